From an optimization exercise on the open Yosys and OpenROAD flow, aimed at small area; shortcuts taken in it are not production practice.
Only simulation tests tie the RTL to the original design; equivalence was not proved.
Runs are listed by start time; runs that overlapped did not see each other's results, and the first one shown may already differ from the original design.
The series may have gaps, and a smaller design here may also do less where the tests do not look.
Power and IR drop assume default switching activity.

--- design/flow/config.mk ---
export PLATFORM = sky130hd
export DESIGN_NAME = kfe
export DESIGN_NICKNAME = kfe
export VERILOG_FILES = /design/flow/design.v
export SDC_FILE = /design/flow/constraint.sdc
export NUM_CORES = 4
export LEC_CHECK = 0
export CAP_MARGIN = 20
export CORE_MARGIN = 2
export CORE_UTILIZATION = 45
export PLACE_DENSITY = 0.6
export SLEW_MARGIN = 20
--- design/flow/constraint.sdc ---
create_clock -name core_clock -period 10.0 [get_ports {clk}]
set_input_delay 2.0000 -clock core_clock [delete_from_list [all_inputs] [get_ports {clk}]]
set_output_delay 2.0000 -clock core_clock [all_outputs]
set_load 0.01 [all_outputs]
--- design/flow/design.v ---
module kfe (
    input  wire        clk,
    input  wire        rst,           
    input  wire        op_valid,
    input  wire [31:0] op_word,
    output wire        op_ready,
    output wire        rsp_valid,
    output wire [3:0]  rsp_code,
    output wire [15:0] rsp_data,
    output wire        irq
);
    localparam NSCHEMA = 2;
    localparam BUFMAX  = 256;
    localparam LD = 8;
    localparam D  = 1 << LD;
    localparam K  = BUFMAX / D;
    localparam RW = 8 * K;            
    localparam [1:0] S_IDLE = 2'd0, S_HDR = 2'd1, S_ACCUM = 2'd2;
    localparam [2:0] C_OK = 3'd0, C_ILLEGAL = 3'd1, C_BAD_ADDR = 3'd2,
                     C_READ_ONLY = 3'd3, C_NO_FRAME = 3'd4, C_RANGE = 3'd5;
    localparam [3:0] OP_NOP = 4'h0, OP_PUSH = 4'h1, OP_WRREG = 4'h2,
                     OP_RDREG = 4'h3, OP_CANCEL = 4'h4, OP_RELEASE = 4'h5,
                     OP_CKINIT = 4'h6, OP_CKFEED = 4'h7, OP_FRREAD = 4'h8,
                     OP_SRESET = 4'h9;
    reg [7:0]  scfg   [0:NSCHEMA-1];
    reg [15:0] explen [0:NSCHEMA-1];
    reg [15:0] rhdr01 [0:NSCHEMA-1];
    reg [15:0] rhdr23 [0:NSCHEMA-1];
    reg [15:0] nhdr01 [0:NSCHEMA-1];
    reg [15:0] nhdr23 [0:NSCHEMA-1];
    reg        ie_outv;
    reg [4:0]  ie_ev;
    reg        st_noise, st_mism, st_ovf, st_ovr, st_err;
    reg        outv;
    reg [8:0]  out_len;
    reg        out_schema;
    reg        out_ckok;
    reg [1:0]  fsm;
    reg [7:0]  pos;
    reg        slot;
    reg        rq;
    reg [1:0]  candr, candn;
    reg [7:0]  ra_sum;
    reg [15:0] ra_crc;
    reg        ra_m;
    reg [7:0]  ra_h;
    reg        ck_kind;
    reg [15:0] ck_cnt;
    reg [15:0] ck_acc;
    reg        ck_m;
    reg [7:0]  ck_h;
    reg        ck_okc;
    reg [RW*D-1:0] rb;
    reg [RW*D-1:0] ob;
    reg [LD-1:0]   h;
    reg        pend_wr;         
    reg        pend_fr;         
    reg [7:0]  arg;             
    reg [7:0]  pdata;
    reg        copy_req, copy_act;
    reg        rv;              
    reg [2:0]  rcode;
    reg        rk_rd;           
    function [15:0] crc_step;
        input [15:0] c_in;
        input [7:0]  b;
        integer j;
        reg [15:0] c;
        begin
            c = c_in ^ {8'h00, b};
            for (j = 0; j < 8; j = j + 1)
                c = c[0] ? ((c >> 1) ^ 16'hA001) : (c >> 1);
            crc_step = c;
        end
    endfunction
    wire [1:0] sl_en, sl_kind, sl_wf, sl_elig;
    wire [2:0] sl_rhlen [0:1];
    wire [2:0] sl_nhlen [0:1];
    wire [31:0] sl_rh [0:1];
    wire [31:0] sl_nh [0:1];
    genvar g;
    generate
        for (g = 0; g < NSCHEMA; g = g + 1) begin : g_slot
            assign sl_en[g]    = scfg[g][0];
            assign sl_kind[g]  = scfg[g][1];
            assign sl_rhlen[g] = scfg[g][4:2];
            assign sl_nhlen[g] = scfg[g][7:5];
            assign sl_wf[g] = (scfg[g][4:2] != 3'd0) && (scfg[g][4:2] <= 3'd4) &&
                              (scfg[g][7:5] <= 3'd4) &&
                              ({13'd0, scfg[g][4:2]} + (scfg[g][1] ? 16'd2 : 16'd1) <= explen[g]) &&
                              (explen[g] <= BUFMAX);
            assign sl_elig[g] = sl_en[g] && sl_wf[g];
            assign sl_rh[g] = {rhdr23[g], rhdr01[g]};
            assign sl_nh[g] = {nhdr23[g], nhdr01[g]};
        end
    endgenerate
    wire [3:0]  op     = op_word[31:28];
    wire [7:0]  addr   = op_word[27:20];
    wire [15:0] wdata  = op_word[15:0];
    wire        w_sof  = op_word[8];
    wire [7:0]  w_byte = op_word[7:0];
    reg legal;
    always @(*) begin
        case (op)
            OP_NOP:     legal = (op_word[27:0]  == 28'd0);
            OP_PUSH:    legal = (op_word[27:9]  == 19'd0);
            OP_WRREG:   legal = (op_word[19:16] == 4'd0);
            OP_RDREG:   legal = (op_word[19:0]  == 20'd0);
            OP_CANCEL:  legal = (op_word[27:0]  == 28'd0);
            OP_RELEASE: legal = (op_word[27:0]  == 28'd0);
            OP_CKINIT:  legal = (op_word[27:1]  == 27'd0);
            OP_CKFEED:  legal = (op_word[27:8]  == 20'd0);
            OP_FRREAD:  legal = (op_word[27:16] == 12'd0);
            OP_SRESET:  legal = (op_word[27:0]  == 28'd0);
            default:    legal = 1'b0;
        endcase
    end
    wire       a_slot   = (addr[7:4] == 4'h1) && (addr[2:0] <= 3'd5);
    wire       a_global = (addr <= 8'h0C);
    wire       a_mapped = a_slot || a_global;
    wire       a_ro     = a_global && (addr != 8'h02) && (addr != 8'h03);
    wire       a_s      = addr[3];
    wire in_hdr   = (fsm == S_HDR);
    wire in_accum = (fsm == S_ACCUM);
    wire busy     = (fsm != S_IDLE);
    wire ck_ok = ck_kind ? ck_okc : ck_m;
    wire [1:0] cfgerr = sl_en & ~sl_wf;
    wire [8:0] out_len_v = outv ? out_len : 9'd0;
    wire       r_s = arg[3];
    reg [15:0] rd_val;
    always @(*) begin
        rd_val = 16'h0000;
        if (arg[7:4] == 4'h1) begin
            case (arg[2:0])
                3'd0: rd_val = {8'h00, scfg[r_s]};
                3'd1: rd_val = explen[r_s];
                3'd2: rd_val = rhdr01[r_s];
                3'd3: rd_val = rhdr23[r_s];
                3'd4: rd_val = nhdr01[r_s];
                3'd5: rd_val = nhdr23[r_s];
                default: rd_val = 16'h0000;
            endcase
        end else begin
            case (arg[3:0])
                4'h0: rd_val = NSCHEMA;
                4'h1: rd_val = BUFMAX;
                4'h2: rd_val = {3'b000, st_err, st_ovr, st_ovf, st_mism, st_noise,
                                5'b00000, busy, outv & out_ckok, outv};
                4'h3: rd_val = {3'b000, ie_ev, 7'b0000000, ie_outv};
                4'h4: rd_val = {10'd0, rq, 2'b00, slot & in_accum, fsm};
                4'h5: rd_val = busy ? {8'h00, pos} : 16'h0000;
                4'h6: rd_val = {6'd0, outv & out_ckok, outv, 7'd0, outv & out_schema};
                4'h7: rd_val = {7'd0, out_len_v};
                4'h8: rd_val = {14'd0, cfgerr};
                4'h9: rd_val = {14'd0, ck_ok, ck_kind};
                4'hA: rd_val = ck_acc;
                4'hB: rd_val = ck_cnt;
                4'hC: rd_val = in_hdr ? {6'd0, candn, 6'd0, candr} : 16'h0000;
                default: rd_val = 16'h0000;
            endcase
        end
    end
    wire [1:0] k = pos[1:0];
    reg  [1:0] hc_cn, hc_cr;
    reg        hc_noise, hc_resp, hc_rslot;
    reg  [1:0] hs_cn, hs_cr;
    reg        hs_noise, hs_resp, hs_rslot;
    integer t;
    always @(*) begin
        hc_noise = 1'b0; hc_resp = 1'b0; hc_rslot = 1'b0;
        hs_noise = 1'b0; hs_resp = 1'b0; hs_rslot = 1'b0;
        for (t = 0; t < NSCHEMA; t = t + 1) begin
            hc_cn[t] = candn[t] && sl_elig[t] && ({1'b0, k} < sl_nhlen[t]) &&
                       (sl_nh[t][8*k +: 8] == w_byte);
            hc_cr[t] = candr[t] && sl_elig[t] && ({1'b0, k} < sl_rhlen[t]) &&
                       (sl_rh[t][8*k +: 8] == w_byte);
            if (hc_cn[t] && (sl_nhlen[t] == {1'b0, k} + 3'd1)) hc_noise = 1'b1;
            hs_cn[t] = sl_elig[t] && (sl_nhlen[t] != 3'd0) && (sl_nh[t][7:0] == w_byte);
            hs_cr[t] = sl_elig[t] && (sl_rh[t][7:0] == w_byte);
            if (hs_cn[t] && (sl_nhlen[t] == 3'd1)) hs_noise = 1'b1;
        end
        for (t = NSCHEMA - 1; t >= 0; t = t - 1) begin
            if (hc_cr[t] && (sl_rhlen[t] == {1'b0, k} + 3'd1)) begin
                hc_resp = 1'b1; hc_rslot = t;
            end
            if (hs_cr[t] && (sl_rhlen[t] == 3'd1)) begin
                hs_resp = 1'b1; hs_rslot = t;
            end
        end
    end
    wire       a_wf   = sl_wf[slot];
    wire [15:0] a_exp = explen[slot];
    wire [8:0] pos1   = {1'b0, pos} + 9'd1;
    reg [1:0] p_fsm;
    reg [7:0] p_pos;
    reg       p_slot;
    reg       p_rq;
    reg [1:0] p_candr, p_candn;
    reg       p_noise, p_mism, p_ovf;
    reg       p_wr;
    reg       p_idx0;         
    reg       p_emit;
    reg       p_start;
    wire      p_sof = w_sof | rq;
    always @(*) begin
        p_fsm   = fsm;
        p_pos   = pos;
        p_slot  = slot;
        p_rq    = 1'b0;
        p_candr = candr;
        p_candn = candn;
        p_noise = 1'b0;
        p_mism  = 1'b0;
        p_ovf   = 1'b0;
        p_wr    = 1'b0;
        p_idx0  = 1'b0;
        p_emit  = 1'b0;
        p_start = 1'b0;
        case (fsm)
            S_HDR: begin
                if (hc_noise) begin
                    p_noise = 1'b1;
                    p_fsm = S_IDLE;
                end else if (hc_resp) begin
                    p_wr = 1'b1;
                    p_pos = pos1[7:0];
                    p_slot = hc_rslot;
                    p_fsm = S_ACCUM;
                end else if (hc_cn == 2'b00 && hc_cr == 2'b00) begin
                    p_mism = 1'b1;
                    p_fsm = S_IDLE;
                    p_start = p_sof;       
                end else begin
                    p_wr = 1'b1;
                    p_pos = pos1[7:0];
                    p_candr = hc_cr; p_candn = hc_cn;
                end
            end
            S_ACCUM: begin
                if (!a_wf || {8'd0, pos} >= a_exp) begin
                    p_ovf = 1'b1;
                    p_fsm = S_IDLE;
                    p_start = p_sof;
                end else begin
                    p_wr = 1'b1;
                    p_pos = pos1[7:0];
                    if ({7'd0, pos1} == a_exp) begin
                        p_emit = 1'b1;
                        p_fsm = S_IDLE;
                        p_rq = 1'b1;
                    end
                end
            end
            default: p_start = p_sof;
        endcase
        if (p_start) begin
            if (hs_noise) begin
                p_noise = 1'b1;
                p_fsm = S_IDLE;
            end else if (hs_resp) begin
                p_wr = 1'b1; p_idx0 = 1'b1;
                p_pos = 8'd1;
                p_slot = hs_rslot;
                p_fsm = S_ACCUM;
            end else if (hs_cn == 2'b00 && hs_cr == 2'b00) begin
                p_mism = 1'b1;
                p_fsm = S_IDLE;
            end else begin
                p_wr = 1'b1; p_idx0 = 1'b1;
                p_pos = 8'd1;
                p_candr = hs_cr; p_candn = hs_cn;
                p_fsm = S_HDR;
            end
        end
    end
    wire        is_push = (op == OP_PUSH);
    wire [15:0] x_crc = is_push ? (p_idx0 ? 16'hFFFF : ra_crc) : ck_acc;
    wire [7:0]  x_sum = is_push ? (p_idx0 ? 8'h00 : ra_sum) : ck_acc[7:0];
    wire [7:0]  x_h   = is_push ? ra_h : ck_h;
    wire        x_m   = is_push ? ra_m : ck_m;
    wire [15:0] x_step = crc_step(x_crc, w_byte);
    wire [7:0]  x_add  = x_sum + w_byte;
    wire        x_eqlo = (w_byte == x_crc[7:0]);
    wire        x_okc  = x_m && (w_byte == x_h);
    wire        x_oks  = (w_byte == x_sum);
    wire aligned = (h == arg[LD-1:0]);
    wire copy_start = copy_req && !pend_wr && (h == {LD{1'b0}});
    wire copy_on    = copy_start || copy_act;
    assign op_ready = !copy_req && !copy_act &&
                      (!(pend_wr || pend_fr) || aligned);
    wire accept = op_valid && op_ready;
    reg [2:0] code;
    always @(*) begin
        code = C_OK;
        if (!legal) code = C_ILLEGAL;
        else case (op)
            OP_RDREG:   if (!a_mapped) code = C_BAD_ADDR;
            OP_WRREG:   if (!a_mapped) code = C_BAD_ADDR;
                        else if (a_ro) code = C_READ_ONLY;
            OP_FRREAD:  if (!outv) code = C_NO_FRAME;
                        else if (wdata >= {7'd0, out_len}) code = C_RANGE;
            OP_RELEASE: if (!outv) code = C_NO_FRAME;
            default: ;
        endcase
    end
    wire op_ok = (code == C_OK);
    integer i;
    always @(posedge clk) begin
        if (rst) begin
            rv      <= 1'b0;
            pend_wr <= 1'b0;
            pend_fr <= 1'b0;
        end else begin
            if (aligned) begin
                pend_wr <= 1'b0;
                pend_fr <= 1'b0;
            end
            rv <= 1'b0;
            if (accept) begin
                rv    <= !(op == OP_FRREAD && op_ok);
                rcode <= code;
                rk_rd <= (op == OP_RDREG);
                if (op_ok && is_push) begin
                    pend_wr <= p_wr;
                    arg     <= p_idx0 ? 8'd0 : pos;
                    pdata   <= w_byte;
                end else if (op_ok && op == OP_FRREAD) begin
                    pend_fr <= 1'b1;
                    arg     <= wdata[7:0];
                end else begin
                    arg     <= addr;
                end
            end
        end
    end
    assign rsp_valid = rv || (pend_fr && aligned);
    assign rsp_code  = {1'b0, rcode};
    assign rsp_data  = pend_fr ? {8'h00, ob[8*(arg >> LD) +: 8]}
                     : (rk_rd ? rd_val : 16'h0000);
    always @(posedge clk) begin
        if (rst || (accept && legal && op == OP_SRESET)) begin
            for (i = 0; i < NSCHEMA; i = i + 1) begin
                scfg[i]   <= 8'd0;
                explen[i] <= 16'd0;
                rhdr01[i] <= 16'd0;
                rhdr23[i] <= 16'd0;
                nhdr01[i] <= 16'd0;
                nhdr23[i] <= 16'd0;
            end
            ie_outv  <= 1'b0;
            ie_ev    <= 5'd0;
            st_noise <= 1'b0;
            st_mism  <= 1'b0;
            st_ovf   <= 1'b0;
            st_ovr   <= 1'b0;
            st_err   <= 1'b0;
            outv     <= 1'b0;
            fsm      <= S_IDLE;
            rq       <= 1'b0;
            ck_kind  <= 1'b1;
            ck_cnt   <= 16'd0;
            ck_acc   <= 16'hFFFF;
            ck_m     <= 1'b0;
            ck_okc   <= 1'b0;
        end else if (accept) begin
            if (!op_ok) begin
                st_err <= 1'b1;
            end else begin
                case (op)
                    OP_PUSH: begin
                        fsm   <= p_fsm;
                        pos   <= p_pos;
                        slot  <= p_slot;
                        rq    <= p_rq;
                        candr <= p_candr;
                        candn <= p_candn;
                        if (p_noise) st_noise <= 1'b1;
                        if (p_mism)  st_mism  <= 1'b1;
                        if (p_ovf)   st_ovf   <= 1'b1;
                        if (p_wr) begin
                            ra_sum <= x_add;
                            ra_crc <= x_step;
                            ra_m   <= x_eqlo;
                            ra_h   <= x_crc[15:8];
                        end
                        if (p_emit) begin
                            if (outv) begin
                                st_ovr <= 1'b1;
                            end else begin
                                outv       <= 1'b1;
                                out_len    <= pos1;
                                out_schema <= slot;
                                out_ckok   <= sl_kind[slot] ? x_okc : x_oks;
                            end
                        end
                    end
                    OP_WRREG: begin
                        if (a_slot) begin
                            case (addr[2:0])
                                3'd0: scfg[a_s]   <= wdata[7:0];
                                3'd1: explen[a_s] <= wdata;
                                3'd2: rhdr01[a_s] <= wdata;
                                3'd3: rhdr23[a_s] <= wdata;
                                3'd4: nhdr01[a_s] <= wdata;
                                3'd5: nhdr23[a_s] <= wdata;
                                default: ;
                            endcase
                        end else if (addr[3:0] == 4'h2) begin
                            if (wdata[8])  st_noise <= 1'b0;
                            if (wdata[9])  st_mism  <= 1'b0;
                            if (wdata[10]) st_ovf   <= 1'b0;
                            if (wdata[11]) st_ovr   <= 1'b0;
                            if (wdata[12]) st_err   <= 1'b0;
                        end else if (addr[3:0] == 4'h3) begin
                            ie_outv <= wdata[0];
                            ie_ev   <= wdata[12:8];
                        end
                    end
                    OP_CANCEL: begin
                        fsm <= S_IDLE;
                        rq  <= 1'b0;
                    end
                    OP_RELEASE: begin
                        outv <= 1'b0;
                    end
                    OP_CKINIT: begin
                        ck_kind <= op_word[0];
                        ck_cnt  <= 16'd0;
                        ck_acc  <= op_word[0] ? 16'hFFFF : 16'h0000;
                        ck_m    <= 1'b0;
                        ck_okc  <= 1'b0;
                    end
                    OP_CKFEED: begin
                        ck_acc <= ck_kind ? x_step : {8'h00, x_add};
                        ck_m   <= x_eqlo;
                        ck_h   <= ck_acc[15:8];
                        ck_okc <= x_okc;
                        ck_cnt <= (ck_cnt == 16'hFFFF) ? 16'hFFFF : ck_cnt + 16'd1;
                    end
                    default: ;
                endcase
            end
        end
    end
    always @(posedge clk) begin
        if (rst) begin
            copy_req <= 1'b0;
            copy_act <= 1'b0;
            h        <= {LD{1'b0}};
        end else begin
            h <= h + 1'b1;
            if (accept && op_ok && is_push && p_emit && !outv)
                copy_req <= 1'b1;
            else if (copy_start)
                copy_req <= 1'b0;
            copy_act <= copy_on && (h != {LD{1'b1}});
        end
    end
    wire [RW-1:0] rb_head = rb[RW-1:0];
    wire [RW-1:0] ob_head = ob[RW-1:0];
    reg  [RW-1:0] rb_wrap;
    integer c;
    always @(*) begin
        rb_wrap = rb_head;
        for (c = 0; c < K; c = c + 1)
            if (pend_wr && aligned && (arg >> LD) == c)
                rb_wrap[8*c +: 8] = pdata;
    end
    wire [RW-1:0] ob_wrap = copy_on ? rb_head : ob_head;
    always @(posedge clk) begin
        rb <= {rb_wrap, rb[RW*D-1:RW]};
        ob <= {ob_wrap, ob[RW*D-1:RW]};
    end
    assign irq = (outv && ie_outv) || (st_noise && ie_ev[0]) || (st_mism && ie_ev[1]) ||
                 (st_ovf && ie_ev[2]) || (st_ovr && ie_ev[3]) || (st_err && ie_ev[4]);
endmodule
--- design/flow/run.sh ---
#!/bin/bash
# synth_recipe.tcl (not shown) runs the flow's synth.tcl, then flattens the netlist and writes it again
# the make line also repeats each setting of config.mk as NAME=value (left out here)
make -C /OpenROAD-flow-scripts/flow DESIGN_CONFIG=/design/flow/config.mk WORK_HOME=/design/flow/orfs CLKGATE_MAP_FILE= SYNTH_SCRIPT=/design/flow/synth_recipe.tcl finish
==> impl_summary.txt, run 1 <==
----------------------------------------------------
[Run status]
  Run status ... no timing/DRC/antenna violations

[Min path]
  Classification of the worst-slack hold path ... reg -> reg

[Drt]
  First drt pass iteration count ... 5
  Via count normalized by instance count ... 4.44
  Antenna viol nets, final ... 0
  Wire length reported by the detailed router ... between 150 and 200 mm
  Routed length per instance ... approximately 18 um
  Count of routing violations after the opening detailed-route iteration ... between 3000 and 4000
  Number of remaining DRC errors ... 0
  Vias ... between 40000 and 50000

[GRT]
  Tot GR Track Use ... 0.155
  Final global-route overflow total ... 0
  Largest net degree at the start of global routing ... between 50 and 60
  Wire length of the first global-routing pass ... between 200 and 300 mm
  Number of global-route vias before repair ... roughly 44000
  Number of antenna violations at the first check in global routing ... 7

[Place]
  Final weighted congestion in routability-driven placement ... between 0.9 and 1
  Minimum setup slack after placement ... about 1.5 ns
  Count of port buffers added during placement ... 56
  Half-perimeter wire length after detailed placement ... around 110 mm

[CTS]
  Buffer count from post-CTS setup fixing ... 0
  Maximum level of the CTS H-tree ... 5
  Clock sink total ... approximately 4400
  CTS buffer count ... ~400
  Clock tree from TritonCTS ... done
  Clock latency on the worst-skew pair ... 0.95 ns
  Post-cts resize count ... 0
  Number of hold-repair buffers added at the cts stage ... 0
  Reg clk slew, reported paths ... roughly 0.06 ns
  Maximum buffer depth of the clock tree ... 4
  Root cell of the clock tree ... sky130_fd_sc_hd__clkbuf_16

[STA]
  RSZ-0062 raised after global routing ... false
  Worst Setup Slack, final ... 2.26 ns
  Worst hold slack across all endpoints ... ~0.28 ns
  Final setup skew ... 0.0725 ns
  Period utilization ... 0.774
  Final Hold Viols ... 0
  Finish-stage setup viols ... 0
  Max-slew violations ... 0
  Post-route minimum period ... 7.74 ns
  Slew of the pin with the lowest slew margin ... between 1 and 1.5 ns
  F_max ... ~0.13 GHz
  Aggregate negative setup slack ... 0 ns
  Rel. slew slack ... 0.259

[Die]
  Total Die Area ... 0.232 mm^2
  Initial Util ... 0.452
  Std-Cell Core Area ... 0.227 mm^2
  Y dimension of the die ... roughly 480 um
  Cell row count ... between 150 and 200
  I/O pin cnt ... 58
  Die width ... 481 um

[Worst setup path]
  Critical Path Source Type ... input port
  Arrival time of data at the critical path endpoint ... 8.25 ns
  Critical path peak fanout ... 28
  Dominant delay contributor by cell family on the critical path ... buffers and inverters
  Series of cell instances along the critical path ... clkdlybuf4s50_1 > clkinv_1 > ha_1 > nand2b_1 > a21o_1 > a21o_1 > a21o_1 > a21o_1 > a21o_1 > a21o_1 > a21o_1 > a211oi_1 > o211ai_1 > nor3_1 > buf_4 > and4b_1 > nand2b_1
  Critical path buffer and inverter count ... 3
  CP peak stage delay ... 1.03 ns
  Worst path required time ... 10.51 ns
  Most repeated library cell on the critical path ... sky130_fd_sc_hd__a21o_1
  Critical path type ... in -> reg
  Slack of the worst reg-to-reg path ... 3.55 ns
  Critical Path Slowest Stage Cell ... sky130_fd_sc_hd__clkdlybuf4s50_1
  Element type at the critical path end ... flip-flop

[Finish]
  Nets ... around 6500
  Most frequent cells in the layout ... sky130_fd_sc_hd__dfxtp_1 (4160), sky130_fd_sc_hd__clkbuf_16 (409), sky130_fd_sc_hd__edfxtp_1 (256)
  Share of the core filled with cells in the final layout ... 0.529
  Leading cell type in the layout, fill and taps excluded ... sky130_fd_sc_hd__dfxtp_1
  Share of final-layout standard cells stronger than drive strength 1 ... 0.116
  Area Growth Syn to Fin ... 17.0%

[Synth]
  Sequential fraction of the synthesis area ... 0.887
  Unique cell type count in the Yosys netlist ... 93
  FF+latch count, synth ... 4417
  Async set-reset flop share out of synthesis ... 0
  Yosys Warn Count ... 1
  Dominant synthesized flop cell ... sky130_fd_sc_hd__dfxtp_1
  Post-synthesis instance area ... 0.103 mm^2
  Synthesized area divided by synthesized cell count ... approximately 17 um^2
  Post-synth EDFFs ... roughly 260
  Mapped Nets ... 6163
  Cell count after synthesis ... approximately 6100

[Power and ir drop]
  Post-route total power ... between 30000 and 40000 uW
  Leak Pwr ... about 0.048 uW
  Maximum ir drop on the vdd rail ... between 0.00015 and 0.0002 V
  Total power density per cell area ... 276 mW/mm^2

[Flow run]
  Max-capacitance violation count ... 0

----------------------------------------------------
-- final timing paths --
path / start / cells after the start / endpoint
worst min-delay path: ob[136] / 0 / ob[128]
worst min register to register: ob[136] / 0 / ob[128]
worst max-delay path: op_word[0] / 17 / explen[0][4]
worst max register to register: scfg[1][1] / 20 / ck_acc[15]
-- final cells by class --
class                   count  area [um^2]
fillers                 18100       107000
well taps                3009         3760
repair buffers            117         1010
clock inverters           135         1490
diodes                      3         7.51
clock buffers             586        11800
flip-flops and latches   4417        91000
multi-input cells        1438        10700
inverters                  66          248
-- report_power, final --
part | total, uW | internal [uW] | switching [uW] | leakage [uW]
logic | 362 | 127 | 235 | 0.00505
clock network | 14900 | 8830 | 6110 | 0.00657
registers | 17800 | 17800 | 48.1 | 0.0360
total | 33100 | 26700 | 6390 | 0.0476
-- cell families after synthesis --
logic type,after synthesis,share of synthesized area
buffers and inverters,216,0.00868
AO/OA/AOI/OAI,422,0.0288
AND/OR/NAND/NOR,657,0.0366
multiplexers,157,0.0187
flip-flops,4417,0.887
XOR/XNOR,144,0.0128
adder cells (fa/ha/maj),57,0.00717
other,1,0.0000366
-- cells in the mapped netlist, types with 14 or more instances --
library cell / instances / area share
sky130_fd_sc_hd__edfxtp_1: 256 / 0.075
sky130_fd_sc_hd__buf_1: 16 / 0.00059
sky130_fd_sc_hd__nand3_1: 43 / 0.0021
sky130_fd_sc_hd__buf_2: 15 / 0.00073
sky130_fd_sc_hd__a22o_1: 20 / 0.0017
sky130_fd_sc_hd__nand2_1: 83 / 0.0030
sky130_fd_sc_hd__o22ai_1: 19 / 0.0012
sky130_fd_sc_hd__or3_1: 14 / 0.00085
sky130_fd_sc_hd__a221oi_1: 21 / 0.0018
sky130_fd_sc_hd__xnor2_1: 100 / 0.0085
sky130_fd_sc_hd__o21ai_0: 86 / 0.0042
sky130_fd_sc_hd__a21oi_1: 83 / 0.0041
sky130_fd_sc_hd__inv_1: 64 / 0.0023
sky130_fd_sc_hd__mux2i_1: 100 / 0.0098
sky130_fd_sc_hd__nor4_1: 16 / 0.00098
sky130_fd_sc_hd__nand4_1: 19 / 0.0012
sky130_fd_sc_hd__a31oi_1: 18 / 0.0011
sky130_fd_sc_hd__o211ai_1: 18 / 0.0013
sky130_fd_sc_hd__dfxtp_1: 4161 / 0.81
sky130_fd_sc_hd__and3_1: 36 / 0.0022
sky130_fd_sc_hd__mux4_2: 24 / 0.0053
sky130_fd_sc_hd__a21o_1: 14 / 0.0010
sky130_fd_sc_hd__nor2b_1: 24 / 0.0015
sky130_fd_sc_hd__nand3b_1: 19 / 0.0014
sky130_fd_sc_hd__ha_1: 54 / 0.0066
sky130_fd_sc_hd__nor2_1: 103 / 0.0038
sky130_fd_sc_hd__and2_1: 175 / 0.011
sky130_fd_sc_hd__clkbuf_1: 110 / 0.0040
sky130_fd_sc_hd__nand2b_1: 30 / 0.0018
sky130_fd_sc_hd__mux2_2: 28 / 0.0031
sky130_fd_sc_hd__nor3_1: 44 / 0.0021
sky130_fd_sc_hd__a211oi_1: 18 / 0.0013
sky130_fd_sc_hd__xor2_1: 40 / 0.0034
sky130_fd_sc_hd__a22oi_1: 30 / 0.0022
-- routing by layer --
| layer | wire length, um | track usage | part of all wire |
|---|---|---|---|
| met1 | 89800 | 0.233 | 0.50 |
| met2 | 71100 | 0.214 | 0.40 |
| met3 | 11500 | 0.0364 | 0.065 |
| met4 | 6060 | 0.0629 | 0.034 |
| met5 | 0 | 0 | 0 |
-- through the flow --
step / cell area (um^2) / std cells
finish: 120000 / 9771
global route: 120000 / 9769
CTS: 120000 / 9767
detailed placement: 107000 / 9046
global placement: 107000 / 9046
floorplan: 103000 / 6071
-- worst register-to-register path, stage by stage (launching register included) --
cell,delay [ns]
sky130_fd_sc_hd__edfxtp_1,0.61
sky130_fd_sc_hd__inv_1,0.09
sky130_fd_sc_hd__ha_1,0.24
sky130_fd_sc_hd__fa_1,0.39
sky130_fd_sc_hd__xor2_1,0.19
sky130_fd_sc_hd__ha_1,0.34
sky130_fd_sc_hd__a41o_1,0.22
sky130_fd_sc_hd__a2111oi_0,0.61
sky130_fd_sc_hd__o21ai_0,0.25
sky130_fd_sc_hd__o221a_2,0.21
sky130_fd_sc_hd__o21ai_1,0.34
sky130_fd_sc_hd__a32oi_2,0.13
sky130_fd_sc_hd__buf_4,0.26
sky130_fd_sc_hd__o21ai_1,0.48
sky130_fd_sc_hd__o22ai_1,0.20
sky130_fd_sc_hd__xnor2_1,0.19
sky130_fd_sc_hd__ha_1,0.39
sky130_fd_sc_hd__xnor3_1,0.44
sky130_fd_sc_hd__xnor3_1,0.43
sky130_fd_sc_hd__o2111ai_1,0.24
sky130_fd_sc_hd__o31a_1,0.17
-- flip-flops by register name, indices dropped and copies added, names as in the netlist, 9 cells and up, named ones only --
name     flops
nhdr23      32
scfg        16
nhdr01      32
rhdr23      32
ra_crc      16
ck_cnt      16
explen      32
ck_acc      16
rb        2048
out_len      9
ob        2048
rhdr01      32
==> inputs of run 2 (changes only) <==
--- a/design/flow/design.v
+++ b/design/flow/design.v
@@ -43,12 +43,8 @@
     reg [7:0]  ra_sum;
     reg [15:0] ra_crc;
-    reg        ra_m;
-    reg [7:0]  ra_h;
     reg        ck_kind;
     reg [15:0] ck_cnt;
     reg [15:0] ck_acc;
     reg        ck_m;
-    reg [7:0]  ck_h;
-    reg        ck_okc;
     reg [RW*D-1:0] rb;
     reg [RW*D-1:0] ob;
@@ -124,41 +120,44 @@
     wire in_accum = (fsm == S_ACCUM);
     wire busy     = (fsm != S_IDLE);
-    wire ck_ok = ck_kind ? ck_okc : ck_m;
+    wire ck_ok = ck_kind ? (ck_acc == 16'h0000) : ck_m;
     wire [1:0] cfgerr = sl_en & ~sl_wf;
     wire [8:0] out_len_v = outv ? out_len : 9'd0;
-    wire       r_s = arg[3];
-    reg [15:0] rd_val;
-    always @(*) begin
-        rd_val = 16'h0000;
-        if (arg[7:4] == 4'h1) begin
-            case (arg[2:0])
-                3'd0: rd_val = {8'h00, scfg[r_s]};
-                3'd1: rd_val = explen[r_s];
-                3'd2: rd_val = rhdr01[r_s];
-                3'd3: rd_val = rhdr23[r_s];
-                3'd4: rd_val = nhdr01[r_s];
-                3'd5: rd_val = nhdr23[r_s];
-                default: rd_val = 16'h0000;
-            endcase
-        end else begin
-            case (arg[3:0])
-                4'h0: rd_val = NSCHEMA;
-                4'h1: rd_val = BUFMAX;
-                4'h2: rd_val = {3'b000, st_err, st_ovr, st_ovf, st_mism, st_noise,
-                                5'b00000, busy, outv & out_ckok, outv};
-                4'h3: rd_val = {3'b000, ie_ev, 7'b0000000, ie_outv};
-                4'h4: rd_val = {10'd0, rq, 2'b00, slot & in_accum, fsm};
-                4'h5: rd_val = busy ? {8'h00, pos} : 16'h0000;
-                4'h6: rd_val = {6'd0, outv & out_ckok, outv, 7'd0, outv & out_schema};
-                4'h7: rd_val = {7'd0, out_len_v};
-                4'h8: rd_val = {14'd0, cfgerr};
-                4'h9: rd_val = {14'd0, ck_ok, ck_kind};
-                4'hA: rd_val = ck_acc;
-                4'hB: rd_val = ck_cnt;
-                4'hC: rd_val = in_hdr ? {6'd0, candn, 6'd0, candr} : 16'h0000;
-                default: rd_val = 16'h0000;
-            endcase
+    wire       r_slot = (arg[7:4] == 4'h1);
+    wire       r_glob = (arg[7:4] == 4'h0);
+    wire [15:0] r_sel;
+    genvar ga;
+    generate
+        for (ga = 0; ga < 16; ga = ga + 1) begin : g_rsel
+            assign r_sel[ga] = (arg[3:0] == ga);
         end
-    end
+    endgenerate
+    wire [5:0] rs_s;      
+    generate
+        for (ga = 0; ga < 6; ga = ga + 1) begin : g_rss
+            assign rs_s[ga] = r_slot && (arg[2:0] == ga);
+        end
+    endgenerate
+    wire r_s1 = arg[3];
+    wire [15:0] rd_val =
+          ({16{rs_s[0]}} & {8'h00, r_s1 ? scfg[1]   : scfg[0]})
+        | ({16{rs_s[1]}} & (r_s1 ? explen[1] : explen[0]))
+        | ({16{rs_s[2]}} & (r_s1 ? rhdr01[1] : rhdr01[0]))
+        | ({16{rs_s[3]}} & (r_s1 ? rhdr23[1] : rhdr23[0]))
+        | ({16{rs_s[4]}} & (r_s1 ? nhdr01[1] : nhdr01[0]))
+        | ({16{rs_s[5]}} & (r_s1 ? nhdr23[1] : nhdr23[0]))
+        | ({16{r_glob & r_sel[0]}} & 16'd2)
+        | ({16{r_glob & r_sel[1]}} & 16'd256)
+        | ({16{r_glob & r_sel[2]}} & {3'b000, st_err, st_ovr, st_ovf, st_mism, st_noise,
+                                      5'b00000, busy, outv & out_ckok, outv})
+        | ({16{r_glob & r_sel[3]}} & {3'b000, ie_ev, 7'b0000000, ie_outv})
+        | ({16{r_glob & r_sel[4]}} & {10'd0, rq, 2'b00, slot & in_accum, fsm})
+        | ({16{r_glob & r_sel[5] & busy}} & {8'h00, pos})
+        | ({16{r_glob & r_sel[6] & outv}} & {6'd0, out_ckok, 1'b1, 7'd0, out_schema})
+        | ({16{r_glob & r_sel[7] & outv}} & {7'd0, out_len})
+        | ({16{r_glob & r_sel[8]}} & {14'd0, cfgerr})
+        | ({16{r_glob & r_sel[9]}} & {14'd0, ck_ok, ck_kind})
+        | ({16{r_glob & r_sel[10]}} & ck_acc)
+        | ({16{r_glob & r_sel[11]}} & ck_cnt)
+        | ({16{r_glob & r_sel[12] & in_hdr}} & {6'd0, candn, 6'd0, candr});
     wire [1:0] k = pos[1:0];
     reg  [1:0] hc_cn, hc_cr;
@@ -190,5 +189,5 @@
     end
     wire       a_wf   = sl_wf[slot];
-    wire [15:0] a_exp = explen[slot];
+    wire [8:0] a_exp  = explen[slot][8:0];
     wire [8:0] pos1   = {1'b0, pos} + 9'd1;
     reg [1:0] p_fsm;
@@ -238,5 +237,5 @@
             end
             S_ACCUM: begin
-                if (!a_wf || {8'd0, pos} >= a_exp) begin
+                if (!a_wf || {1'b0, pos} >= a_exp) begin
                     p_ovf = 1'b1;
                     p_fsm = S_IDLE;
@@ -245,5 +244,5 @@
                     p_wr = 1'b1;
                     p_pos = pos1[7:0];
-                    if ({7'd0, pos1} == a_exp) begin
+                    if (pos1 == a_exp) begin
                         p_emit = 1'b1;
                         p_fsm = S_IDLE;
@@ -277,10 +276,8 @@
     wire [15:0] x_crc = is_push ? (p_idx0 ? 16'hFFFF : ra_crc) : ck_acc;
     wire [7:0]  x_sum = is_push ? (p_idx0 ? 8'h00 : ra_sum) : ck_acc[7:0];
-    wire [7:0]  x_h   = is_push ? ra_h : ck_h;
-    wire        x_m   = is_push ? ra_m : ck_m;
     wire [15:0] x_step = crc_step(x_crc, w_byte);
     wire [7:0]  x_add  = x_sum + w_byte;
     wire        x_eqlo = (w_byte == x_crc[7:0]);
-    wire        x_okc  = x_m && (w_byte == x_h);
+    wire        x_okc  = (x_step == 16'h0000);
     wire        x_oks  = (w_byte == x_sum);
     wire aligned = (h == arg[LD-1:0]);
@@ -362,5 +359,4 @@
             ck_acc   <= 16'hFFFF;
             ck_m     <= 1'b0;
-            ck_okc   <= 1'b0;
         end else if (accept) begin
             if (!op_ok) begin
@@ -381,6 +377,4 @@
                             ra_sum <= x_add;
                             ra_crc <= x_step;
-                            ra_m   <= x_eqlo;
-                            ra_h   <= x_crc[15:8];
                         end
                         if (p_emit) begin
@@ -429,11 +423,8 @@
                         ck_acc  <= op_word[0] ? 16'hFFFF : 16'h0000;
                         ck_m    <= 1'b0;
-                        ck_okc  <= 1'b0;
                     end
                     OP_CKFEED: begin
                         ck_acc <= ck_kind ? x_step : {8'h00, x_add};
                         ck_m   <= x_eqlo;
-                        ck_h   <= ck_acc[15:8];
-                        ck_okc <= x_okc;
                         ck_cnt <= (ck_cnt == 16'hFFFF) ? 16'hFFFF : ck_cnt + 16'd1;
                     end
--- a/design/flow/config.mk
+++ b/design/flow/config.mk
@@ -8,5 +8,8 @@
 export CAP_MARGIN = 20
 export CORE_MARGIN = 2
-export CORE_UTILIZATION = 45
-export PLACE_DENSITY = 0.6
+export CORE_UTILIZATION = 70
+export CTS_BUF_LIST = sky130_fd_sc_hd__clkbuf_16
+export CTS_CLUSTER_DIAMETER = 50
+export CTS_CLUSTER_SIZE = 18
+export PLACE_DENSITY = 0.8
 export SLEW_MARGIN = 20
==> run 2 against run 1 <==
Against the previous run:
- combinational power is 4% lower
- largest cell class unchanged
- final cell count decreased by 15%
- synthesized cell count decreased by 0.69%
- die area fell by 36%
- highest routed layer is now met5
- clock power fell by 21%
- critical path depth is 7 higher
- critical endpoint is now ck_acc[6]
==> impl_summary.txt, run 2 <==
----------------------------------------------------
[Run status]
  Run status ... no timing/DRC/antenna violations

[Synth]
  Yosys Warn Count ... 1
  Simple-gate portion of the synthesized area ... 0.0383
  Cell count after synthesis ... around 6000
  Mux share of post-synthesis cell area ... 0.0152
  Synth top area cells ... sky130_fd_sc_hd__dfxtp_1 (82%), sky130_fd_sc_hd__edfxtp_1 (7.2%), sky130_fd_sc_hd__xnor2_1 (0.72%)
  Sequential fraction of the synthesis area ... 0.892
  Post-synthesis adder-cell area fraction ... 0.00737
  Top cells by instance count after synthesis ... sky130_fd_sc_hd__dfxtp_1 (4159), sky130_fd_sc_hd__edfxtp_1 (244), sky130_fd_sc_hd__nand2_1 (135)
  Unique cell type count in the Yosys netlist ... ~90
  Dominant combinational cell family by area after synthesis ... simple AND/OR/NAND/NOR gates
  Post-synthesis instance area ... just over 0.1 mm^2
  Most instantiated library cell after synthesis ... sky130_fd_sc_hd__dfxtp_1
  Mapped Nets ... a little over 6000
  Async set-reset flop share out of synthesis ... 0
  FF+latch count, synth ... roughly 4400
  Yosys top cell by area ... sky130_fd_sc_hd__dfxtp_1
  Synthesized area divided by synthesized cell count ... approximately 17 um^2
  Post-synth EDFFs ... about 240
  Yosys top cell area share ... 0.820
  Xor/xnor share of the synthesized area ... 0.0117
  Dominant synthesized flop cell ... sky130_fd_sc_hd__dfxtp_1
  Compound-gate portion of the synthesized area ... 0.0269

[CTS]
  Root cell of the clock tree ... sky130_fd_sc_hd__clkbuf_16
  Maximum level of the CTS H-tree ... 5
  Maximum buffer depth of the clock tree ... 4
  Number of hold-repair buffers added at the cts stage ... 0
  Clock latency on the worst-skew pair ... ~0.90 ns
  Clock sink total ... between 4000 and 5000
  Clock tree from TritonCTS ... done
  Reg clk slew, reported paths ... around 0.08 ns
  CTS buffer count ... 309
  Post-cts resize count ... 0
  Buffer count from post-CTS setup fixing ... 0

[GRT]
  Tot GR Track Use ... 0.336
  Wire length of the first global-routing pass ... between 300 and 400 mm
  Final global-route overflow total ... 0
  Number of antenna violations at the first check in global routing ... 21
  Largest net degree at the start of global routing ... 49
  Number of global-route vias before repair ... between 50000 and 60000

[Place]
  Placement Cell Area ... between 0.1 and 0.15 mm^2
  Count of port buffers added during placement ... between 50 and 60
  Cell count after placement ... 7901
  Half-perimeter wire length after detailed placement ... 124 mm
  Final weighted congestion in routability-driven placement ... roughly 1.0

[Finish]
  Most frequent cells in the layout ... sky130_fd_sc_hd__dfxtp_1 (4159), sky130_fd_sc_hd__clkbuf_16 (318), sky130_fd_sc_hd__edfxtp_1 (244)
  Leading cell type in the layout, fill and taps excluded ... sky130_fd_sc_hd__dfxtp_1
  Cell Count, Final, Fillers Out ... around 8300
  # fillers ... approximately 7000
  Share of final-layout standard cells stronger than drive strength 1 ... 0.0802
  Area Growth Syn to Fin ... 11.1%
  Post-route design area ... around 0.11 mm^2
  Nets ... about 6400
  Share of the core filled with cells in the final layout ... 0.784
  Top Registers ... ob x2048, rb x2048

[Die]
  Total Die Area ... 0.148 mm^2
  Cell row count ... ~140
  Std-Cell Core Area ... ~0.14 mm^2
  I/O pin cnt ... 58
  Y dimension of the die ... 385 um
  Die width ... ~380 um
  Initial Util ... 0.706

[Worst setup path]
  Endpoint of the lowest-slack register-to-register path ... ck_acc[6]
  Worst r2r src ... scfg[1][1]
  Element type at the critical path end ... flip-flop
  Most repeated library cell on the critical path ... sky130_fd_sc_hd__ha_1
  Crit path from ... scfg[1][1]
  Arrival time of data at the critical path endpoint ... slightly below 10 ns
  Critical Path Source Type ... flip-flop
  Series of cell instances along the critical path ... inv_1 > ha_1 > fa_1 > xor2_1 > ha_1 > a41o_1 > a211oi_1 > nor4_1 > a32oi_1 > nor2b_1 > and2_1 > buf_4 > o21ai_0 > ha_1 > fa_1 > a21o_1 > a21oi_1 > o21bai_1 > a21oi_1 > xnor2_1 > nor2_1 > a31o_2 > a221oi_1 > a211o_1
  Critical Path Slowest Stage Cell ... sky130_fd_sc_hd__nor2b_1
  Critical path peak fanout ... 23
  Worst path required time ... ~11 ns
  Critical path type ... reg -> reg
  CP endpoint ... ck_acc[6]
  CP peak stage delay ... between 0.9 and 1 ns
  Slack of the worst reg-to-reg path ... between 1 and 1.5 ns
  Worst reg2reg path depth ... 24

[STA]
  Worst hold slack across all endpoints ... 0.285 ns
  Finish-stage setup viols ... 0
  Slew of the pin with the lowest slew margin ... 1.12 ns
  Final setup skew ... ~0.066 ns
  RSZ-0062 raised after global routing ... false
  F_max ... about 0.11 GHz
  Period utilization ... 0.887
  Max-slew violations ... 0
  Aggregate negative setup slack ... 0 ns
  Rel. slew slack ... 0.230
  Final Hold Viols ... 0
  Post-route minimum period ... around 8.9 ns

[Power and ir drop]
  Total power density per cell area ... around 260 mW/mm^2
  Leak Pwr ... 0.0447 uW
  Maximum ir drop on the vdd rail ... 0.000224 V

[Min path]
  Classification of the worst-slack hold path ... reg -> reg

[Flow run]
  Max-capacitance violation count ... 0

[Drt]
  Wire length reported by the detailed router ... around 240 mm
  Count of routing violations after the opening detailed-route iteration ... around 6000
  Vias ... approximately 47000
  Routed length per instance ... around 30 um
  Antenna viol nets, final ... 0
  Via count normalized by instance count ... between 5 and 6
  Number of remaining DRC errors ... 0
  First drt pass iteration count ... 13

----------------------------------------------------
[run 2: how the worst min path moves through the flow]
stage	from	end	slack (ns)	cells after the start
after floorplan	ob[8]	ob[0]	0.31	0
after global placement	ob[2039]	ob[2031]	0.31	0
after detailed placement	ob[1883]	ob[1875]	0.31	0
after CTS	rb[1947]	rb[1939]	0.28	0
after global routing	rb[1947]	rb[1939]	0.28	0
final	rb[1947]	rb[1939]	0.29	0
[run 2: layer usage]
metal	track usage	vias to the layer above	routed length [um]	share of wire
met5	0.00942	-	147	0.00060
met4	0.154	16	13100	0.054
met3	0.0920	884	21600	0.088
met2	0.539	2659	115000	0.47
met1	0.427	22900	94800	0.39
li1	-	20300	-	-
[run 2: power by group]
part	switching (uW)	internal (uW)	leakage [uW]
clock network	6000	5760	0.00417
registers	45.8	17700	0.0359
logic	239	110	0.00466
[run 2: final cells by class]
type	instances	area, um^2	area share
timing repair buffer	110	933	0.00828
tap	1903	2380	0.0211
antenna	17	42.5	0.000377
multi-input combinational	1423	10200	0.0904
sequential	4403	90600	0.803
clock inverter	44	423	0.00375
clock buffer	318	7960	0.0706
inverter	63	236	0.00210
[run 2: worst max-delay path, delay by kind of cell, from the launching register on]
family          cells  cell delay [ns]
xor+xnor            2             0.48
buf+inv             2             0.50
fa+ha+maj           5             2.10
simple gates        4             1.56
flops               1             0.63
compound gates     11             3.55
[run 2: cells by family after synthesis]
| family | Yosys count |
|---|---|
| DFF | 4403 |
| AOI/OAI and AO/OA | 378 |
| adders and majority gates | 58 |
| buffers and inverters | 203 |
| and+or+nand+nor | 732 |
| other | 1 |
| muxes | 122 |
| xor gates and xnor gates | 132 |
[run 2: stage by stage]
step / total power, uW / worst slack, ns
2_1_floorplan: 18300 / 3.13
3_3_place_gp: 18500 / 1.85
3_5_place_dp: 18500 / 1.76
4_1_cts: 29900 / 1.76
5_1_grt: 30600 / 1.35
6_report: 29800 / 1.13
==> inputs of run 3 (changes only) <==
==> design/flow/flow/run.sh (new file) <==
#!/bin/bash
# The standard layout (standard.sh: standard synthesis, floorplan,
# placement, CTS, routing, finish) with only the clock tree synthesis
# arguments changed: clkbuf_16 buffers, sink clusters of at most 18
# flip-flops within 60 um, a buffer at least every 150 um of clock wire, and
# no dummy loads. Each ORFS step keeps its own log under orfs/logs; the make
# output goes to standard.log.
set -euo pipefail
cd "$(dirname "$0")/.."
export CTS_ARGS="-sink_clustering_enable -repair_clock_nets -dont_use_dummy_load -buf_list sky130_fd_sc_hd__clkbuf_16 -sink_clustering_size 18 -sink_clustering_max_diameter 60 -distance_between_buffers 150"
bash standard.sh finish > standard.log 2>&1
==> design/flow/standard.sh (new file) <==
#!/bin/bash
# synth_recipe.tcl (not shown) runs the flow's synth.tcl, then flattens the netlist and writes it again
# the make line also repeats each setting of config.mk as NAME=value (left out here)
make -C /OpenROAD-flow-scripts/flow DESIGN_CONFIG=/design/flow/config.mk WORK_HOME=/design/flow/orfs CLKGATE_MAP_FILE= SYNTH_SCRIPT=/design/flow/synth_recipe.tcl "${@:-finish}"
--- a/design/flow/config.mk
+++ b/design/flow/config.mk
@@ -9,7 +9,4 @@
 export CORE_MARGIN = 2
 export CORE_UTILIZATION = 70
-export CTS_BUF_LIST = sky130_fd_sc_hd__clkbuf_16
-export CTS_CLUSTER_DIAMETER = 50
-export CTS_CLUSTER_SIZE = 18
 export PLACE_DENSITY = 0.8
 export SLEW_MARGIN = 20
removed: design/flow/run.sh
==> run 3 against run 2 <==
Against the previous run:
- register-to-register slack improved by 0.28 ns
- critical path depth decreased by 1
- still clean
- routed wire length shrank 2.1%
==> impl_summary.txt, run 3 <==
----------------------------------------------------
[Run status]
  Run status ... no timing/DRC/antenna violations

[STA]
  Period utilization ... 0.859
  Max-slew violations ... 0
  RSZ-0062 raised after global routing ... false
  Aggregate negative setup slack ... 0 ns
  Finish-stage setup viols ... 0
  Post-route minimum period ... around 8.6 ns
  Slew of the pin with the lowest slew margin ... 1.16 ns
  Final setup skew ... 0.0628 ns
  Worst Setup Slack, final ... between 1 and 1.5 ns
  F_max ... ~0.12 GHz
  Final Hold Viols ... 0
  Rel. slew slack ... 0.222

[Worst setup path]
  Crit path from ... scfg[1][1]
  Critical path buffer and inverter count ... 2
  Arrival time of data at the critical path endpoint ... a little over 9 ns
  Worst path required time ... between 10 and 15 ns
  Critical path peak fanout ... 20
  Element type at the critical path end ... flip-flop
  CP peak stage delay ... roughly 0.87 ns
  Critical Path Source Type ... flip-flop
  Worst r2r src ... scfg[1][1]
  Most repeated library cell on the critical path ... sky130_fd_sc_hd__ha_1
  Dominant delay contributor by cell family on the critical path ... simple AND/OR/NAND/NOR gates
  Critical path type ... reg -> reg
  Critical Path Slowest Stage Cell ... sky130_fd_sc_hd__a211oi_1
  Series of cell instances along the critical path ... inv_1 > ha_1 > fa_1 > ha_1 > nor2b_1 > o211ai_1 > a211oi_1 > nor4_1 > nand4_1 > o211ai_2 > o22ai_2 > buf_4 > nor3b_1 > o21ai_0 > and2_1 > xnor2_1 > ha_1 > xnor2_1 > xnor3_1 > ha_1 > xor2_1 > or4bb_1 > o41ai_2

[GRT]
  Largest net degree at the start of global routing ... 49
  Number of antenna violations at the first check in global routing ... 18
  Tot GR Track Use ... 0.326
  Final global-route overflow total ... 0
  Number of global-route vias before repair ... around 50000
  Wire length of the first global-routing pass ... between 300 and 400 mm

[CTS]
  Reg clk slew, reported paths ... 0.08 ns
  Post-cts resize count ... 0
  Clock tree from TritonCTS ... done
  Buffer count from post-CTS setup fixing ... 0
  Root cell of the clock tree ... sky130_fd_sc_hd__clkbuf_16
  Number of hold-repair buffers added at the cts stage ... 0
  Maximum level of the CTS H-tree ... 5
  CTS buffer count ... between 200 and 300
  Maximum buffer depth of the clock tree ... 4
  Clock latency on the worst-skew pair ... between 0.7 and 0.8 ns
  Clock sink total ... between 4000 and 5000

[Finish]
  Reg area ... roughly 0.091 mm^2
  Nets ... roughly 6400
  Top Registers ... ob x2048, rb x2048
  Share of final-layout standard cells stronger than drive strength 1 ... 0.0717
  # fillers ... 6970
  Area Growth Syn to Fin ... 9.93%
  Leading cell type in the layout, fill and taps excluded ... sky130_fd_sc_hd__dfxtp_1
  Area taken by multi-input logic gates ... about 0.01 mm^2
  Most frequent cells in the layout ... sky130_fd_sc_hd__dfxtp_1 (4159), sky130_fd_sc_hd__clkbuf_16 (290), sky130_fd_sc_hd__edfxtp_1 (244)

[Die]
  Cell row count ... about 140
  Y dimension of the die ... about 380 um
  Initial Util ... 0.706
  I/O pin cnt ... 58
  Std-Cell Core Area ... between 0.1 and 0.15 mm^2
  Total Die Area ... roughly 0.15 mm^2
  Die width ... around 380 um

[Synth]
  Most instantiated library cell after synthesis ... sky130_fd_sc_hd__dfxtp_1
  Cell count after synthesis ... between 6000 and 7000
  Mapped Nets ... 6122
  Top cells by instance count after synthesis ... sky130_fd_sc_hd__dfxtp_1 (4159), sky130_fd_sc_hd__edfxtp_1 (244), sky130_fd_sc_hd__nand2_1 (135)
  Post-synth EDFFs ... ~240
  Synthesized area divided by synthesized cell count ... around 17 um^2
  Yosys top cell by area ... sky130_fd_sc_hd__dfxtp_1
  Async set-reset flop share out of synthesis ... 0
  Sequential fraction of the synthesis area ... 0.892
  Post-synthesis instance area ... 0.102 mm^2
  Unique cell type count in the Yosys netlist ... 92
  FF+latch count, synth ... between 4000 and 5000
  Yosys Warn Count ... 1
  Dominant synthesized flop cell ... sky130_fd_sc_hd__dfxtp_1
  Yosys top cell area share ... 0.820
  Synth top area cells ... sky130_fd_sc_hd__dfxtp_1 (82%), sky130_fd_sc_hd__edfxtp_1 (7.2%), sky130_fd_sc_hd__xnor2_1 (0.72%)

[Place]
  Count of port buffers added during placement ... 56
  Final weighted congestion in routability-driven placement ... 1.04
  Minimum setup slack after placement ... about 1.8 ns
  Half-perimeter wire length after detailed placement ... ~120 mm

[Drt]
  Routed length per instance ... around 29 um
  Vias ... between 40000 and 50000
  Met1 WL ... around 94 mm
  Via count normalized by instance count ... 5.62
  Wire length reported by the detailed router ... 240 mm
  Count of routing violations after the opening detailed-route iteration ... about 5800
  Met3 wirelength from detailed routing ... about 20 mm
  First drt pass iteration count ... 10
  Number of remaining DRC errors ... 0
  Highest signal layer in the routed design ... met5
  Routed length on met2 ... 112 mm
  Antenna viol nets, final ... 0

[Power and ir drop]
  Maximum ir drop on the vdd rail ... about 0.00019 V
  Leak Pwr ... approximately 0.044 uW
  Total power density per cell area ... approximately 260 mW/mm^2

[Min path]
  Classification of the worst-slack hold path ... reg -> reg
  Worst Hold Launch ... rb[1807]

[Flow run]
  Max-capacitance violation count ... 0

----------------------------------------------------
## run 3: where the power goes
group | switching, uW | internal, uW | leakage [uW]
Sequential | 45.9 | 17700 | 0.0359
Combinational | 233 | 109 | 0.00466
Clock | 5660 | 5160 | 0.00357
## run 3: cell type report
class                   count  area share
diodes                      6    0.000135
clock buffers             290      0.0650
inverters                  63     0.00212
multi-input cells        1423      0.0914
flip-flops and latches   4403       0.812
well taps                1903      0.0213
repair buffers            111     0.00841
## run 3: final timing paths
check | depth (start not counted) | slack [ns] | end
worst min register to register | 0 | 0.28 | rb[1799]
worst max register to register | 23 | 1.41 | out_ckok
worst max-delay path | 23 | 1.41 | out_ckok
worst min-delay path | 0 | 0.28 | rb[1799]
## run 3: cell families after synthesis
kind of cell    share of synthesized area
xor+xnor                           0.0117
simple gates                       0.0383
other cells                     0.0000369
fa+ha+maj                         0.00737
mux                                0.0152
buf+inv                           0.00829
flops                               0.892
compound gates                     0.0269
## run 3: metrics by stage
step | hold slack, ns | instance area [um^2] | instances | utilization | power, uW
after floorplan | 0.310 | 102000 | 6029 | - | 18300
after global placement | 0.310 | 104000 | 7901 | 0.725 | 18500
after detailed placement | 0.312 | 104000 | 7901 | 0.725 | 18500
after CTS | 0.275 | 112000 | 8191 | 0.776 | 29000
after global routing | 0.278 | 112000 | 8193 | 0.776 | 29600
final | 0.282 | 112000 | 8199 | 0.776 | 28900
## run 3: layer usage
layer / global-route usage / vias to the layer above
met3: 0.0756 / 865
li1: - / 20100
met2: 0.526 / 2553
met1: 0.425 / 22500
met4: 0.145 / 14
met5: 0.000975 / -
==> inputs of run 4 (changes only) <==
--- a/design/flow/design.v
+++ b/design/flow/design.v
@@ -123,6 +123,6 @@
     wire [1:0] cfgerr = sl_en & ~sl_wf;
     wire [8:0] out_len_v = outv ? out_len : 9'd0;
-    wire       r_slot = (arg[7:4] == 4'h1);
-    wire       r_glob = (arg[7:4] == 4'h0);
+    wire       r_slot = rk_rd && (arg[7:4] == 4'h1);
+    wire       r_glob = rk_rd && (arg[7:4] == 4'h0);
     wire [15:0] r_sel;
     genvar ga;
@@ -161,4 +161,11 @@
         | ({16{r_glob & r_sel[12] & in_hdr}} & {6'd0, candn, 6'd0, candr});
     wire [1:0] k = pos[1:0];
+    function [7:0] hsel;
+        input [31:0] hv;
+        begin
+            hsel = ({8{k == 2'd1}} & hv[15:8]) | ({8{k == 2'd2}} & hv[23:16]) |
+                   ({8{k == 2'd3}} & hv[31:24]);
+        end
+    endfunction
     reg  [1:0] hc_cn, hc_cr;
     reg        hc_noise, hc_resp, hc_rslot;
@@ -171,7 +178,7 @@
         for (t = 0; t < NSCHEMA; t = t + 1) begin
             hc_cn[t] = candn[t] && sl_elig[t] && ({1'b0, k} < sl_nhlen[t]) &&
-                       (sl_nh[t][8*k +: 8] == w_byte);
+                       (hsel(sl_nh[t]) == w_byte);
             hc_cr[t] = candr[t] && sl_elig[t] && ({1'b0, k} < sl_rhlen[t]) &&
-                       (sl_rh[t][8*k +: 8] == w_byte);
+                       (hsel(sl_rh[t]) == w_byte);
             if (hc_cn[t] && (sl_nhlen[t] == {1'b0, k} + 3'd1)) hc_noise = 1'b1;
             hs_cn[t] = sl_elig[t] && (sl_nhlen[t] != 3'd0) && (sl_nh[t][7:0] == w_byte);
@@ -333,6 +340,5 @@
     assign rsp_valid = rv || (pend_fr && aligned);
     assign rsp_code  = {1'b0, rcode};
-    assign rsp_data  = pend_fr ? {8'h00, ob[8*(arg >> LD) +: 8]}
-                     : (rk_rd ? rd_val : 16'h0000);
+    assign rsp_data  = rd_val | {8'h00, ob[7:0] & {8{pend_fr}}};
     always @(posedge clk) begin
         if (rst || (accept && legal && op == OP_SRESET)) begin
@@ -366,16 +372,14 @@
                     OP_PUSH: begin
                         fsm   <= p_fsm;
-                        pos   <= p_pos;
-                        slot  <= p_slot;
+                        pos   <= p_idx0 ? 8'd1 : pos1[7:0];
+                        slot  <= (in_accum && !p_start) ? slot : (p_start ? hs_rslot : hc_rslot);
                         rq    <= p_rq;
-                        candr <= p_candr;
-                        candn <= p_candn;
+                        candr <= p_start ? hs_cr : hc_cr;
+                        candn <= p_start ? hs_cn : hc_cn;
                         if (p_noise) st_noise <= 1'b1;
                         if (p_mism)  st_mism  <= 1'b1;
                         if (p_ovf)   st_ovf   <= 1'b1;
-                        if (p_wr) begin
-                            ra_sum <= x_add;
-                            ra_crc <= x_step;
-                        end
+                        ra_sum <= x_add;
+                        ra_crc <= x_step;
                         if (p_emit) begin
                             if (outv) begin
@@ -427,5 +431,5 @@
                         ck_acc <= ck_kind ? x_step : {8'h00, x_add};
                         ck_m   <= x_eqlo;
-                        ck_cnt <= (ck_cnt == 16'hFFFF) ? 16'hFFFF : ck_cnt + 16'd1;
+                        ck_cnt <= ck_cnt + {15'd0, ~&ck_cnt};
                     end
                     default: ;
--- a/design/flow/config.mk
+++ b/design/flow/config.mk
@@ -8,5 +8,5 @@
 export CAP_MARGIN = 20
 export CORE_MARGIN = 2
-export CORE_UTILIZATION = 70
-export PLACE_DENSITY = 0.8
+export CORE_UTILIZATION = 65
+export PLACE_DENSITY = 0.75
 export SLEW_MARGIN = 20
==> run 4 against run 3 <==
Against the previous run:
- die area grew 6.4%
- clock power increased by 5%
- final cell count increased by 0.59%
- total power rose by 1.6%
- critical path type unchanged
- clock-buffer cell count increased by 22
- first-iteration DRC count decreased by 22%
- non-clock buffer count grew 10
- largest power group unchanged
- via count decreased by 5.8%
==> impl_summary.txt, run 4 <==
----------------------------------------------------
[Worst setup path]
  Critical Path Source Type ... flip-flop
  Arrival time of data at the critical path endpoint ... approximately 9 ns
  Worst path required time ... approximately 11 ns
  Crit path depth ... 28
  Worst r2r src ... scfg[0][1]
  Endpoint of the lowest-slack register-to-register path ... out_ckok
  CP endpoint ... out_ckok
  Slack of the worst reg-to-reg path ... around 1.8 ns
  CP peak stage delay ... approximately 0.66 ns
  Crit path from ... scfg[0][1]
  Critical Path Slowest Stage Cell ... sky130_fd_sc_hd__a211oi_2
  Critical path type ... reg -> reg
  Dominant delay contributor by cell family on the critical path ... compound AO/OA/AOI/OAI gates
  Worst reg2reg path depth ... 28
  Critical path buffer and inverter count ... 2
  Element type at the critical path end ... flip-flop
  Critical path peak fanout ... 15

[STA]
  Slew of the pin with the lowest slew margin ... 1.14 ns
  Finish-stage setup viols ... 0
  Final setup skew ... roughly 0.11 ns
  Rel. slew slack ... 0.235
  Final Hold Viols ... 0
  Post-route minimum period ... slightly above 8 ns
  Period utilization ... 0.816
  Aggregate negative setup slack ... 0 ns
  Max-slew violations ... 0
  RSZ-0062 raised after global routing ... false
  Worst hold slack across all endpoints ... ~0.26 ns
  F_max ... about 0.12 GHz

[Drt]
  Routed length per instance ... about 28 um
  Count of routing violations after the opening detailed-route iteration ... roughly 4500
  Vias ... approximately 43000
  Wire length reported by the detailed router ... about 230 mm
  First drt pass iteration count ... 13
  Antenna viol nets, final ... 0
  Number of remaining DRC errors ... 0
  Via count normalized by instance count ... about 5.3

[Die]
  Y dimension of the die ... approximately 400 um
  Std-Cell Core Area ... about 0.15 mm^2
  I/O pin cnt ... 58
  Initial Util ... 0.653
  Total Die Area ... approximately 0.16 mm^2
  Die width ... ~400 um
  Cell row count ... 144

[Synth]
  Compound-gate portion of the synthesized area ... 0.0256
  Top cells by instance count after synthesis ... sky130_fd_sc_hd__dfxtp_1 (4159), sky130_fd_sc_hd__edfxtp_1 (244), sky130_fd_sc_hd__and2_1 (178)
  Yosys top cell by area ... sky130_fd_sc_hd__dfxtp_1
  Synthesized area divided by synthesized cell count ... about 17 um^2
  Synth top area cells ... sky130_fd_sc_hd__dfxtp_1 (83%), sky130_fd_sc_hd__edfxtp_1 (7.3%), sky130_fd_sc_hd__and2_1 (1.1%)
  Xor/xnor share of the synthesized area ... 0.0130
  Sequential fraction of the synthesis area ... 0.902
  Cell count after synthesis ... 5890
  Most instantiated library cell after synthesis ... sky130_fd_sc_hd__dfxtp_1
  Post-synthesis instance area ... 0.100 mm^2
  Mux share of post-synthesis cell area ... 0.00882
  Unique cell type count in the Yosys netlist ... 83
  Simple-gate portion of the synthesized area ... 0.0353
  Dominant synthesized flop cell ... sky130_fd_sc_hd__dfxtp_1
  Dominant combinational cell family by area after synthesis ... simple AND/OR/NAND/NOR gates
  FF+latch count, synth ... 4403
  Yosys Warn Count ... 1
  Yosys top cell area share ... 0.829
  Post-synthesis adder-cell area fraction ... 0.00783
  Mapped Nets ... 5986
  Post-synth EDFFs ... approximately 240
  Async set-reset flop share out of synthesis ... 0

[CTS]
  Root cell of the clock tree ... sky130_fd_sc_hd__clkbuf_16
  Maximum level of the CTS H-tree ... 5
  Post-cts resize count ... 0
  Maximum buffer depth of the clock tree ... 5
  Number of hold-repair buffers added at the cts stage ... 0
  Clock latency on the worst-skew pair ... around 0.9 ns
  Reg clk slew, reported paths ... approximately 0.11 ns
  CTS buffer count ... ~310
  Clock tree from TritonCTS ... done
  Buffer count from post-CTS setup fixing ... 0
  Clock sink total ... about 4400

[Power and ir drop]
  Sequential fraction of design power ... 0.604
  Power dissipated by switching net loads ... between 6000 and 7000 uW
  Internal Power ... between 20000 and 25000 uW
  Total power density per cell area ... between 200 and 300 mW/mm^2
  Maximum ir drop on the vdd rail ... slightly above 0.0002 V
  Switching Fraction ... 0.205
  Post-route total power ... between 20000 and 30000 uW
  Leak Pwr ... about 0.044 uW
  Part of the total power dissipated in combinational logic ... 0.010
  Clock share of power ... 0.386

[Flow run]
  Max-capacitance violation count ... 0

[Finish]
  Cell Count, Final, Fillers Out ... 8247
  Most frequent cells in the layout ... sky130_fd_sc_hd__dfxtp_1 (4159), sky130_fd_sc_hd__clkbuf_16 (312), sky130_fd_sc_hd__edfxtp_1 (244)
  Share of the core filled with cells in the final layout ... 0.725
  # fillers ... roughly 8400
  Share of final-layout standard cells stronger than drive strength 1 ... 0.0740
  Nets ... 6300
  Top Registers ... ob x2048, rb x2048
  Area taken by multi-input logic gates ... ~0.0091 mm^2
  Area Growth Syn to Fin ... 10.9%
  Reg area ... around 0.091 mm^2
  Leading cell type in the layout, fill and taps excluded ... sky130_fd_sc_hd__dfxtp_1

[Run status]
  Run status ... no timing/DRC/antenna violations

[Place]
  Half-perimeter wire length after detailed placement ... ~120 mm
  Cell count after placement ... 7934
  Count of port buffers added during placement ... 56
  Final weighted congestion in routability-driven placement ... 0.943

[GRT]
  Final global-route overflow total ... 0
  Wire length of the first global-routing pass ... between 300 and 400 mm
  Largest net degree at the start of global routing ... 46
  Number of antenna violations at the first check in global routing ... 16
  Number of global-route vias before repair ... roughly 47000
  Tot GR Track Use ... 0.297

[Min path]
  Classification of the worst-slack hold path ... reg -> reg

----------------------------------------------------
-- run 4: cell types whose count changed in the layout (fill, tap and decap cells not counted), moves of 18 or more --
cell,before,now
sky130_fd_sc_hd__and2_1,111,178
sky130_fd_sc_hd__mux2i_1,66,48
sky130_fd_sc_hd__nor4_1,49,28
sky130_fd_sc_hd__xor2_1,45,86
sky130_fd_sc_hd__nor3_1,50,29
sky130_fd_sc_hd__clkbuf_16,290,312
sky130_fd_sc_hd__a222oi_1,21,45
sky130_fd_sc_hd__xnor2_1,84,55
sky130_fd_sc_hd__mux4_2,20,0
sky130_fd_sc_hd__nand2_1,135,105
sky130_fd_sc_hd__and3_1,61,7
-- run 4: worst min path at each step --
stage / startpoint / to / slack [ns] / cells past startpoint
2_1_floorplan: ob[8] / ob[0] / 0.31 / 0
4_1_cts: ob[814] / ob[806] / 0.26 / 0
5_1_grt: ob[870] / ob[862] / 0.26 / 0
3_3_place_gp: rb[1527] / rb[1519] / 0.31 / 0
6_report: ob[814] / ob[806] / 0.26 / 0
3_5_place_dp: ob[1101] / ob[1093] / 0.31 / 0
-- run 4: worst reg2reg max path: cells and delay by family, from the launching register on --
kind | cells | cell delay, ns
AOI/OAI and AO/OA | 8 | 2.63
buffers and inverters | 2 | 0.37
and+or+nand+nor | 6 | 1.47
adders and majority gates | 5 | 1.63
xor gates and xnor gates | 7 | 1.31
DFF | 1 | 0.55
-- run 4: per-layer routing --
metal,vias to the layer above,share of wire,global-route usage
met3,525,0.061,0.0567
met4,14,0.043,0.125
li1,19600,-,-
met1,21600,0.41,0.385
met2,1636,0.49,0.493
met5,-,0.00038,0
-- run 4: kinds of logic (layout without fill, tap and decap cells) --
| kind of cell | Yosys count | after routing |
|---|---|---|
| multiplexers | 84 | 84 |
| buffers and inverters | 189 | 501 |
| XOR/XNOR | 145 | 145 |
| AO/OA/AOI/OAI | 350 | 350 |
| flip-flops | 4403 | 4403 |
| AND/OR/NAND/NOR | 657 | 657 |
| other | 1 | 2 |
| adder cells (fa/ha/maj) | 61 | 61 |
-- run 4: cell type report --
type / instances / area share
timing repair buffer: 121 / 0.00915
antenna: 1 / 0.0000225
multi-input combinational: 1298 / 0.0820
inverter: 68 / 0.00229
sequential: 4403 / 0.813
tap: 2044 / 0.0230
clock buffer: 312 / 0.0701
-- run 4: power by group through the flow --
stage	sequential (uW)	combinational [uW]	clock, uW
final	17700	304	11300
after global routing	17700	320	12100
after CTS	17700	298	11500
after detailed placement	18100	289	0
after global placement	18200	288	0
after floorplan	18100	173	0
-- run 4: through the flow --
stage	instance area [um^2]	worst slack (ns)
after floorplan	100000	2.79
after global placement	104000	1.68
after detailed placement	104000	1.54
after CTS	111000	2.10
after global routing	111000	1.37
final	111000	1.84
==> inputs of run 5 (changes only) <==
==> design/flow/flow/run.sh (replaced) <==
#!/bin/bash
# The standard layout (standard.sh: standard synthesis, floorplan,
# placement, CTS, routing, finish) with only the clock tree synthesis
# arguments changed: clkbuf_16 buffers, sink clusters of at most 20
# flip-flops within 60 um, a buffer at least every 150 um of clock wire, and
# no dummy loads. Each ORFS step keeps its own log under orfs/logs; the make
# output goes to standard.log.
set -euo pipefail
cd "$(dirname "$0")/.."
export CTS_ARGS="-sink_clustering_enable -repair_clock_nets -dont_use_dummy_load -buf_list sky130_fd_sc_hd__clkbuf_16 -sink_clustering_size 20 -sink_clustering_max_diameter 60 -distance_between_buffers 150"
bash standard.sh finish > standard.log 2>&1
==> run 5 against run 4 <==
Against the previous run:
- sequential power about the same
- clock-buffer cell count decreased by 22
- largest cell class unchanged
- non-clock buffer count increased by 2
- sequential cell count unchanged
- hold slack got worse by 0.032 ns
- still clean on timing, DRC and antenna
- cell area decreased by 0.48%
- setup slack improved by 0.14 ns
- total power decreased by 1.6%
- critical endpoint unchanged
==> impl_summary.txt, run 5 <==
----------------------------------------------------
[Place]
  Cell count after placement ... a little under 8000
  Half-perimeter wire length after detailed placement ... roughly 120 mm
  Final weighted congestion in routability-driven placement ... 0.943
  Count of port buffers added during placement ... 56

[STA]
  RSZ-0062 raised after global routing ... false
  Period utilization ... 0.802
  Rel. slew slack ... 0.236
  Final setup skew ... approximately 0.14 ns
  Final Hold Viols ... 0
  Worst hold slack across all endpoints ... roughly 0.22 ns
  Post-route minimum period ... around 8.0 ns
  Slew of the pin with the lowest slew margin ... ~1.1 ns
  Finish-stage setup viols ... 0
  Max-slew violations ... 0
  Aggregate negative setup slack ... 0 ns
  F_max ... 0.125 GHz

[Drt]
  Wire length reported by the detailed router ... 228 mm
  Via count normalized by instance count ... 5.23
  First drt pass iteration count ... 7
  Antenna viol nets, final ... 0
  Number of remaining DRC errors ... 0
  Vias ... around 43000
  Routed length per instance ... about 28 um
  Count of routing violations after the opening detailed-route iteration ... roughly 4100

[Worst setup path]
  CP peak stage delay ... 0.58 ns
  Critical path buffer and inverter count ... 2
  Worst path required time ... ~11 ns
  Critical Path Slowest Stage Cell ... sky130_fd_sc_hd__or4b_2
  Critical Path Source Type ... flip-flop
  Dominant delay contributor by cell family on the critical path ... compound AO/OA/AOI/OAI gates
  Critical path peak fanout ... 15
  Element type at the critical path end ... flip-flop
  Critical path type ... reg -> reg
  Arrival time of data at the critical path endpoint ... between 8 and 9 ns

[CTS]
  Number of hold-repair buffers added at the cts stage ... 0
  Clock tree from TritonCTS ... done
  Maximum buffer depth of the clock tree ... 5
  Maximum level of the CTS H-tree ... 5
  Clock latency on the worst-skew pair ... between 0.9 and 1 ns
  Post-cts resize count ... 0
  Buffer count from post-CTS setup fixing ... 0
  Clock sink total ... about 4400
  Root cell of the clock tree ... sky130_fd_sc_hd__clkbuf_16
  Reg clk slew, reported paths ... 0.08 ns
  CTS buffer count ... 290

[Synth]
  Yosys Warn Count ... 1
  Post-synth EDFFs ... 244
  Dominant synthesized flop cell ... sky130_fd_sc_hd__dfxtp_1
  Synth top area cells ... sky130_fd_sc_hd__dfxtp_1 (83%), sky130_fd_sc_hd__edfxtp_1 (7.3%), sky130_fd_sc_hd__and2_1 (1.1%)
  FF+latch count, synth ... roughly 4400
  Yosys top cell area share ... 0.829
  Cell count after synthesis ... approximately 6000
  Synthesized area divided by synthesized cell count ... 17.0 um^2
  Yosys top cell by area ... sky130_fd_sc_hd__dfxtp_1
  Post-synthesis instance area ... 0.100 mm^2
  Unique cell type count in the Yosys netlist ... 83
  Mapped Nets ... about 6000
  Async set-reset flop share out of synthesis ... 0
  Top cells by instance count after synthesis ... sky130_fd_sc_hd__dfxtp_1 (4159), sky130_fd_sc_hd__edfxtp_1 (244), sky130_fd_sc_hd__and2_1 (178)
  Sequential fraction of the synthesis area ... 0.902
  Most instantiated library cell after synthesis ... sky130_fd_sc_hd__dfxtp_1

[Run status]
  Run status ... no timing/DRC/antenna violations

[Die]
  Die width ... 397 um
  Total Die Area ... between 0.15 and 0.2 mm^2
  Std-Cell Core Area ... roughly 0.15 mm^2
  Y dimension of the die ... between 300 and 400 um
  Cell row count ... 144
  Initial Util ... 0.653
  I/O pin cnt ... 58

[GRT]
  Number of global-route vias before repair ... ~47000
  Final global-route overflow total ... 0
  Number of antenna violations at the first check in global routing ... 17
  Tot GR Track Use ... 0.295
  Largest net degree at the start of global routing ... 46
  Wire length of the first global-routing pass ... between 300 and 400 mm

[Finish]
  Cell Count, Final, Fillers Out ... just over 8000
  Nets ... approximately 6300
  Most frequent cells in the layout ... sky130_fd_sc_hd__dfxtp_1 (4159), sky130_fd_sc_hd__clkbuf_16 (290), sky130_fd_sc_hd__edfxtp_1 (244)
  Share of the core filled with cells in the final layout ... 0.721
  Top Registers ... ob x2048, rb x2048
  Share of final-layout standard cells stronger than drive strength 1 ... 0.0710
  Leading cell type in the layout, fill and taps excluded ... sky130_fd_sc_hd__dfxtp_1
  # fillers ... between 8000 and 9000
  Area Growth Syn to Fin ... 10.4%

[Power and ir drop]
  Maximum ir drop on the vdd rail ... between 0.00015 and 0.0002 V
  Post-route total power ... around 29000 uW
  Leak Pwr ... roughly 0.044 uW
  Total power density per cell area ... about 260 mW/mm^2

[Flow run]
  Max-capacitance violation count ... 0

[Min path]
  Classification of the worst-slack hold path ... reg -> reg

----------------------------------------------------
[run 5: cell counts after synthesis]
Identical to the previous run, type by type.
[run 5: area by class of cell]
type / count / area (um^2) / share of cell area
Timing Repair Buffer: 123 / 1030 / 0.00930
Clock buffer: 290 / 7260 / 0.0655
Multi-Input combinational cell: 1298 / 9130 / 0.0824
Inverter: 68 / 255 / 0.00230
Tap cell: 2044 / 2560 / 0.0231
Antenna cell: 3 / 7.51 / 0.0000677
Sequential cell: 4403 / 90600 / 0.817
[run 5: per-stage QoR]
step	instance area (um^2)	worst slack (ns)
4_1_cts	111000	2.27
2_1_floorplan	100000	2.79
3_5_place_dp	104000	1.54
5_1_grt	111000	1.60
3_3_place_gp	104000	1.68
6_report	111000	1.98
[run 5: path summary, 6_finish.rpt]
kind | start | endpoint | slack [ns] | cells past startpoint
max | scfg[0][1] | out_ckok | 1.98 | 28
min | ob[221] | ob[213] | 0.22 | 0
min reg2reg | ob[221] | ob[213] | 0.22 | 0
max reg2reg | scfg[0][1] | out_ckok | 1.98 | 28
[run 5: logic make-up after synthesis]
kind of cell,Yosys count,share of synthesized area
flip-flops,4403,0.902
AND/OR/NAND/NOR,657,0.0353
AO/OA/AOI/OAI,350,0.0256
other,1,0.0000373
adder cells (fa/ha/maj),61,0.00783
multiplexers,84,0.00882
buffers and inverters,189,0.00728
XOR/XNOR,145,0.0130
[run 5: metal layers]
metal	wire, um	global-route usage	vias up
met5	109	0.000303	-
met4	10200	0.130	14
met3	13700	0.0547	534
met2	111000	0.486	1588
met1	92700	0.383	21300
li1	-	-	19600
[run 5: worst register-to-register path: cells and delay by family (launching register included)]
family                   cells  cell delay, ns
XOR/XNOR                     7            1.31
AO/OA/AOI/OAI                8            2.41
AND/OR/NAND/NOR              6            1.50
buffers and inverters        2            0.38
flip-flops                   1            0.56
adder cells (fa/ha/maj)      5            1.67
[run 5: power by group]
part / switching, uW / internal [uW] / total (uW)
Clock: 5700 / 5170 / 10900
Sequential: 41.3 / 17700 / 17700
Combinational: 195 / 105 / 301
Total: 5940 / 23000 / 28900

-- re-timing with driven ports --
The flow's constraints put no driver on any port. The routed layouts listed below were extracted and timed again, unchanged, in two steps.
Step 1: set_driving_cell puts a clkbuf_16 on clk and a buf_2 on each other input, an assumption about the parent block.
Step 2 adds t to the input delays and takes it off the output delays; t is the mean of the earliest and latest rising clock arrival at the registers after step 1. Input paths then give back, and output paths get back, about the clock's delay inside the block.
Three values: ideal, step 1, step 2; two values: the first two.
run	t, ns	setup WS [ns]	hold WS [ns]	worst setup path at the end	latest minus earliest clock arrival (ns)
run 1	0.998	2.258 / 2.314 / 1.316	0.278 / 0.278 / 0.278	input to register	0.084 / 0.083
run 2	0.977	1.129 / 1.129 / 0.743	0.285 / 0.285 / 0.285	input to register	0.109 / 0.110
run 3	0.868	1.409 / 1.409 / 1.409	0.282 / 0.282 / 0.282	register to register	0.115 / 0.115
run 4	0.955	1.837 / 1.837 / 1.257	0.257 / 0.257 / 0.257	input to register	0.165 / 0.164
run 5	0.952	1.975 / 1.975 / 1.399	0.225 / 0.225 / 0.225	input to register	0.173 / 0.173
After both steps setup and hold are still met in every run listed. For run 1, which loses most, drivers alone change the setup slack by +0.056 ns; drivers and shift together by -0.942 ns.
